This is an optimization exercise on Yosys and OpenROAD, whose aim is small area, a short achievable clock period and few clock cycles, not a production implementation. Only simulation tests tie the RTL to the original design; equivalence was not proved. Order is by start time. A run may have started before the one above it ended, and the first run may already hold edits. Some runs may be left out. An edit can pass the tests and still lose a function that they never use.

File: flow/design.v
module tlvcrc16 (
    input  wire        clk,
    input  wire        rst,
    input  wire        bus_req,
    input  wire        bus_we,
    input  wire [12:0] bus_addr,
    input  wire [1:0]  bus_size,
    input  wire [31:0] bus_wdata,
    output reg         bus_ack,
    output reg         bus_err,
    output reg  [31:0] bus_rdata
);
    localparam OUT_CAP  = 256;
    localparam MAX_VAL  = 99;
    localparam E_VALUE_TOO_LONG = 4'd1;
    localparam E_ILLEGAL        = 4'd2;
    localparam E_SEQUENCE       = 4'd3;
    localparam E_INVALID_TAG    = 4'd4;
    localparam E_OVERFLOW       = 4'd5;
    localparam OP_NOP       = 4'h0;
    localparam OP_CLEAR     = 4'h1;
    localparam OP_CRC_INIT  = 4'h2;
    localparam OP_CRC_BYTE  = 4'h3;
    localparam OP_CRC_EMIT  = 4'h4;
    localparam OP_FLD_OPEN  = 4'h5;
    localparam OP_FLD_BYTE  = 4'h6;
    localparam OP_FLD_CLOSE = 4'h7;
    localparam OP_CMP_OPEN  = 4'h8;
    localparam OP_CMP_CLOSE = 4'h9;
    localparam OP_OUT_BYTE  = 4'hA;
    localparam SRC_FIELD = 2'd0;    
    localparam SRC_COMP  = 2'd1;    
    localparam SRC_HEX   = 2'd2;    
    reg [15:0] crc;
    reg        fopen;
    reg [15:0] ftag;
    reg [6:0]  flen;
    reg        copen;
    reg [15:0] ctag;
    reg [6:0]  clen;
    reg [8:0]  olen;
    reg        fault;
    reg [3:0]  errcode;
    reg [31:0] errcmd;
    reg [7:0]  vbuf [0:MAX_VAL-1];
    reg [7:0]  cbuf [0:MAX_VAL-1];
    reg [7:0]  obuf [0:OUT_CAP-1];
    reg        busy;
    reg [1:0]  src;
    reg        to_cbuf;       
    reg [6:0]  idx;           
    reg [6:0]  last;          
    function [15:0] crc_step;
        input [15:0] c;
        input [7:0]  b;
        integer i;
        reg [15:0] r;
        begin
            r = c ^ {b, 8'h00};
            for (i = 0; i < 8; i = i + 1)
                r = r[15] ? ((r << 1) ^ 16'h1021) : (r << 1);
            crc_step = r;
        end
    endfunction
    function [7:0] hex_char;
        input [3:0] n;
        begin
            hex_char = (n <= 4'd9) ? (8'h30 + {4'h0, n}) : (8'h41 + {4'h0, n} - 8'd10);
        end
    endfunction
    function is_digit;
        input [7:0] c;
        begin
            is_digit = (c >= 8'h30) && (c <= 8'h39);
        end
    endfunction
    wire        word_ok  = (bus_size == 2'd2) && (bus_addr[1:0] == 2'b00);
    wire        is_cmd   = word_ok && bus_we && (bus_addr == 13'h0000);
    wire [7:0]  obuf_idx = bus_addr[9:2];
    wire        in_obuf  = bus_addr[12] && (bus_addr[11:10] == 2'b00);
    wire        in_regs  = !bus_addr[12] && (bus_addr[11:2] >= 10'd1) && (bus_addr[11:2] <= 10'd8);
    wire [31:0] w      = bus_wdata;
    wire [3:0]  op     = w[31:28];
    wire [7:0]  opb    = w[7:0];
    wire [15:0] opt    = w[15:0];
    reg legal;
    always @(*) begin
        case (op)
            OP_NOP, OP_CLEAR, OP_CRC_INIT, OP_CRC_EMIT, OP_FLD_CLOSE, OP_CMP_CLOSE:
                legal = (w[27:0] == 28'd0);
            OP_CRC_BYTE, OP_FLD_BYTE, OP_OUT_BYTE:
                legal = (w[27:8] == 20'd0);
            OP_FLD_OPEN, OP_CMP_OPEN:
                legal = (w[27:16] == 12'd0);
            default:
                legal = 1'b0;
        endcase
    end
    wire tag_ok = is_digit(opt[15:8]) && is_digit(opt[7:0]);
    reg [3:0] chk;
    always @(*) begin
        chk = 4'd0;
        case (op)
            OP_CRC_EMIT:
                if (fopen || copen)                chk = E_SEQUENCE;
                else if (olen + 9'd4 > OUT_CAP)    chk = E_OVERFLOW;
            OP_FLD_OPEN:
                if (fopen)                         chk = E_SEQUENCE;
                else if (!tag_ok)                  chk = E_INVALID_TAG;
            OP_FLD_BYTE:
                if (!fopen)                        chk = E_SEQUENCE;
                else if (flen == MAX_VAL)          chk = E_VALUE_TOO_LONG;
            OP_FLD_CLOSE:
                if (!fopen)                        chk = E_SEQUENCE;
                else if (copen) begin
                    if ({1'b0, clen} + {1'b0, flen} + 8'd4 > MAX_VAL)             chk = E_VALUE_TOO_LONG;
                end else begin
                    if ({2'b00, olen} + {4'b0000, flen} + 11'd4 > OUT_CAP)   chk = E_OVERFLOW;
                end
            OP_CMP_OPEN:
                if (copen || fopen)                chk = E_SEQUENCE;
                else if (!tag_ok)                  chk = E_INVALID_TAG;
            OP_CMP_CLOSE:
                if (!copen || fopen)               chk = E_SEQUENCE;
                else if ({2'b00, olen} + {4'b0000, clen} + 11'd4 > OUT_CAP)  chk = E_OVERFLOW;
            OP_OUT_BYTE:
                if (fopen || copen)                chk = E_SEQUENCE;
                else if (olen == OUT_CAP)          chk = E_OVERFLOW;
            default:
                chk = 4'd0;
        endcase
    end
    wire [15:0] etag = (src == SRC_COMP) ? ctag : ftag;
    wire [6:0]  elen = (src == SRC_COMP) ? clen : flen;
    wire [6:0]  didx = idx - 7'd4;
    reg [7:0] ebyte;
    always @(*) begin
        if (src == SRC_HEX) begin
            case (idx[1:0])
                2'd0: ebyte = hex_char(crc[15:12]);
                2'd1: ebyte = hex_char(crc[11:8]);
                2'd2: ebyte = hex_char(crc[7:4]);
                default: ebyte = hex_char(crc[3:0]);
            endcase
        end else begin
            case (idx)
                7'd0: ebyte = etag[15:8];
                7'd1: ebyte = etag[7:0];
                7'd2: ebyte = 8'h30 + {1'b0, elen / 7'd10};
                7'd3: ebyte = 8'h30 + {1'b0, elen % 7'd10};
                default: ebyte = (src == SRC_COMP) ? cbuf[didx] : vbuf[didx];
            endcase
        end
    end
    wire elast = (idx == last);
    always @(*) begin
        bus_ack   = 1'b0;
        bus_err   = 1'b0;
        bus_rdata = 32'd0;
        if (busy) begin
            bus_ack = elast;
        end else if (bus_req) begin
            if (bus_we) begin
                bus_ack = !(is_cmd && !fault && legal && (chk == 4'd0) &&
                            (op == OP_CRC_EMIT || op == OP_FLD_CLOSE || op == OP_CMP_CLOSE));
                bus_err = !is_cmd;
            end else begin
                bus_ack = 1'b1;
                bus_err = !(word_ok && (in_regs || in_obuf));
                if (word_ok && in_obuf) begin
                    if ({1'b0, obuf_idx} < olen)
                        bus_rdata = {24'd0, obuf[obuf_idx]};
                end else if (word_ok && in_regs) begin
                    case (bus_addr[5:2])
                        4'd1: bus_rdata = {24'd0, errcode, 1'b0, fault, copen, fopen};
                        4'd2: bus_rdata = {16'd0, crc};
                        4'd3: bus_rdata = {23'd0, olen};
                        4'd4: bus_rdata = {25'd0, flen};
                        4'd5: bus_rdata = {25'd0, clen};
                        4'd6: bus_rdata = {16'd0, ftag};
                        4'd7: bus_rdata = {16'd0, ctag};
                        default: bus_rdata = errcmd;
                    endcase
                end
            end
        end
    end
    always @(posedge clk) begin
        if (rst) begin
            crc     <= 16'hFFFF;
            fopen   <= 1'b0;
            ftag    <= 16'h0000;
            flen    <= 7'd0;
            copen   <= 1'b0;
            ctag    <= 16'h0000;
            clen    <= 7'd0;
            olen    <= 9'd0;
            fault   <= 1'b0;
            errcode <= 4'd0;
            errcmd  <= 32'd0;
            busy    <= 1'b0;
            src     <= SRC_FIELD;
            to_cbuf <= 1'b0;
            idx     <= 7'd0;
            last    <= 7'd0;
        end else if (busy) begin
            if (to_cbuf) begin
                cbuf[clen] <= ebyte;
                clen <= clen + 7'd1;
            end else begin
                obuf[olen[7:0]] <= ebyte;
                olen <= olen + 9'd1;
                if (src != SRC_HEX)
                    crc <= crc_step(crc, ebyte);
            end
            idx <= idx + 7'd1;
            if (elast) begin
                busy <= 1'b0;
                if (src == SRC_FIELD) begin
                    fopen <= 1'b0;
                    flen  <= 7'd0;
                end
                if (src == SRC_COMP) begin
                    copen <= 1'b0;
                    clen  <= 7'd0;
                end
            end
        end else if (bus_req && is_cmd) begin
            if (fault) begin
                if (w == 32'h10000000) begin
                    crc     <= 16'hFFFF;
                    fopen   <= 1'b0;
                    ftag    <= 16'h0000;
                    flen    <= 7'd0;
                    copen   <= 1'b0;
                    ctag    <= 16'h0000;
                    clen    <= 7'd0;
                    olen    <= 9'd0;
                    fault   <= 1'b0;
                    errcode <= 4'd0;
                    errcmd  <= 32'd0;
                end
            end else if (!legal) begin
                fault   <= 1'b1;
                errcode <= E_ILLEGAL;
                errcmd  <= w;
            end else if (chk != 4'd0) begin
                fault   <= 1'b1;
                errcode <= chk;
                errcmd  <= w;
            end else begin
                case (op)
                    OP_CLEAR: begin
                        crc   <= 16'hFFFF;
                        fopen <= 1'b0;
                        ftag  <= 16'h0000;
                        flen  <= 7'd0;
                        copen <= 1'b0;
                        ctag  <= 16'h0000;
                        clen  <= 7'd0;
                        olen  <= 9'd0;
                    end
                    OP_CRC_INIT:
                        crc <= 16'hFFFF;
                    OP_CRC_BYTE:
                        crc <= crc_step(crc, opb);
                    OP_CRC_EMIT: begin
                        busy    <= 1'b1;
                        src     <= SRC_HEX;
                        to_cbuf <= 1'b0;
                        idx     <= 7'd0;
                        last    <= 7'd3;
                    end
                    OP_FLD_OPEN: begin
                        fopen <= 1'b1;
                        ftag  <= opt;
                        flen  <= 7'd0;
                    end
                    OP_FLD_BYTE: begin
                        vbuf[flen] <= opb;
                        flen <= flen + 7'd1;
                    end
                    OP_FLD_CLOSE: begin
                        busy    <= 1'b1;
                        src     <= SRC_FIELD;
                        to_cbuf <= copen;
                        idx     <= 7'd0;
                        last    <= flen + 7'd3;
                    end
                    OP_CMP_OPEN: begin
                        copen <= 1'b1;
                        ctag  <= opt;
                        clen  <= 7'd0;
                    end
                    OP_CMP_CLOSE: begin
                        busy    <= 1'b1;
                        src     <= SRC_COMP;
                        to_cbuf <= 1'b0;
                        idx     <= 7'd0;
                        last    <= clen + 7'd3;
                    end
                    OP_OUT_BYTE: begin
                        obuf[olen[7:0]] <= opb;
                        olen <= olen + 9'd1;
                        crc  <= crc_step(crc, opb);
                    end
                    default: ;
                endcase
            end
        end
    end
endmodule
File: flow/run.sh
#!/bin/bash
# synth_recipe.tcl (not shown) runs the flow's synth.tcl, then flattens the netlist and writes it again
# the make line also repeats each setting of config.mk as NAME=value (left out here)
make -C /OpenROAD-flow-scripts/flow DESIGN_CONFIG=/design/flow/config.mk WORK_HOME=/design/flow/orfs CLKGATE_MAP_FILE= SYNTH_SCRIPT=/design/flow/synth_recipe.tcl finish
File: flow/config.mk
export PLATFORM = sky130hd
export DESIGN_NAME = tlvcrc16
export DESIGN_NICKNAME = tlvcrc16
export VERILOG_FILES = /design/flow/design.v
export SDC_FILE = /design/flow/constraint.sdc
export NUM_CORES = 4
export LEC_CHECK = 0
export CAP_MARGIN = 20
export CORE_MARGIN = 2
export CORE_UTILIZATION = 40
export SLEW_MARGIN = 20
File: flow/constraint.sdc
create_clock -name core_clock -period 10.0 [get_ports {clk}]
set_input_delay 2.0000 -clock core_clock [delete_from_list [all_inputs] [get_ports {clk}]]
set_output_delay 2.0000 -clock core_clock [all_outputs]
set_load 0.01 [all_outputs]
==> impl_metrics.ini, run 1 <==
[critical_path]
worstPathCellList = clkdlybuf4s50_1 -> nand2b_1 -> or2_2 -> a31oi_1 -> nand3_1 -> and3_1 -> o211ai_1 -> or2_0 -> nor2_1 -> o21ai_1 -> clkdlybuf4s50_1
worst_path_largest_cell_delay_ns = 1.10
slowest_stage = clkdlybuf4s50_1
reg2reg_depth = 17
cp-end-kind = output port
cp.arrival_ns = 6.64
start_kind = primary input
path_common_cell = clkdlybuf4s50_1
critical_path_class = in2out
required_ns = 8.00
path_max_fanout = 18

[floorplan]
rows = 226
die_w_um = 620
start_util_pct = 40.1
die_area_um2 = 384000
core_um2 = 378000
die_h_um = 620
io_pins = 85

[timing]
final_max_slew_viol_count = 0
setup_violations = 0
hold_viol = 0
period_share_pct = 86.4
grt_setup_unrepaired = false
whs_ns = 0.477
max_freq_mhz = 116
fin_tns_setup_ns = 0
worst_slack_ns = 1.36
tightest_slew_ns = 1.22
finalCriticalPeriod_ns = 8.64
finalClockSkew_ns = 0.0846
relSlewSlack_pct = 18.4

[layout]
fill_cells = 31600
fin_nets = 7960
multi_input_area_um2 = 37700
syn_to_final_growth_pct = 12.8
fin_util_pct = 45.2
drive_gt1_share_pct = 23.1
seq_area_um2 = 112000

[clocking]
ctsResizeCount = 0
clock_latency_ns = 0.98
cts_hold_buf = 0
clkSinkCount = 3759
post_cts_buffers = 0
cts_tree = built
htree_num_levels = 5
clk_pin_slew_worst_paths_ns = 0.06
cts.path.max_buffers = 4
cts-buffers-inserted = 383
cts-root-buf = clkbuf_16

[place]
place_ws_ns = 1.45
dp_hpwl_mm = 247
place_congestion = 0.927
port-buffer-count = 84

[grt]
track_usage_pct = 20.9
grt_first_pass_wirelength_mm = 580
antenna_found_initial = 28
first_global_vias = 77700
grt_max_degree = 257
grt_overflow = 0

[routing]
drt_iter0_markers = 9694
postRouteAntennaNets = 0
drc = 0
first_pass_iters = 8
vias_per_cell = 5.90
routed_wl_mm = 406
vias = 77800
wire_per_inst_um = 30.8

[logic_synthesis]
synth_top_area_share_pct = 72.0
synth_nets = 7752
ys_ff_latch = 3759
ys_async_sr_fraction_pct = 0
netlist_area_um2 = 152000
syn_avg_cell_area_um2 = 19.9
synth_commonest_cells = 3632 x edfxtp_1, 1007 x mux4_2, 638 x nor2_1
ys_warn_count = 1
synth_area_leaders = edfxtp_1 72%, mux4_2 15%, dfxtp_1 1.7%
synth_ff_type = edfxtp_1
synth_cell_types = 113
seq_area_frac_synth_pct = 73.6
synth_edf_count = 3632
synthCells = 7627
synthMostInstantiatedCell = edfxtp_1
yosysTopAreaCell = edfxtp_1

[worst_hold_path]
worstHoldPathCells = 2
hold_class = reg2reg

[status]
status = no timing/DRC/antenna violations

[flow_run]
maxCapViolCount = 0
## stage by stage
step | cell area (um^2) | cells
after detailed placement | 159000 | 12500
after global routing | 171000 | 13200
after CTS | 171000 | 13200
after floorplan | 152000 | 7627
after global placement | 158000 | 12500
final | 171000 | 13200
## area by class of cell
class,count,share of cell area (%)
sequential,3759,65.3
clock inverter,218,1.21
inverter,61,0.135
clock buffer,484,5.95
antenna,13,0.0190
multi-input combinational,3339,22.1
timing repair buffer,291,1.63
tap,5016,3.67
## flip-flops by register name (all words and copies together), names as in the netlist, 3 cells and up
name	cells
flen	7
obuf	2048
vbuf	792
errcmd	32
clen	7
errcode	3
olen	9
crc	16
idx	7
cbuf	792
ctag	16
last	7
ftag	16
## logic make-up after synthesis
| logic type | share of synthesized area, % |
|---|---|
| buffers and inverters | 1.68 |
| flip-flops | 73.6 |
| multiplexers | 16.6 |
| AND/OR/NAND/NOR | 3.67 |
| XOR/XNOR | 0.450 |
| AO/OA/AOI/OAI | 3.29 |
| adder cells (fa/ha/maj) | 0.640 |
## critical path: cells and delay by family
kind | cells | cell delay (ns)
AO/OA/AOI/OAI | 3 | 1.18
buffers and inverters | 2 | 1.80
AND/OR/NAND/NOR | 6 | 1.62
## cells in the final DEF, fill, tap and decap left out, types with 35 or more instances in the layout
master	count
mux4_2	1007
mux2i_1	192
nand3_1	79
nor2b_1	35
dfxtp_1	124
o221ai_1	55
xnor2_1	44
clkinv_2	70
clkbuf_16	390
clkinv_1	79
o22ai_1	42
edfxtp_1	3632
nand2_1	231
a22oi_1	78
clkbuf_1	88
o21ai_0	89
clkdlybuf4s50_1	69
a21oi_1	155
and3_1	49
buf_4	173
nor3_1	64
ha_1	70
nor2_1	627
inv_1	55
## metal layers
| metal | GRT usage [%] | part of all wire (%) |
|---|---|---|
| met3 | 3.25 | 7.5 |
| met2 | 33.6 | 48 |
| met4 | 7.90 | 4.1 |
| met5 | 0 | 0.0027 |
| met1 | 28.8 | 40 |
## worst paths after layout
check                           slack, ns           from            to
worst max-delay path                 1.36  bus_wdata[28]       bus_ack
worst min-delay path                 0.48        ftag[9]       ftag[9]
worst max register to register       2.30        clen[2]  obuf[209][0]
worst min register to register       0.48        ftag[9]       ftag[9]
Testbench counts, summed over its fixed seeds: cycles 23,813.
Power of run 1 is not shown: the default activity estimate is doubtful for this run.
==> run 2, diff against run 1 <==
==> flow/design.v (replaced) <==
module tlvcrc16 (
    input  wire        clk,
    input  wire        rst,
    input  wire        bus_req,
    input  wire        bus_we,
    input  wire [12:0] bus_addr,
    input  wire [1:0]  bus_size,
    input  wire [31:0] bus_wdata,
    output reg         bus_ack,
    output reg         bus_err,
    output reg  [31:0] bus_rdata
);
    localparam E_VALUE_TOO_LONG = 4'd1;
    localparam E_ILLEGAL        = 4'd2;
    localparam E_SEQUENCE       = 4'd3;
    localparam E_INVALID_TAG    = 4'd4;
    localparam E_OVERFLOW       = 4'd5;
    localparam OP_NOP       = 4'h0;
    localparam OP_CLEAR     = 4'h1;
    localparam OP_CRC_INIT  = 4'h2;
    localparam OP_CRC_BYTE  = 4'h3;
    localparam OP_CRC_EMIT  = 4'h4;
    localparam OP_FLD_OPEN  = 4'h5;
    localparam OP_FLD_BYTE  = 4'h6;
    localparam OP_FLD_CLOSE = 4'h7;
    localparam OP_CMP_OPEN  = 4'h8;
    localparam OP_CMP_CLOSE = 4'h9;
    localparam OP_OUT_BYTE  = 4'hA;
    reg [15:0] crc;
    reg        fopen;
    reg [15:0] ftag;
    reg [6:0]  flen;
    reg        copen;
    reg [15:0] ctag;
    reg [6:0]  clen;
    reg [8:0]  olen;
    reg        fault;
    reg [3:0]  errcode;
    reg [31:0] errcmd;
    reg [8:0]  cpos;       
    reg [8:0]  vpos;       
    reg [15:0] racc;       
    reg        busy;       
    reg [7:0]  fcnt;
    reg [15:0] dfix;
    reg [2047:0] obuf;
    reg [7:0]  pidx;       
    reg [7:0]  rd0, rd1;   
    reg        v0, v1;
    function [15:0] crc_step;
        input [15:0] c;
        input [7:0]  b;
        integer i;
        reg [15:0] r;
        begin
            r = c ^ {b, 8'h00};
            for (i = 0; i < 8; i = i + 1)
                r = r[15] ? ((r << 1) ^ 16'h1021) : (r << 1);
            crc_step = r;
        end
    endfunction
    function [7:0] hex_char;
        input [3:0] n;
        begin
            hex_char = (n <= 4'd9) ? (8'h30 + {4'h0, n}) : (8'h41 + {4'h0, n} - 8'd10);
        end
    endfunction
    function is_digit;
        input [7:0] c;
        begin
            is_digit = (c >= 8'h30) && (c <= 8'h39);
        end
    endfunction
    function [23:0] dec2_tab;
        input [6:0] n;
        begin
            case (n)
                7'd0: dec2_tab = {4'd0, 4'd0, 16'h33C6};
                7'd1: dec2_tab = {4'd0, 4'd1, 16'hF301};
                7'd2: dec2_tab = {4'd0, 4'd2, 16'h872C};
                7'd3: dec2_tab = {4'd0, 4'd3, 16'hBBDB};
                7'd4: dec2_tab = {4'd0, 4'd4, 16'hAA64};
                7'd5: dec2_tab = {4'd0, 4'd5, 16'h3500};
                7'd6: dec2_tab = {4'd0, 4'd6, 16'hBE74};
                7'd7: dec2_tab = {4'd0, 4'd7, 16'h75C6};
                7'd8: dec2_tab = {4'd0, 4'd8, 16'h7066};
                7'd9: dec2_tab = {4'd0, 4'd9, 16'h77D2};
                7'd10: dec2_tab = {4'd1, 4'd0, 16'hA5C2};
                7'd11: dec2_tab = {4'd1, 4'd1, 16'h243A};
                7'd12: dec2_tab = {4'd1, 4'd2, 16'h9143};
                7'd13: dec2_tab = {4'd1, 4'd3, 16'hABF9};
                7'd14: dec2_tab = {4'd1, 4'd4, 16'h8516};
                7'd15: dec2_tab = {4'd1, 4'd5, 16'h7F09};
                7'd16: dec2_tab = {4'd1, 4'd6, 16'hB75E};
                7'd17: dec2_tab = {4'd1, 4'd7, 16'h790D};
                7'd18: dec2_tab = {4'd1, 4'd8, 16'h489F};
                7'd19: dec2_tab = {4'd1, 4'd9, 16'h637F};
                7'd20: dec2_tab = {4'd2, 4'd0, 16'h8F2D};
                7'd21: dec2_tab = {4'd2, 4'd1, 16'h20BF};
                7'd22: dec2_tab = {4'd2, 4'd2, 16'h347F};
                7'd23: dec2_tab = {4'd2, 4'd3, 16'h3ED4};
                7'd24: dec2_tab = {4'd2, 4'd4, 16'hCBB0};
                7'd25: dec2_tab = {4'd2, 4'd5, 16'h7446};
                7'd26: dec2_tab = {4'd2, 4'd6, 16'h47B9};
                7'd27: dec2_tab = {4'd2, 4'd7, 16'hA5B7};
                7'd28: dec2_tab = {4'd2, 4'd8, 16'h5768};
                7'd29: dec2_tab = {4'd2, 4'd9, 16'h4B0D};
                7'd30: dec2_tab = {4'd3, 4'd0, 16'h120C};
                7'd31: dec2_tab = {4'd3, 4'd1, 16'h6735};
                7'd32: dec2_tab = {4'd3, 4'd2, 16'hAF04};
                7'd33: dec2_tab = {4'd3, 4'd3, 16'hDC20};
                7'd34: dec2_tab = {4'd3, 4'd4, 16'h0F5B};
                7'd35: dec2_tab = {4'd3, 4'd5, 16'h83AE};
                7'd36: dec2_tab = {4'd3, 4'd6, 16'h0317};
                7'd37: dec2_tab = {4'd3, 4'd7, 16'hC3F8};
                7'd38: dec2_tab = {4'd3, 4'd8, 16'hC508};
                7'd39: dec2_tab = {4'd3, 4'd9, 16'h6F4D};
                7'd40: dec2_tab = {4'd4, 4'd0, 16'h8F77};
                7'd41: dec2_tab = {4'd4, 4'd1, 16'hD1B4};
                7'd42: dec2_tab = {4'd4, 4'd2, 16'hD0C2};
                7'd43: dec2_tab = {4'd4, 4'd3, 16'h4E91};
                7'd44: dec2_tab = {4'd4, 4'd4, 16'h34A1};
                7'd45: dec2_tab = {4'd4, 4'd5, 16'h7F2E};
                7'd46: dec2_tab = {4'd4, 4'd6, 16'hE77F};
                7'd47: dec2_tab = {4'd4, 4'd7, 16'h1828};
                7'd48: dec2_tab = {4'd4, 4'd8, 16'h02E3};
                7'd49: dec2_tab = {4'd4, 4'd9, 16'hD134};
                7'd50: dec2_tab = {4'd5, 4'd0, 16'hD3B5};
                7'd51: dec2_tab = {4'd5, 4'd1, 16'h355E};
                7'd52: dec2_tab = {4'd5, 4'd2, 16'hB8D3};
                7'd53: dec2_tab = {4'd5, 4'd3, 16'h69B4};
                7'd54: dec2_tab = {4'd5, 4'd4, 16'hB204};
                7'd55: dec2_tab = {4'd5, 4'd5, 16'hC25E};
                7'd56: dec2_tab = {4'd5, 4'd6, 16'h1700};
                7'd57: dec2_tab = {4'd5, 4'd7, 16'hF580};
                7'd58: dec2_tab = {4'd5, 4'd8, 16'h0F16};
                7'd59: dec2_tab = {4'd5, 4'd9, 16'h5CA0};
                7'd60: dec2_tab = {4'd6, 4'd0, 16'h036F};
                7'd61: dec2_tab = {4'd6, 4'd1, 16'h24BF};
                7'd62: dec2_tab = {4'd6, 4'd2, 16'hEFE2};
                7'd63: dec2_tab = {4'd6, 4'd3, 16'h3093};
                7'd64: dec2_tab = {4'd6, 4'd4, 16'hDE6B};
                7'd65: dec2_tab = {4'd6, 4'd5, 16'h0D2C};
                7'd66: dec2_tab = {4'd6, 4'd6, 16'hC775};
                7'd67: dec2_tab = {4'd6, 4'd7, 16'hE65C};
                7'd68: dec2_tab = {4'd6, 4'd8, 16'hC12D};
                7'd69: dec2_tab = {4'd6, 4'd9, 16'h91CB};
                7'd70: dec2_tab = {4'd7, 4'd0, 16'hF33E};
                7'd71: dec2_tab = {4'd7, 4'd1, 16'hC3FC};
                7'd72: dec2_tab = {4'd7, 4'd2, 16'h896E};
                7'd73: dec2_tab = {4'd7, 4'd3, 16'h9FAD};
                7'd74: dec2_tab = {4'd7, 4'd4, 16'h26AE};
                7'd75: dec2_tab = {4'd7, 4'd5, 16'h0BD8};
                7'd76: dec2_tab = {4'd7, 4'd6, 16'hCA5B};
                7'd77: dec2_tab = {4'd7, 4'd7, 16'hBF9E};
                7'd78: dec2_tab = {4'd7, 4'd8, 16'h5F93};
                7'd79: dec2_tab = {4'd7, 4'd9, 16'h672D};
                7'd80: dec2_tab = {4'd8, 4'd0, 16'h744F};
                7'd81: dec2_tab = {4'd8, 4'd1, 16'h2926};
                7'd82: dec2_tab = {4'd8, 4'd2, 16'hB06D};
                7'd83: dec2_tab = {4'd8, 4'd3, 16'h2B3B};
                7'd84: dec2_tab = {4'd8, 4'd4, 16'h8D24};
                7'd85: dec2_tab = {4'd8, 4'd5, 16'hBA88};
                7'd86: dec2_tab = {4'd8, 4'd6, 16'h1665};
                7'd87: dec2_tab = {4'd8, 4'd7, 16'h4598};
                7'd88: dec2_tab = {4'd8, 4'd8, 16'h45DC};
                7'd89: dec2_tab = {4'd8, 4'd9, 16'h31F5};
                7'd90: dec2_tab = {4'd9, 4'd0, 16'h9A30};
                7'd91: dec2_tab = {4'd9, 4'd1, 16'h3DFA};
                7'd92: dec2_tab = {4'd9, 4'd2, 16'h6848};
                7'd93: dec2_tab = {4'd9, 4'd3, 16'h225F};
                7'd94: dec2_tab = {4'd9, 4'd4, 16'h2A2D};
                7'd95: dec2_tab = {4'd9, 4'd5, 16'hD519};
                7'd96: dec2_tab = {4'd9, 4'd6, 16'h30B7};
                7'd97: dec2_tab = {4'd9, 4'd7, 16'hD924};
                7'd98: dec2_tab = {4'd9, 4'd8, 16'h3F89};
                7'd99: dec2_tab = {4'd9, 4'd9, 16'hC7DA};
                default: dec2_tab = 24'd0;
            endcase
        end
    endfunction
    wire        word_ok  = (bus_size == 2'd2) && (bus_addr[1:0] == 2'b00);
    wire        is_cmd   = (bus_size == 2'd2) && (bus_addr == 13'h0000);
    wire        in_obuf  = bus_addr[12] && (bus_addr[11:10] == 2'b00);
    wire        in_regs  = !bus_addr[12] && (bus_addr[11:6] == 6'd0) &&
                           (bus_addr[5:2] >= 4'd1) && (bus_addr[5:2] <= 4'd8);
    wire        rd_obuf  = !bus_we && word_ok && in_obuf;
    wire [31:0] w      = bus_wdata;
    wire [3:0]  op     = w[31:28];
    wire [7:0]  opb    = w[7:0];
    wire [15:0] opt    = w[15:0];
    reg legal;
    always @(*) begin
        case (op)
            OP_NOP, OP_CLEAR, OP_CRC_INIT, OP_CRC_EMIT, OP_FLD_CLOSE, OP_CMP_CLOSE:
                legal = (w[27:0] == 28'd0);
            OP_CRC_BYTE, OP_FLD_BYTE, OP_OUT_BYTE:
                legal = (w[27:8] == 20'd0);
            OP_FLD_OPEN, OP_CMP_OPEN:
                legal = (w[27:16] == 12'd0);
            default:
                legal = 1'b0;
        endcase
    end
    wire tag_ok = is_digit(opt[15:8]) && is_digit(opt[7:0]);
    wire ovf_emit  = (olen > 9'd252);                     
    wire ovf_ftop  = (vpos > 9'd256);                     
    wire vtl_fcmp  = ({1'b0, clen} + {1'b0, flen} > 8'd95);  
    wire ovf_cmp   = (cpos > 9'd256);                     
    wire out_full  = olen[8];                             
    wire flen_max  = (flen == 7'd99);
    reg [3:0] chk;
    always @(*) begin
        chk = 4'd0;
        case (op)
            OP_CRC_EMIT:
                if (fopen || copen)                chk = E_SEQUENCE;
                else if (ovf_emit)                 chk = E_OVERFLOW;
            OP_FLD_OPEN:
                if (fopen)                         chk = E_SEQUENCE;
                else if (!tag_ok)                  chk = E_INVALID_TAG;
            OP_FLD_BYTE:
                if (!fopen)                        chk = E_SEQUENCE;
                else if (flen_max)                 chk = E_VALUE_TOO_LONG;
            OP_FLD_CLOSE:
                if (!fopen)                        chk = E_SEQUENCE;
                else if (copen) begin
                    if (vtl_fcmp)                  chk = E_VALUE_TOO_LONG;
                end else begin
                    if (ovf_ftop)                  chk = E_OVERFLOW;
                end
            OP_CMP_OPEN:
                if (copen || fopen)                chk = E_SEQUENCE;
                else if (!tag_ok)                  chk = E_INVALID_TAG;
            OP_CMP_CLOSE:
                if (!copen || fopen)               chk = E_SEQUENCE;
                else if (ovf_cmp)                  chk = E_OVERFLOW;
            OP_OUT_BYTE:
                if (fopen || copen)                chk = E_SEQUENCE;
                else if (out_full)                 chk = E_OVERFLOW;
            default:
                chk = 4'd0;
        endcase
    end
    wire is_clear = (w == 32'h10000000);
    wire cmd      = bus_req && bus_we && is_cmd && !busy;
    wire exec     = cmd && !fault && legal && (chk == 4'd0);
    wire raise    = cmd && !fault && !(legal && (chk == 4'd0));
    wire fix_start = bus_req && bus_we && !busy && !fault && (fopen || copen) &&
                     (op == OP_CRC_INIT || op == OP_CRC_BYTE);
    wire [6:0]  hlen = fopen ? flen : clen;           
    wire [15:0] htag = fopen ? ftag : ctag;
    wire [23:0] tab  = dec2_tab(hlen);
    wire [31:0] hdr  = {htag, 4'h3, tab[23:20], 4'h3, tab[19:16]};
    wire [31:0] hexs = {hex_char(crc[15:12]), hex_char(crc[11:8]),
                        hex_char(crc[7:4]), hex_char(crc[3:0])};
    wire [31:0] quad = (fopen || copen) ? hdr : hexs;
    wire [8:0]  hpos = (fopen && copen) ? cpos : olen;
    wire op_b1  = (op == OP_FLD_BYTE) || (op == OP_OUT_BYTE);
    wire op_b4  = (op == OP_FLD_CLOSE) || (op == OP_CMP_CLOSE) || (op == OP_CRC_EMIT);
    wire wen    = exec && (op_b1 || op_b4);
    wire [8:0]  wpos = (op == OP_FLD_BYTE) ? vpos : hpos;
    wire [1:0]  wr   = wpos[1:0];
    wire [7:0]  wb0 = op_b1 ? opb : quad[31:24];
    wire [7:0]  wb1 = quad[23:16];
    wire [7:0]  wb2 = quad[15:8];
    wire [7:0]  wb3 = quad[7:0];
    reg  [7:0]  lane [0:3];
    always @(*) begin
        case (wr)
            2'd0: begin lane[0] = wb0; lane[1] = wb1; lane[2] = wb2; lane[3] = wb3; end
            2'd1: begin lane[0] = wb3; lane[1] = wb0; lane[2] = wb1; lane[3] = wb2; end
            2'd2: begin lane[0] = wb2; lane[1] = wb3; lane[2] = wb0; lane[3] = wb1; end
            default: begin lane[0] = wb1; lane[1] = wb2; lane[2] = wb3; lane[3] = wb0; end
        endcase
    end
    reg [3:0] la, lb;
    integer j;
    always @(*) begin
        for (j = 0; j < 4; j = j + 1) begin
            la[j] = wen && (j >= wr) && (op_b4 || (j == wr));
            lb[j] = wen && op_b4 && (j < wr);
        end
    end
    wire [6:0] wword = wpos[8:2];
    genvar gk, gj;
    generate
        for (gk = 0; gk < 64; gk = gk + 1) begin : ow
            wire sel_a = (wword == gk);
            wire sel_b;
            if (gk > 0) begin : nb
                assign sel_b = (wword == gk - 1);
            end else begin : fb
                assign sel_b = 1'b0;
            end
            for (gj = 0; gj < 4; gj = gj + 1) begin : ob
                always @(posedge clk)
                    if ((sel_a && la[gj]) || (sel_b && lb[gj]))
                        obuf[(4*gk+gj)*8 +: 8] <= lane[gj];
            end
        end
    endgenerate
    wire [7:0]  ridx  = bus_addr[9:2];
    wire        match = (ridx == pidx);
    wire        hit   = match && (pidx[0] ? v1 : v0);
    wire [6:0]  idx1  = pidx[7:1];
    wire [7:0]  idx0  = {1'b0, pidx[7:1]} + {7'd0, pidx[0]};
    wire [7:0]  b0    = obuf[{idx0[6:0], 1'b0} * 8 +: 8];
    wire [7:0]  b1    = obuf[{idx1, 1'b1} * 8 +: 8];
    wire        m0    = ({idx0, 1'b0} < olen);
    wire        m1    = ({1'b0, idx1, 1'b1} < olen);
    reg [31:0] regv;
    always @(*) begin
        case (bus_addr[5:2])
            4'd1: regv = {24'd0, errcode, 1'b0, fault, copen, fopen};
            4'd2: regv = {16'd0, crc};
            4'd3: regv = {23'd0, olen};
            4'd4: regv = {25'd0, flen};
            4'd5: regv = {25'd0, clen};
            4'd6: regv = {16'd0, ftag};
            4'd7: regv = {16'd0, ctag};
            default: regv = errcmd;
        endcase
    end
    always @(*) begin
        if (busy)
            bus_ack = (fcnt == 8'd0);
        else
            bus_ack = !(fix_start || (bus_req && rd_obuf && !hit));
        if (bus_we)
            bus_err = !is_cmd;
        else
            bus_err = !(word_ok && (in_regs || in_obuf));
        if (bus_addr[12])
            bus_rdata = {24'd0, bus_addr[2] ? rd1 : rd0};
        else
            bus_rdata = regv;
    end
    wire [15:0] crc_b    = crc_step(crc, opb);
    wire [15:0] racc_b   = crc_step(racc, opb);
    wire [15:0] racc_base = copen ? racc : crc;
    wire [15:0] racc_open = crc_step(crc_step(crc_step(crc_step(racc_base, opt[15:8]), opt[7:0]), 8'h00), 8'h00);
    wire [15:0] racc_y   = racc ^ tab[15:0];
    wire [8:0]  kfix     = (fopen ? vpos : cpos) - olen;
    reg [15:0] crc_n;
    always @(*) begin
        crc_n = crc;
        if (exec) begin
            case (op)
                OP_CRC_INIT: crc_n = 16'hFFFF;
                OP_CRC_BYTE: crc_n = crc_b;
                default: ;
            endcase
        end
    end
    always @(posedge clk) begin
        if (rst || (cmd && is_clear)) begin
            crc     <= 16'hFFFF;
            fopen   <= 1'b0;
            ftag    <= 16'h0000;
            flen    <= 7'd0;
            copen   <= 1'b0;
            ctag    <= 16'h0000;
            clen    <= 7'd0;
            olen    <= 9'd0;
            fault   <= 1'b0;
            errcode <= 4'd0;
            errcmd  <= 32'd0;
            busy    <= 1'b0;
        end else if (busy) begin
            if (fcnt == 8'd0) begin
                busy <= 1'b0;
                racc <= racc ^ dfix;
            end else begin
                fcnt <= fcnt - 8'd1;
                dfix <= crc_step(dfix, 8'h00);
            end
        end else begin
            if (fix_start) begin
                busy <= 1'b1;
                fcnt <= kfix[7:0];
                dfix <= crc ^ crc_n;
            end
            if (raise) begin
                fault   <= 1'b1;
                errcode <= legal ? chk : E_ILLEGAL;
                errcmd  <= w;
            end
            if (exec) begin
                crc <= crc_n;
                case (op)
                    OP_CRC_EMIT:
                        olen <= olen + 9'd4;
                    OP_FLD_OPEN: begin
                        fopen <= 1'b1;
                        ftag  <= opt;
                        flen  <= 7'd0;
                        racc  <= racc_open;
                        vpos  <= (copen ? cpos : olen) + 9'd4;
                    end
                    OP_FLD_BYTE: begin
                        flen <= flen + 7'd1;
                        vpos <= vpos + 9'd1;
                        racc <= racc_b;
                    end
                    OP_FLD_CLOSE: begin
                        fopen <= 1'b0;
                        flen  <= 7'd0;
                        if (copen) begin
                            racc <= racc_y;
                            clen <= clen + flen + 7'd4;
                            cpos <= vpos;
                        end else begin
                            crc  <= racc_y;
                            olen <= vpos;
                        end
                    end
                    OP_CMP_OPEN: begin
                        copen <= 1'b1;
                        ctag  <= opt;
                        clen  <= 7'd0;
                        racc  <= racc_open;
                        cpos  <= olen + 9'd4;
                    end
                    OP_CMP_CLOSE: begin
                        copen <= 1'b0;
                        clen  <= 7'd0;
                        crc   <= racc_y;
                        olen  <= cpos;
                    end
                    OP_OUT_BYTE: begin
                        olen <= olen + 9'd1;
                        crc  <= crc_b;
                    end
                    default: ;
                endcase
            end
        end
    end
    always @(posedge clk) begin
        rd0 <= m0 ? b0 : 8'd0;
        rd1 <= m1 ? b1 : 8'd0;
        if (rst || (cmd && is_clear)) begin
            pidx <= 8'd0;
            v0   <= 1'b0;
            v1   <= 1'b0;
        end else if (bus_req && bus_we) begin
            v0 <= 1'b0;
            v1 <= 1'b0;
        end else if (bus_req && rd_obuf && !match) begin
            pidx <= ridx;
            v0   <= 1'b0;
            v1   <= 1'b0;
        end else if (bus_req && rd_obuf && hit) begin
            pidx <= pidx + 8'd1;
            if (pidx[0]) v1 <= 1'b0;
            else         v0 <= 1'b0;
            if (pidx[0]) v0 <= 1'b1;
            else         v1 <= 1'b1;
        end else begin
            v0 <= 1'b1;
            v1 <= 1'b1;
        end
    end
endmodule
==> run 2 against run 1 <==
Compared with the run above: register-to-register slack improved by 1.4 ns; maximum frequency grew 16%; sequential share of layout area is 5.4 points lower; final cell count shrank 29%; critical path depth down 2; count of clock-buffer cells in the layout down 213; routed wire length fell by 22%; via count fell by 24%; synthesized area fell by 35%; global-route usage is 3.9 points higher; utilization about the same; largest cell class unchanged.
==> impl_metrics.ini, run 2 <==
[status]
status = no timing/DRC/antenna violations

[flow_run]
maxCapViolCount = 0

[timing]
final_max_slew_viol_count = 0
period_share_pct = 74.2
grt_setup_unrepaired = false
relSlewSlack_pct = 23.7
tightest_slew_ns = 1.14
finalClockSkew_ns = 0.0662
whs_ns = 0.446
max_freq_mhz = 135
fin_tns_setup_ns = 0
hold_viol = 0
setup_violations = 0
finalCriticalPeriod_ns = 7.42

[clocking]
clkSinkCount = 2242
clk_pin_slew_worst_paths_ns = 0.06
cts_hold_buf = 0
clock_latency_ns = 0.88
cts-buffers-inserted = 224
htree_num_levels = 4
cts.path.max_buffers = 3
post_cts_buffers = 0
ctsResizeCount = 0
cts-root-buf = clkbuf_16
cts_tree = built

[critical_path]
worstPathCellList = clkdlybuf4s50_1 -> buf_4 -> nand2_1 -> nor3_1 -> a222oi_1 -> o31ai_1 -> a2111oi_0 -> a21oi_1 -> clkdlybuf4s50_1
worst_path_largest_cell_delay_ns = 0.85
critical_path_class = in2out
path_common_cell = clkdlybuf4s50_1
slowest_stage = clkdlybuf4s50_1
path_max_fanout = 14
required_ns = 8.00
start_kind = primary input
cp-end-kind = output port
cp.arrival_ns = 5.42

[floorplan]
start_util_pct = 40.3
io_pins = 85
die_w_um = 500
die_area_um2 = 250000
die_h_um = 500
rows = 181
core_um2 = 244000

[logic_synthesis]
syn_avg_cell_area_um2 = 16.6
muxShareOfSynthArea_pct = 16.0
yosys.area_share.simple_pct = 5.54
synth_ff_type = edfxtp_1
synth_nets = 6034
ys_async_sr_fraction_pct = 0
yosysTopAreaCell = edfxtp_1
synth_adder_area_share_pct = 0.968
seq_area_frac_synth_pct = 67.2
synth_compound_area_share_pct = 5.96
synth_edf_count = 2106
synth_top_area_share_pct = 64.4
synth_area_leaders = edfxtp_1 64%, mux4_2 15%, dfxtp_1 2.8%
ys_warn_count = 2
synth_cell_types = 105
synth_xor_area_share_pct = 2.24
synthCells = 5912
synth_commonest_cells = 2106 x edfxtp_1, 642 x mux4_2, 482 x nand2_1
netlist_area_um2 = 98200
synth_comb_area_leader = multiplexers
synthMostInstantiatedCell = edfxtp_1
ys_ff_latch = 2242

[layout]
drive_gt1_share_pct = 20.0
final_common_cell = edfxtp_1
syn_to_final_growth_pct = 12.1
largest_reg_flops = 2048
fill_cells = 20900
final_cell_mix = 2106 x edfxtp_1, 642 x mux4_2, 481 x nand2_1, 341 x nor2_1, 233 x a21oi_1
fin_nets = 6056
stdcell_area_um2 = 110000

[place]
place_congestion = 0.931
port-buffer-count = 84
dp_hpwl_mm = 202
placed_area_um2 = 103000

[grt]
top_usage_layer = met2
grt_overflow = 0
track_usage_pct = 24.8
met1_usage_pct = 34.4
grt_first_pass_wirelength_mm = 445
first_global_vias = 57500
antenna_found_initial = 19
grtUsageMet2_pct = 38.2
grt_use_met3_pct = 5.75
grt_max_degree = 168

[routing]
drc = 0
postRouteAntennaNets = 0
first_pass_iters = 8
wire_per_inst_um = 33.8
vias = 59200
drt_iter0_markers = 8766
routed_wl_mm = 315
vias_per_cell = 6.34

[worst_hold_path]
hold_class = reg2reg
run 2: worst paths after layout:
| kind | start | to | slack, ns | cells after the start |
|---|---|---|---|---|
| max | bus_addr[2] | bus_rdata[6] | 2.58 | 9 |
| min | errcmd[21] | errcmd[21] | 0.45 | 2 |
| max reg2reg | fopen | obuf[1656] | 3.71 | 11 |
| min reg2reg | errcmd[21] | errcmd[21] | 0.45 | 2 |
run 2: worst max-delay path: cells and delay by family:
family                 cells  cell delay, ns
AO/OA/AOI/OAI              4            0.79
buffers and inverters      3            1.80
AND/OR/NAND/NOR            2            0.82
run 2: final cells by class:
cell class / count / area [um^2] / share of cell area, %
Clock inverter: 142 / 1280 / 1.16
Tap cell: 3202 / 4010 / 3.64
Multi-Input combinational cell: 3186 / 30800 / 28.0
Clock buffer: 271 / 5850 / 5.32
Inverter: 57 / 216 / 0.197
Antenna cell: 9 / 22.5 / 0.0205
Timing Repair Buffer: 223 / 1950 / 1.78
Sequential cell: 2242 / 66000 / 59.9
run 2: cell families after synthesis:
group,count (synthesis)
adder cells (fa/ha/maj),72
AND/OR/NAND/NOR,1215
flip-flops,2242
multiplexers,764
XOR/XNOR,235
AO/OA/AOI/OAI,900
buffers and inverters,484
run 2: metrics by stage:
| stage | setup slack, ns | instances | util [%] |
|---|---|---|---|
| floorplan | 3.01 | 5912 | - |
| global placement | 2.21 | 8909 | 42.2 |
| detailed placement | 2.06 | 8910 | 42.2 |
| CTS | 2.37 | 9323 | 45.2 |
| global route | 2.39 | 9327 | 45.2 |
| finish | 2.58 | 9332 | 45.2 |
run 2: per-layer routing:
layer	part of all wire (%)	vias to the layer above
met5	0.023	-
met1	39	30900
met3	11	584
met4	4.1	10
met2	46	3920
li1	-	23800
Testbench counts for the RTL of run 2, summed over its fixed seeds: cycles 13,460.
Power of run 2 is not shown: the default activity estimate is doubtful for this run.
==> run 3, diff against run 2 <==
--- a/flow/design.v
+++ b/flow/design.v
@@ -46,5 +46,3 @@
     reg [2047:0] obuf;
-    reg [7:0]  pidx;       
-    reg [7:0]  rd0, rd1;   
-    reg        v0, v1;
+    reg [3:0]  ph;         
     function [15:0] crc_step;
@@ -258,2 +256,3 @@
     wire [8:0]  hpos = (fopen && copen) ? cpos : olen;
+    wire [3:0]  ph_n = ph + 4'd1;
     wire op_b1  = (op == OP_FLD_BYTE) || (op == OP_OUT_BYTE);
@@ -262,3 +261,5 @@
     wire [8:0]  wpos = (op == OP_FLD_BYTE) ? vpos : hpos;
-    wire [1:0]  wr   = wpos[1:0];
+    wire [3:0]  wq   = wpos[3:0] - ph_n;           
+    wire [1:0]  wr   = wq[1:0];
+    wire [4:0]  wk   = wpos[8:4];                  
     wire [7:0]  wb0 = op_b1 ? opb : quad[31:24];
@@ -276,18 +277,21 @@
     end
-    reg [3:0] la, lb;
-    integer j;
+    reg [15:0] sa, sb;
+    reg [3:0]  sj;
+    reg [4:0]  so;
+    integer q;
     always @(*) begin
-        for (j = 0; j < 4; j = j + 1) begin
-            la[j] = wen && (j >= wr) && (op_b4 || (j == wr));
-            lb[j] = wen && op_b4 && (j < wr);
+        for (q = 0; q < 16; q = q + 1) begin
+            sj = q[3:0] - wq;
+            so = {1'b0, wpos[3:0]} + {1'b0, sj};
+            sa[q] = wen && (op_b4 ? (sj < 4'd4) : (sj == 4'd0)) && !so[4];
+            sb[q] = wen && (op_b4 ? (sj < 4'd4) : (sj == 4'd0)) && so[4];
         end
     end
-    wire [6:0] wword = wpos[8:2];
-    genvar gk, gj;
+    genvar gk, gq;
     generate
-        for (gk = 0; gk < 64; gk = gk + 1) begin : ow
-            wire sel_a = (wword == gk);
+        for (gk = 0; gk < 16; gk = gk + 1) begin : ow
+            wire sel_a = (wk == gk);
             wire sel_b;
             if (gk > 0) begin : nb
-                assign sel_b = (wword == gk - 1);
+                assign sel_b = (wk == gk - 1);
             end else begin : fb
@@ -295,6 +299,8 @@
             end
-            for (gj = 0; gj < 4; gj = gj + 1) begin : ob
+            for (gq = 0; gq < 16; gq = gq + 1) begin : ob
                 always @(posedge clk)
-                    if ((sel_a && la[gj]) || (sel_b && lb[gj]))
-                        obuf[(4*gk+gj)*8 +: 8] <= lane[gj];
+                    if ((sel_a && sa[gq]) || (sel_b && sb[gq]))
+                        obuf[(16*gk+gq)*8 +: 8] <= lane[gq % 4];
+                    else
+                        obuf[(16*gk+gq)*8 +: 8] <= obuf[(16*gk+(gq+1)%16)*8 +: 8];
             end
@@ -302,11 +308,10 @@
     endgenerate
+    always @(posedge clk) begin
+        if (rst) ph <= 4'd0;
+        else     ph <= ph_n;
+    end
     wire [7:0]  ridx  = bus_addr[9:2];
-    wire        match = (ridx == pidx);
-    wire        hit   = match && (pidx[0] ? v1 : v0);
-    wire [6:0]  idx1  = pidx[7:1];
-    wire [7:0]  idx0  = {1'b0, pidx[7:1]} + {7'd0, pidx[0]};
-    wire [7:0]  b0    = obuf[{idx0[6:0], 1'b0} * 8 +: 8];
-    wire [7:0]  b1    = obuf[{idx1, 1'b1} * 8 +: 8];
-    wire        m0    = ({idx0, 1'b0} < olen);
-    wire        m1    = ({1'b0, idx1, 1'b1} < olen);
+    wire        hit   = (ridx[3:0] == ph);
+    wire [7:0]  tapb  = obuf[{ridx[7:4], 4'd0} * 8 +: 8];
+    wire        tapm  = ({1'b0, ridx} < olen);
     reg [31:0] regv;
@@ -334,3 +339,3 @@
         if (bus_addr[12])
-            bus_rdata = {24'd0, bus_addr[2] ? rd1 : rd0};
+            bus_rdata = {24'd0, tapm ? tapb : 8'd0};
         else
@@ -438,27 +443,2 @@
         end
-    end
-    always @(posedge clk) begin
-        rd0 <= m0 ? b0 : 8'd0;
-        rd1 <= m1 ? b1 : 8'd0;
-        if (rst || (cmd && is_clear)) begin
-            pidx <= 8'd0;
-            v0   <= 1'b0;
-            v1   <= 1'b0;
-        end else if (bus_req && bus_we) begin
-            v0 <= 1'b0;
-            v1 <= 1'b0;
-        end else if (bus_req && rd_obuf && !match) begin
-            pidx <= ridx;
-            v0   <= 1'b0;
-            v1   <= 1'b0;
-        end else if (bus_req && rd_obuf && hit) begin
-            pidx <= pidx + 8'd1;
-            if (pidx[0]) v1 <= 1'b0;
-            else         v0 <= 1'b0;
-            if (pidx[0]) v0 <= 1'b1;
-            else         v1 <= 1'b1;
-        end else begin
-            v0 <= 1'b1;
-            v1 <= 1'b1;
-        end
     end
--- a/flow/config.mk
+++ b/flow/config.mk
@@ -10,2 +10,3 @@
 export CORE_UTILIZATION = 40
+export SETUP_SLACK_MARGIN = 5
 export SLEW_MARGIN = 20
==> run 3 against run 2 <==
Compared with the run above: synthesized cell count is 31% higher; critical path type unchanged; sequential cell count is 22 lower; non-clock buffer count is 673 higher; die area is 9.0% lower; utilization is 11 points higher; first-iteration DRC count is 19% lower; cell area is 14% higher; critical endpoint is now bus_rdata[1]; final cell count is 24% higher; via count is 13% higher; clock skew is 0.085 ns higher; count of clock-buffer cells in the layout is 57 higher; largest cell class is now multi-input gates.
==> impl_metrics.ini, run 3 <==
[critical_path]
cp-end-kind = output port
reg2reg_depth = 23
rr_endpoint = obuf[530]
path_max_fanout = 13
r2r_slack_ns = 4.54
cp.arrival_ns = 4.64
worst_path_largest_cell_delay_ns = 0.61
crit_buf_inv = 3
crit_family = compound AO/OA/AOI/OAI gates
start_kind = primary input
worstPathCellList = clkdlybuf4s50_1 -> buf_6 -> or2_4 -> o21ai_2 -> o22ai_1 -> o32ai_4 -> buf_2
r2r-start = copen
required_ns = 8.00
critical_path_class = in2out
slowest_stage = o21ai_2

[timing]
hold_viol = 0
grt_setup_unrepaired = true
finalClockSkew_ns = 0.151
final_max_slew_viol_count = 0
finalCriticalPeriod_ns = 6.64
fin_tns_setup_ns = 0
max_freq_mhz = 151
tightest_slew_ns = 1.31
setup_violations = 0
relSlewSlack_pct = 12.6
period_share_pct = 66.4

[grt]
track_usage_pct = 31.1
antenna_found_initial = 14
grt_overflow = 0
first_global_vias = 67200
grt_first_pass_wirelength_mm = 513
grt_max_degree = 71

[flow_run]
maxCapViolCount = 0

[layout]
drive_gt1_share_pct = 50.6
syn_to_final_growth_pct = 40.1
final_cell_mix = 2159 x dfxtp_1, 1620 x mux2_4, 443 x mux2_2, 289 x buf_12, 276 x nor2_1
final_common_cell = dfxtp_1
stdcell_area_um2 = 125000
final_cells = 11500
fin_nets = 8532
largest_reg_flops = 2048

[routing]
vias = 67100
wire_per_inst_um = 32.2
first_pass_iters = 9
routed_wl_mm = 371
drt_iter0_markers = 7130
postRouteAntennaNets = 0
vias_per_cell = 5.82
drc = 0

[place]
port-buffer-count = 84
placed_area_um2 = 98600
dp_hpwl_mm = 194
place_congestion = 0.945
place_inst = 10500

[logic_synthesis]
synth_top_area_share_pct = 48.5
synth_area_leaders = dfxtp_1 48%, mux2_2 18%, mux2_1 7.0%
synth_edf_count = 58
muxShareOfSynthArea_pct = 28.3
synth_ff_type = dfxtp_1
syn_avg_cell_area_um2 = 11.5
ys_ff_latch = 2220
synth_adder_area_share_pct = 1.68
seq_area_frac_synth_pct = 50.4
yosys.area_share.simple_pct = 7.35
synth_comb_area_leader = multiplexers
synth_nets = 7927
synth_cell_types = 104
ys_async_sr_fraction_pct = 0
synth_compound_area_share_pct = 7.09
yosysTopAreaCell = dfxtp_1
synth_commonest_cells = 2162 x dfxtp_1, 1425 x mux2_2, 559 x mux2_1
netlist_area_um2 = 89300
synthMostInstantiatedCell = dfxtp_1
synthCells = 7762
synth_xor_area_share_pct = 2.38
ys_warn_count = 2

[floorplan]
die_w_um = 476
rows = 173
core_um2 = 222000
die_h_um = 476
die_area_um2 = 227000
start_util_pct = 40.2
io_pins = 85

[worst_hold_path]
hold_end = obuf[1447]
worstHoldPathCells = 1
min_from = obuf[1455]
hold_class = reg2reg

[clocking]
cts-buffers-inserted = 222
htree_num_levels = 4
cts.path.max_buffers = 3
clk_pin_slew_worst_paths_ns = 0.06
cts-root-buf = clkbuf_16
cts_tree = built
clock_latency_ns = 0.94
clkSinkCount = 2220

[status]
status = no timing/DRC/antenna violations
## run 3: kinds of logic after synthesis
group                    count (synthesis)
flip-flops                            2220
multiplexers                          2210
AND/OR/NAND/NOR                       1334
AO/OA/AOI/OAI                         1031
buffers and inverters                  613
XOR/XNOR                               239
adder cells (fa/ha/maj)                115
## run 3: cell type report
cell class	count	area [um^2]
clock buffers	328	6490
fillers	17200	97000
repair buffers	896	12700
inverters	90	387
diodes	8	20.0
clock inverters	81	1330
multi-input cells	4937	55400
flip-flops and latches	2220	45000
well taps	2975	3720
## run 3: timing repair
action | CTS | global route
endpoints found under the setup margin | 2236 | 2120
setup buffers | 464 | 121
hold buffers | 0 | 0
gates cloned | 50 | 2
hold endpoints to repair | 0 | 0
gates resized for setup | 2122 | 499
pin swaps | 393 | 248
## run 3: metrics by stage
stage	utilization, %	worst slack (ns)	hold slack, ns
after CTS	54.8	3.52	0.371
after global placement	44.4	1.45	0.419
after floorplan	-	3.83	0.417
after detailed placement	44.4	1.37	0.423
after global routing	56.3	3.46	0.382
final	56.3	3.36	0.372
## run 3: worst register-to-register path, delay by kind of cell (launching register included)
family | cells | cell delay (ns)
flops | 1 | 0.81
mux | 2 | 0.56
buf+inv | 9 | 1.18
fa+ha+maj | 4 | 1.24
simple gates | 3 | 0.54
compound gates | 5 | 1.01
## run 3: worst max-delay path by stage
stage / startpoint / to / depth (start not counted)
floorplan: bus_wdata[30] / obuf[846] / 19
global placement: bus_wdata[30] / obuf[1473] / 18
detailed placement: bus_wdata[30] / obuf[1476] / 18
CTS: bus_addr[3] / bus_rdata[6] / 13
global route: bus_addr[8] / bus_rdata[1] / 7
finish: bus_addr[8] / bus_rdata[1] / 7
## run 3: routing by layer
layer	global-route usage (%)	up-vias	part of all wire [%]
li1	-	28600	-
met1	39.2	33600	40
met2	47.2	3720	43
met3	8.22	1263	9.2
met4	19.5	12	7.9
met5	0	-	0.021
Testbench counts for the RTL of run 3, summed over its fixed seeds: cycles 13,798.
Power of run 3 is not shown: the default activity estimate is doubtful for this run.
==> run 4, diff against run 3 <==
==> flow/design.v: back to that of run 2 <==
==> run 4 against run 3 <==
Compared with the run above: still clean; sequential cell count increased by 22; hold slack improved by 0.073 ns; die area increased by 9.9%; synthesized area increased by 10%; count of clock-buffer cells in the layout decreased by 74; clock skew decreased by 0.090 ns; worst setup slack improved by 0.83 ns; via count decreased by 11%; register-to-register slack improved by 0.43 ns; global-route usage decreased by 5.8 points.
==> impl_metrics.ini, run 4 <==
[worst_hold_path]
worstHoldPathCells = 2
hold_class = reg2reg

[grt]
grt_first_pass_wirelength_mm = 453
track_usage_pct = 25.3
antenna_found_initial = 7
grt_overflow = 0
grt_max_degree = 121
first_global_vias = 58500

[layout]
fin_util_pct = 47.8
largest_reg_flops = 2048
final_cell_mix = 2106 x edfxtp_1, 642 x mux4_2, 434 x nand2_1, 228 x clkbuf_16, 215 x nor2_1
syn_to_final_growth_pct = 18.6
final_common_cell = edfxtp_1
drive_gt1_share_pct = 30.2
fin_nets = 6230

[critical_path]
worst_path_largest_cell_delay_ns = 0.65
slowest_stage = clkdlybuf4s50_1
start_kind = primary input
reg2reg_depth = 12
critical_path_class = in2out
worstPathCellList = clkdlybuf4s50_1 -> nand2_2 -> nor2_2 -> a31oi_2 -> o21ai_2 -> nand2b_1 -> buf_2
cp.arrival_ns = 3.81
path_max_fanout = 4
required_ns = 8.00
cp-end-kind = output port

[clocking]
clkSinkCount = 2242
htree_num_levels = 4
clk_pin_slew_worst_paths_ns = 0.05
clock_latency_ns = 0.88
cts_tree = built
cts-buffers-inserted = 224
cts-root-buf = clkbuf_16
cts.path.max_buffers = 3
cts_hold_buf = 0

[place]
dp_hpwl_mm = 198
port-buffer-count = 84
place_congestion = 0.959

[logic_synthesis]
ys_ff_latch = 2242
synth_top_area_share_pct = 64.4
synth_commonest_cells = 2106 x edfxtp_1, 642 x mux4_2, 482 x nand2_1
yosysTopAreaCell = edfxtp_1
synth_area_leaders = edfxtp_1 64%, mux4_2 15%, dfxtp_1 2.8%
netlist_area_um2 = 98200
syn_avg_cell_area_um2 = 16.6
ys_async_sr_fraction_pct = 0
synth_cell_types = 105
ys_warn_count = 2
seq_area_frac_synth_pct = 67.2
synthMostInstantiatedCell = edfxtp_1
synth_nets = 6034
synth_edf_count = 2106
synthCells = 5912
synth_ff_type = edfxtp_1

[timing]
finalClockSkew_ns = 0.0607
final_max_slew_viol_count = 0
period_share_pct = 58.1
relSlewSlack_pct = 20.0
finalCriticalPeriod_ns = 5.81
hold_viol = 0
grt_setup_unrepaired = true
tightest_slew_ns = 1.18
fin_tns_setup_ns = 0
max_freq_mhz = 172
setup_violations = 0

[floorplan]
rows = 181
die_h_um = 500
die_w_um = 500
io_pins = 85
core_um2 = 244000
start_util_pct = 40.3
die_area_um2 = 250000

[routing]
vias_per_cell = 6.28
vias = 59700
drt_iter0_markers = 8528
postRouteAntennaNets = 0
routed_wl_mm = 322
drc = 0
first_pass_iters = 8
wire_per_inst_um = 33.8

[flow_run]
maxCapViolCount = 0

[status]
status = no timing/DRC/antenna violations
-- run 4: changes by cell type in the layout (fill, tap and decap cells not counted), moves of 230 or more --
cell / before / now
edfxtp_1: 58 / 2106
mux2_2: 443 / 12
dfxtp_1: 2159 / 128
nand2_4: 259 / 4
buf_12: 289 / 59
mux2_4: 1620 / 2
mux4_2: 23 / 642
-- run 4: worst max-delay path, delay by kind of cell --
family | cells | cell delay, ns
AOI/OAI and AO/OA | 2 | 0.30
buffers and inverters | 2 | 0.84
and+or+nand+nor | 3 | 0.65
-- run 4: kinds of logic after synthesis --
family                   synth area share (%)
flip-flops                               67.2
AND/OR/NAND/NOR                          5.54
AO/OA/AOI/OAI                            5.96
multiplexers                             16.0
buffers and inverters                    2.12
XOR/XNOR                                 2.24
adder cells (fa/ha/maj)                 0.968
-- run 4: metal layers --
| metal | global-route usage (%) | vias to the layer above | part of all wire [%] | wire (um) |
|---|---|---|---|---|
| met5 | 0 | - | 0 | 0 |
| met4 | 11.9 | 0 | 5.5 | 17800 |
| met3 | 5.02 | 693 | 9.5 | 30500 |
| met2 | 39.4 | 3610 | 46 | 149000 |
| met1 | 34.3 | 31200 | 39 | 125000 |
| li1 | - | 24200 | - | - |
-- run 4: layout make-up --
cell class	instances	area, um^2
Antenna cell	3	7.51
Clock buffer	254	5720
Clock inverter	169	1940
Fill cell	20300	127000
Inverter	57	221
Multi-Input combinational cell	3194	34200
Sequential cell	2242	66000
Tap cell	3202	4010
Timing Repair Buffer	388	4390
Timing Repair inverter	1	5.00
-- run 4: through the flow --
step	std cells	hold slack [ns]	cell area (um^2)	setup slack, ns
after global placement	8906	0.437	103000	2.33
after CTS	9465	0.450	116000	4.20
after global routing	9509	0.466	116000	4.20
after floorplan	5912	0.427	98800	4.51
after detailed placement	8909	0.441	103000	2.19
final	9510	0.445	116000	4.19
-- run 4: what timing repair did --
action | CTS | global route
resized for setup | 932 | 98
cloned | 19 | 4
pin swaps | 81 | 43
setup buffers | 114 | 38
setup endpoints to repair | 4240 | 3189
-- run 4: worst paths after layout --
path / start / to / slack (ns)
min: errcmd[23] / errcmd[23] / 0.44
max reg2reg: fopen / racc[6] / 4.97
min reg2reg: errcmd[23] / errcmd[23] / 0.44
max: bus_we / bus_ack / 4.19
Testbench counts for the RTL of run 4, summed over its fixed seeds: cycles 13,460.
Power of run 4 is not shown: the default activity estimate is doubtful for this run.
==> run 5, diff against run 4 <==
--- a/flow/design.v
+++ b/flow/design.v
@@ -39,2 +39,3 @@
     reg [31:0] errcmd;
+    reg [2:0]  ph;         
     reg [8:0]  cpos;       
@@ -46,5 +47,2 @@
     reg [2047:0] obuf;
-    reg [7:0]  pidx;       
-    reg [7:0]  rd0, rd1;   
-    reg        v0, v1;
     function [15:0] crc_step;
@@ -258,2 +256,6 @@
     wire [8:0]  hpos = (fopen && copen) ? cpos : olen;
+    localparam RB = 3;                  
+    localparam RL = 1 << RB;
+    localparam NR = 256 / RL;
+    wire [RB-1:0] ph_n = ph + 1'b1;
     wire op_b1  = (op == OP_FLD_BYTE) || (op == OP_OUT_BYTE);
@@ -261,4 +263,6 @@
     wire wen    = exec && (op_b1 || op_b4);
-    wire [8:0]  wpos = (op == OP_FLD_BYTE) ? vpos : hpos;
-    wire [1:0]  wr   = wpos[1:0];
+    wire [8:0]    wpos = (op == OP_FLD_BYTE) ? vpos : hpos;
+    wire [RB-1:0] wq   = wpos[RB-1:0] - ph_n;      
+    wire [1:0]    wr   = wq[1:0];
+    wire [8-RB:0] wk   = wpos[8:RB];               
     wire [7:0]  wb0 = op_b1 ? opb : quad[31:24];
@@ -276,18 +280,23 @@
     end
-    reg [3:0] la, lb;
-    integer j;
+    reg [RL-1:0] sa, sb;
+    reg [RB-1:0] sj;
+    reg [RB:0]   so;
+    reg          st;
+    integer q;
     always @(*) begin
-        for (j = 0; j < 4; j = j + 1) begin
-            la[j] = wen && (j >= wr) && (op_b4 || (j == wr));
-            lb[j] = wen && op_b4 && (j < wr);
+        for (q = 0; q < RL; q = q + 1) begin
+            sj = q[RB-1:0] - wq;
+            so = {1'b0, wpos[RB-1:0]} + {1'b0, sj};
+            st = wen && (op_b4 ? (sj < 3'd4) : (sj == 3'd0));
+            sa[q] = st && !so[RB];
+            sb[q] = st && so[RB];
         end
     end
-    wire [6:0] wword = wpos[8:2];
-    genvar gk, gj;
+    genvar gk, gq;
     generate
-        for (gk = 0; gk < 64; gk = gk + 1) begin : ow
-            wire sel_a = (wword == gk);
+        for (gk = 0; gk < NR; gk = gk + 1) begin : ow
+            wire sel_a = (wk == gk);
             wire sel_b;
             if (gk > 0) begin : nb
-                assign sel_b = (wword == gk - 1);
+                assign sel_b = (wk == gk - 1);
             end else begin : fb
@@ -295,6 +304,7 @@
             end
-            for (gj = 0; gj < 4; gj = gj + 1) begin : ob
+            for (gq = 0; gq < RL; gq = gq + 1) begin : ob
+                wire [7:0] wd = (gq % 2) ? lane[gq % 4] : ~lane[gq % 4];
                 always @(posedge clk)
-                    if ((sel_a && la[gj]) || (sel_b && lb[gj]))
-                        obuf[(4*gk+gj)*8 +: 8] <= lane[gj];
+                    obuf[(RL*gk+gq)*8 +: 8] <= ~(((sel_a && sa[gq]) || (sel_b && sb[gq])) ?
+                                                 wd : obuf[(RL*gk+(gq+1)%RL)*8 +: 8]);
             end
@@ -302,11 +312,15 @@
     endgenerate
-    wire [7:0]  ridx  = bus_addr[9:2];
-    wire        match = (ridx == pidx);
-    wire        hit   = match && (pidx[0] ? v1 : v0);
-    wire [6:0]  idx1  = pidx[7:1];
-    wire [7:0]  idx0  = {1'b0, pidx[7:1]} + {7'd0, pidx[0]};
-    wire [7:0]  b0    = obuf[{idx0[6:0], 1'b0} * 8 +: 8];
-    wire [7:0]  b1    = obuf[{idx1, 1'b1} * 8 +: 8];
-    wire        m0    = ({idx0, 1'b0} < olen);
-    wire        m1    = ({1'b0, idx1, 1'b1} < olen);
+    always @(posedge clk) begin
+        if (rst) ph <= {RB{1'b0}};
+        else     ph <= ph_n;
+    end
+    wire [7:0]    ridx  = bus_addr[9:2];
+    wire          hit   = (ridx[RB-1:0] == ph);
+    wire [7:0]    tapb  = obuf[{ridx[7:RB], {RB{1'b0}}} * 8 +: 8];
+    reg  [NR-1:0] tmask;
+    integer mk;
+    always @(*)
+        for (mk = 0; mk < NR; mk = mk + 1)
+            tmask[mk] = (olen[8:RB] > mk) || ((olen[8:RB] == mk) && (olen[RB-1:0] > ph));
+    wire          tapm  = tmask[ridx[7:RB]];
     reg [31:0] regv;
@@ -334,3 +348,3 @@
         if (bus_addr[12])
-            bus_rdata = {24'd0, bus_addr[2] ? rd1 : rd0};
+            bus_rdata = {24'd0, tapm ? tapb : 8'd0};
         else
@@ -438,27 +452,2 @@
         end
-    end
-    always @(posedge clk) begin
-        rd0 <= m0 ? b0 : 8'd0;
-        rd1 <= m1 ? b1 : 8'd0;
-        if (rst || (cmd && is_clear)) begin
-            pidx <= 8'd0;
-            v0   <= 1'b0;
-            v1   <= 1'b0;
-        end else if (bus_req && bus_we) begin
-            v0 <= 1'b0;
-            v1 <= 1'b0;
-        end else if (bus_req && rd_obuf && !match) begin
-            pidx <= ridx;
-            v0   <= 1'b0;
-            v1   <= 1'b0;
-        end else if (bus_req && rd_obuf && hit) begin
-            pidx <= pidx + 8'd1;
-            if (pidx[0]) v1 <= 1'b0;
-            else         v0 <= 1'b0;
-            if (pidx[0]) v0 <= 1'b1;
-            else         v1 <= 1'b1;
-        end else begin
-            v0 <= 1'b1;
-            v1 <= 1'b1;
-        end
     end
--- a/flow/config.mk
+++ b/flow/config.mk
@@ -10,3 +10,3 @@
 export CORE_UTILIZATION = 40
-export SETUP_SLACK_MARGIN = 5
+export SETUP_SLACK_MARGIN = 4.3
 export SLEW_MARGIN = 20
==> run 5 against run 4 <==
Compared with the run above: maximum frequency decreased by 5.3%; synthesized area is 10% lower; routed wire length grew 6.5%; synthesized cell count increased by 32%; clock skew up 0.022 ns; count of clock-buffer cells in the layout rose by 63; sequential cell count down 23; critical path depth increased by 1; hold slack got worse by 0.079 ns; via count grew 9.6%; cell area decreased by 11%.
==> impl_metrics.ini, run 5 <==
[critical_path]
slowest_stage = mux4_2
required_ns = 8.00
path_max_fanout = 5
worstPathCellList = buf_16 -> buf_12 -> buf_16 -> mux4_2 -> mux4_2 -> inv_2 -> o221ai_4 -> buf_6
r2r-start = fopen
crit_path_start = bus_addr[5]
cp-end-kind = output port
cp.arrival_ns = 4.13
critical_path_class = in2out
start_kind = primary input
worst_path_largest_cell_delay_ns = 0.67

[logic_synthesis]
ys_ff_latch = 2219
ys_warn_count = 2
yosysTopAreaCell = dfxtp_1
synth_edf_count = 58
ys_async_sr_fraction_pct = 0
synth_commonest_cells = 2161 x dfxtp_1, 2156 x mux2i_1, 468 x clkbuf_1
synth_cell_types = 100
synth_top_area_share_pct = 49.1
netlist_area_um2 = 88100
seq_area_frac_synth_pct = 51.1
syn_avg_cell_area_um2 = 11.3
synthMostInstantiatedCell = dfxtp_1
synth_nets = 7946
synth_ff_type = dfxtp_1
synth_area_leaders = dfxtp_1 49%, mux2i_1 24%, mux4_2 2.1%
synthCells = 7814

[layout]
seq_area_um2 = 45000
multi_input_area_um2 = 42600
fill_cells = 19600
final_common_cell = dfxtp_1
syn_to_final_growth_pct = 18.2
drive_gt1_share_pct = 16.5
final_cell_mix = 2155 x dfxtp_1, 2144 x mux2i_1, 331 x nand2_1, 257 x o21ai_0, 247 x a21oi_1
stdcell_area_um2 = 104000
largest_reg_flops = 2048
fin_nets = 8020

[routing]
vias_per_cell = 5.98
wire_per_inst_um = 31.3
drt_iter0_markers = 8010
postRouteAntennaNets = 0
first_pass_iters = 9
drc = 0
vias = 65400
routed_wl_mm = 343

[worst_hold_path]
hold_class = reg2reg
min_from = obuf[1992]

[timing]
period_share_pct = 61.3
finalClockSkew_ns = 0.0824
tightest_slew_ns = 1.16
setup_violations = 0
final_max_slew_viol_count = 0
fin_tns_setup_ns = 0
max_freq_mhz = 163
hold_viol = 0
relSlewSlack_pct = 22.4
finalCriticalPeriod_ns = 6.13
grt_setup_unrepaired = true

[grt]
antenna_found_initial = 8
grt_first_pass_wirelength_mm = 477
track_usage_pct = 29.3
first_global_vias = 63100
grt_max_degree = 72
grt_overflow = 0

[place]
placed_area_um2 = 93200
dp_hpwl_mm = 193
port-buffer-count = 84
place_congestion = 0.932

[status]
status = no timing/DRC/antenna violations

[clocking]
clock_latency_ns = 0.92
cts.path.max_buffers = 3
cts-buffers-inserted = 220
clk_pin_slew_worst_paths_ns = 0.06
cts-root-buf = clkbuf_16
htree_num_levels = 4
cts_hold_buf = 0
cts_tree = built
clkSinkCount = 2219

[floorplan]
rows = 172
die_h_um = 473
start_util_pct = 40.2
io_pins = 85
core_um2 = 219000
die_area_um2 = 224000
die_w_um = 473

[flow_run]
maxCapViolCount = 0
==> run 5: cell types whose count changed in the layout (fill, tap and decap cells not counted), sizes merged, moves of 44 or more <==
cell,delta
a21oi,+63
clkbuf,+62
o21ai,+150
mux2i,+2049
mux4,-559
o22ai,-126
edfxtp,-2048
clkinv,-59
and2,-44
nor3,+85
dfxtp,+2025
nand3,+115
==> run 5: critical path, delay by kind of cell <==
kind / cells / cell delay, ns
muxes: 2 / 1.19
buffers and inverters: 5 / 0.74
AOI/OAI and AO/OA: 1 / 0.15
==> run 5: stage by stage <==
stage / util, % / worst slack [ns] / instances / hold slack, ns
5_1_grt: 47.5 / 3.89 / 10900 / 0.381
3_3_place_gp: 42.5 / 2.03 / 10400 / 0.388
6_report: 47.5 / 3.87 / 10900 / 0.366
4_1_cts: 47.2 / 3.96 / 10900 / 0.370
2_1_floorplan: - / 4.23 / 7814 / 0.387
3_5_place_dp: 42.5 / 2.01 / 10400 / 0.392
==> run 5: cells by family after synthesis <==
| group | count (synthesis) | synth area share (%) |
|---|---|---|
| and+or+nand+nor | 1334 | 8.08 |
| buffers and inverters | 662 | 2.96 |
| muxes | 2270 | 27.0 |
| AOI/OAI and AO/OA | 1014 | 7.30 |
| DFF | 2219 | 51.1 |
| adders and majority gates | 85 | 1.26 |
| xor gates and xnor gates | 230 | 2.35 |
==> run 5: cell type report <==
cell class	instances	share of cell area, %
Tap cell	2871	3.45
Multi-Input combinational cell	4942	40.9
Clock buffer	317	6.19
Timing Repair inverter	3	0.0264
Clock inverter	87	1.12
Timing Repair Buffer	408	4.66
Antenna cell	5	0.0120
Inverter	94	0.423
Sequential cell	2219	43.2
==> run 5: worst paths after layout <==
kind                        to  cells past startpoint  slack [ns]
setup / recovery  bus_rdata[5]                      8        3.87
hold reg to reg     obuf[1984]                      1        0.37
hold / removal      obuf[1984]                      1        0.37
setup reg to reg     obuf[688]                     12        4.29
==> run 5: timing repair <==
item	CTS	global route
setup endpoints to repair	2141	1826
gates cloned	28	8
resized for setup	281	80
setup buffers	109	30
pin swaps	48	31
==> run 5: routing by layer <==
metal / up-vias / global-route usage, % / routed length [um]
met1: 32600 / 38.8 / 141000
met5: - / 0.389 / 293
met2: 3741 / 44.6 / 149000
met3: 945 / 6.43 / 31800
li1: 28100 / - / -
met4: 4 / 15.5 / 20500
Testbench counts for the RTL of run 5, summed over its fixed seeds: cycles 13,614.
Power of run 5 is not shown: the default activity estimate is doubtful for this run.
==> run 6, diff against run 5 <==
--- a/flow/design.v
+++ b/flow/design.v
@@ -40,2 +40,5 @@
     reg [2:0]  ph;         
+    reg [7:0]  rbyte;      
+    reg [7:0]  ridx_q;
+    reg        rvalid;
     reg [8:0]  cpos;       
@@ -316,11 +319,14 @@
     end
+    always @(posedge clk) begin
+        rbyte  <= cmask ? cbyte : 8'd0;
+        ridx_q <= cidx;
+        rvalid <= !rst && !(bus_req && bus_we);
+    end
     wire [7:0]    ridx  = bus_addr[9:2];
-    wire          hit   = (ridx[RB-1:0] == ph);
-    wire [7:0]    tapb  = obuf[{ridx[7:RB], {RB{1'b0}}} * 8 +: 8];
-    reg  [NR-1:0] tmask;
-    integer mk;
-    always @(*)
-        for (mk = 0; mk < NR; mk = mk + 1)
-            tmask[mk] = (olen[8:RB] > mk) || ((olen[8:RB] == mk) && (olen[RB-1:0] > ph));
-    wire          tapm  = tmask[ridx[7:RB]];
+    wire          nxt   = (ridx[RB-1:0] == ph);
+    wire [7-RB:0] cring = ridx[7:RB] + {{(7-RB){1'b0}}, nxt && (ph == {RB{1'b1}})};
+    wire [7:0]    cidx  = {cring, ph_n};
+    wire [7:0]    cbyte = ~obuf[({cring, {RB{1'b0}}} + 1) * 8 +: 8];    
+    wire          cmask = ({1'b0, cidx} < olen);
+    wire          hit   = rvalid && (ridx == ridx_q);
     reg [31:0] regv;
@@ -348,3 +354,3 @@
         if (bus_addr[12])
-            bus_rdata = {24'd0, tapm ? tapb : 8'd0};
+            bus_rdata = {24'd0, rbyte};
         else
--- a/flow/config.mk
+++ b/flow/config.mk
@@ -10,3 +10,3 @@
 export CORE_UTILIZATION = 40
-export SETUP_SLACK_MARGIN = 4.3
+export SETUP_SLACK_MARGIN = 4.6
 export SLEW_MARGIN = 20
==> run 6 against run 5 <==
Compared with the run above: still clean; first-iteration DRC count shrank 24%; synthesized cell count grew 0.58%; utilization is essentially flat; clock skew grew 0.013 ns; critical endpoint is now bus_rdata[1]; highest routed layer unchanged.
==> impl_metrics.ini, run 6 <==
[worst_hold_path]
worstHoldPathCells = 1
hold_class = reg2reg

[clocking]
clock_latency_ns = 0.90
cts.path.max_buffers = 3
clk_pin_slew_worst_paths_ns = 0.06
cts_tree = built
cts-buffers-inserted = 224
cts-root-buf = clkbuf_16
clkSinkCount = 2236
htree_num_levels = 4

[critical_path]
start_kind = primary input
required_ns = 8.00
crit_family = buffers and inverters
cp-end-kind = output port
worst_path_largest_cell_delay_ns = 0.27
worstPathCellList = buf_6 -> buf_12 -> buf_8 -> buf_6 -> nor3b_4 -> buf_4 -> a22oi_1 -> o21ai_1 -> nor3b_4 -> a21oi_2 -> buf_2
cp.arrival_ns = 3.69
slowest_stage = o21ai_1
critical_path_class = in2out
path_max_fanout = 5
cp_num_cells = 11
crit_buf_inv = 6
reg2reg_depth = 12

[logic_synthesis]
synth_ff_type = dfxtp_1
synth_commonest_cells = 2178 x dfxtp_1, 2131 x mux2i_1, 460 x a21oi_1
synthCells = 7859
yosysTopAreaCell = dfxtp_1
synth_nets = 7998
synthMostInstantiatedCell = dfxtp_1
synth_area_leaders = dfxtp_1 48%, mux2i_1 23%, nor2_8 5.3%
synth_top_area_share_pct = 47.7
netlist_area_um2 = 91500
synth_edf_count = 58
ys_ff_latch = 2236
syn_avg_cell_area_um2 = 11.6
ys_async_sr_fraction_pct = 0
ys_warn_count = 2
synth_cell_types = 104
seq_area_frac_synth_pct = 49.6

[grt]
track_usage_pct = 26.4
grt_overflow = 0
grt_first_pass_wirelength_mm = 451
first_global_vias = 62100
grt_max_degree = 91
antenna_found_initial = 5

[timing]
hold_viol = 0
grt_setup_unrepaired = true
fin_tns_setup_ns = 0
tightest_slew_ns = 1.15
finalCriticalPeriod_ns = 5.69
setup_violations = 0
whs_ns = 0.367
final_max_slew_viol_count = 0
period_share_pct = 56.9
finalClockSkew_ns = 0.0958
relSlewSlack_pct = 22.3
worst_slack_ns = 4.31
max_freq_mhz = 176

[routing]
drt_iter0_markers = 6049
wire_per_inst_um = 28.4
vias_per_cell = 5.68
postRouteAntennaNets = 0
drc = 0
routed_wl_mm = 315
first_pass_iters = 6
vias = 63100

[floorplan]
die_area_um2 = 233000
core_um2 = 227000
io_pins = 85
start_util_pct = 40.2
die_h_um = 482
die_w_um = 482
rows = 175

[layout]
drive_gt1_share_pct = 19.3
syn_to_final_growth_pct = 18.1
stdcell_area_um2 = 108000
final_common_cell = dfxtp_1
largest_reg_flops = 2048
fin_nets = 8050
final_cell_mix = 2175 x dfxtp_1, 2108 x mux2i_1, 361 x nand2_1, 240 x nor2_8, 235 x nor3_1

[place]
dp_hpwl_mm = 187
place_congestion = 0.938
place_ws_ns = 2.13
port-buffer-count = 84
placed_area_um2 = 97200

[flow_run]
maxCapViolCount = 0

[status]
status = no timing/DRC/antenna violations
==> run 6: changes by cell type in the layout (fill, tap and decap cells not counted), sizes merged, moves of 17 or more <==
| cell | previous run | this run |
|---|---|---|
| dfxtp | 2161 | 2178 |
| nand2 | 454 | 378 |
| nor3 | 153 | 280 |
| a222oi | 13 | 30 |
| and2 | 7 | 29 |
| mux2i | 2158 | 2132 |
| nand3 | 220 | 68 |
| nor2 | 326 | 468 |
| o221ai | 33 | 7 |
| a21oi | 303 | 462 |
| o21ai | 302 | 166 |
==> run 6: kinds of logic (layout without fill, tap and decap cells) <==
| kind of cell | after synthesis | in the layout | synth area share (%) |
|---|---|---|---|
| adders and majority gates | 89 | 89 | 1.28 |
| other | 0 | 3 | 0 |
| DFF | 2236 | 2236 | 49.6 |
| and+or+nand+nor | 1396 | 1401 | 11.4 |
| xor gates and xnor gates | 235 | 235 | 2.41 |
| buffers and inverters | 652 | 879 | 3.07 |
| AOI/OAI and AO/OA | 1031 | 1032 | 7.06 |
| muxes | 2220 | 2220 | 25.3 |
==> run 6: stage by stage <==
stage	util, %	cells
after global routing	47.5	11100
after detailed placement	42.7	10500
after floorplan	-	7859
final	47.5	11100
after CTS	47.3	11100
after global placement	42.7	10500
==> run 6: repair_timing <==
item / CTS / global route
setup buffers: 106 / 16
hold buffers: 0 / 0
pin swaps: 101 / 40
gates resized for setup: 449 / 73
cloned: 22 / 3
setup endpoints to repair: 2129 / 1889
==> run 6: layer usage <==
metal	track usage (%)	wire length, um	vias to the layer above
met5	0	13	-
met4	8.42	10900	2
met3	4.62	23700	592
met2	40.8	139000	2667
met1	37.3	142000	31700
li1	-	-	28200
==> run 6: cell type report <==
type | count | area, um^2
flip-flops and latches | 2236 | 45300
well taps | 3009 | 3760
clock inverters | 85 | 1140
repair buffers | 382 | 4720
multi-input cells | 4977 | 46200
clock buffers | 322 | 6560
fillers | 20200 | 119000
inverters | 90 | 355
diodes | 3 | 7.51
==> run 6: path summary, 6_finish.rpt <==
path                            slack (ns)      endpoint        start
worst max register to register        4.75      racc[12]        fopen
worst min-delay path                  0.37     obuf[871]    obuf[879]
worst max-delay path                  4.31  bus_rdata[1]  bus_addr[4]
worst min register to register        0.37     obuf[871]    obuf[879]
==> run 6: worst reg2reg max path, stage by stage (launching register included) <==
cell and delay, ns:
dfxtp_4 0.66, mux2i_2 0.29, buf_4 0.38, clkinv_2 0.46, ha_2 0.83, nor2_1 0.13, o21a_1 0.19, o311ai_0 0.56
a21oi_1 0.14, a41oi_1 0.46, xor2_1 0.47, o221ai_1 0.17, mux2_2 0.28
Testbench counts for the RTL of run 6, summed over its fixed seeds: cycles 13,614.
Power of run 6 is not shown: the default activity estimate is doubtful for this run.
==> run 7, diff against run 6 <==
--- a/flow/design.v
+++ b/flow/design.v
@@ -249,4 +249,4 @@
     wire raise    = cmd && !fault && !(legal && (chk == 4'd0));
-    wire fix_start = bus_req && bus_we && !busy && !fault && (fopen || copen) &&
-                     (op == OP_CRC_INIT || op == OP_CRC_BYTE);
+    wire fix_cond  = !fault && (fopen || copen) && (op == OP_CRC_INIT || op == OP_CRC_BYTE);
+    wire fix_start = bus_req && bus_we && !busy && fix_cond;
     wire [6:0]  hlen = fopen ? flen : clen;           
@@ -348,3 +348,3 @@
         else
-            bus_ack = !(fix_start || (bus_req && rd_obuf && !hit));
+            bus_ack = bus_we ? !fix_cond : !(bus_addr[12] && !hit);
         if (bus_we)
--- a/flow/config.mk
+++ b/flow/config.mk
@@ -9,3 +9,5 @@
 export CORE_MARGIN = 2
-export CORE_UTILIZATION = 40
+export CORE_UTILIZATION = 45
+export CTS_CLUSTER_DIAMETER = 100
+export CTS_CLUSTER_SIZE = 30
 export SETUP_SLACK_MARGIN = 4.6
==> run 7 against run 6 <==
Compared with the run above: still clean; worst setup slack better by 0.10 ns; non-clock buffer count increased by 111; global-route usage increased by 5.6 points; clock skew down 0.037 ns; die area is 14% lower; largest cell class is now sequential cells.
==> impl_metrics.ini, run 7 <==
[logic_synthesis]
ys_async_sr_fraction_pct = 0
synth_edf_count = 58
ys_warn_count = 2
synth_commonest_cells = 2178 x dfxtp_1, 2146 x mux2i_1, 473 x clkbuf_1
synth_top_area_share_pct = 49.2
syn_avg_cell_area_um2 = 11.2
synth_cell_types = 89
ys_ff_latch = 2236
netlist_area_um2 = 88600
seq_area_frac_synth_pct = 51.2
synthMostInstantiatedCell = dfxtp_1
synth_ff_type = dfxtp_1
synthCells = 7877
yosysTopAreaCell = dfxtp_1
synth_nets = 8016
synth_area_leaders = dfxtp_1 49%, mux2i_1 24%, a21oi_1 2.5%

[critical_path]
crit_end = bus_ack
r2r-start = fopen
crit_path_start = bus_addr[2]
cp.arrival_ns = 3.59
path_max_fanout = 6
critical_path_class = in2out
cp-end-kind = output port
required_ns = 8.00
start_kind = primary input
reg2reg_depth = 13
r2r_slack_ns = 4.62
rr_endpoint = racc[1]

[timing]
finalClockSkew_ns = 0.0586
period_share_pct = 55.9
relSlewSlack_pct = 20.2
finalCriticalPeriod_ns = 5.59
fin_tns_setup_ns = 0
final_max_slew_viol_count = 0
setup_violations = 0
hold_viol = 0
max_freq_mhz = 179
tightest_slew_ns = 1.19
grt_setup_unrepaired = true

[clocking]
htree_num_levels = 3
clkSinkCount = 2236
clk_pin_slew_worst_paths_ns = 0.12
cts_hold_buf = 0
cts-buffers-inserted = 88
cts.path.max_buffers = 3
cts_tree = built
clock_latency_ns = 0.80
cts-root-buf = clkbuf_16

[routing]
postRouteAntennaNets = 0
vias = 63200
drc = 0
vias_per_cell = 5.99
drt_iter0_markers = 6879
routed_wl_mm = 331
wire_per_inst_um = 31.3
first_pass_iters = 9

[grt]
track_usage_pct = 32.0
grt_max_degree = 71
first_global_vias = 60600
grt_overflow = 0
grt_first_pass_wirelength_mm = 461
antenna_found_initial = 9

[floorplan]
die_h_um = 448
start_util_pct = 45.4
die_w_um = 448
io_pins = 85
rows = 162
die_area_um2 = 200000
core_um2 = 195000

[layout]
largest_reg_flops = 2048
syn_to_final_growth_pct = 14.6
fin_nets = 8046
stdcell_area_um2 = 102000
final_common_cell = dfxtp_1
final_cell_mix = 2175 x dfxtp_1, 2119 x mux2i_1, 401 x nand2_1, 352 x nor2_1, 312 x a21oi_1
drive_gt1_share_pct = 15.9

[worst_hold_path]
hold_class = reg2reg

[place]
dp_hpwl_mm = 190
place_congestion = 0.944
port-buffer-count = 84
placed_area_um2 = 94200

[status]
status = no timing/DRC/antenna violations

[flow_run]
maxCapViolCount = 0
-- run 7: cell types whose count changed after synthesis, moves of 21 or more --
cell	previous run	this run
nor2_4	12	189
or3_1	8	34
nor2_2	0	54
clkbuf_1	440	473
o21ai_0	149	170
a21oi_1	460	435
nor2_8	240	0
nand2_1	372	414
xnor2_1	139	167
nor3_1	276	77
nor2_1	216	390
-- run 7: metal layers --
metal | global-route usage, % | up-vias | routed length (um)
li1 | - | 27800 | -
met1 | 43.3 | 31700 | 140000
met2 | 49.6 | 3031 | 146000
met3 | 5.73 | 768 | 26400
met4 | 15.0 | 2 | 18300
met5 | 0 | - | 10
-- run 7: through the flow --
stage | utilization (%) | cells | hold slack (ns) | setup WS, ns
2_1_floorplan | - | 7877 | 0.387 | 4.38
3_5_place_dp | 48.3 | 10200 | 0.392 | 2.02
5_1_grt | 52.0 | 10600 | 0.380 | 4.34
4_1_cts | 51.8 | 10500 | 0.365 | 4.34
6_report | 52.0 | 10600 | 0.376 | 4.41
3_3_place_gp | 48.2 | 10200 | 0.388 | 2.08
-- run 7: logic make-up (layout without fill, tap and decap cells) --
group                    count (synthesis)  in the layout  synth area share [%]
buffers and inverters                  638            683                  2.82
AND/OR/NAND/NOR                       1411           1414                  8.74
adder cells (fa/ha/maj)                 89             89                  1.32
other                                    0              2                     0
XOR/XNOR                               254            254                  2.53
multiplexers                          2239           2239                  26.4
AO/OA/AOI/OAI                         1010           1015                  7.06
flip-flops                            2236           2236                  51.2
-- run 7: worst min path at each step --
stage,startpoint,to,slack (ns),cells after the start
after global routing,obuf[110],obuf[102],0.38,1
final,obuf[110],obuf[102],0.38,1
after global placement,obuf[381],obuf[373],0.39,1
after floorplan,obuf[1008],obuf[1000],0.39,1
after CTS,obuf[110],obuf[102],0.37,1
after detailed placement,obuf[1684],obuf[1676],0.39,1
-- run 7: timing repair --
item	4_1_cts	5_1_grt
gates resized for setup	354	67
gates cloned	29	1
setup buffers	208	12
setup endpoints to repair	2247	2019
pin swaps	163	40
-- run 7: layout make-up --
type,instances,area [um^2]
fillers,17000,93600
flip-flops and latches,2236,45300
multi-input cells,5011,43700
repair buffers,493,6400
well taps,2624,3280
clock buffers,97,2300
inverters,77,307
clock inverters,16,282
diodes,2,5.00
-- run 7: worst max-delay path: stages --
cell and delay (ns):
buf_8 0.10, buf_12 0.13, buf_6 0.12, xnor2_2 0.12, nand4_1 0.11, nor4_2 0.35, and3_1 0.22, o21ai_2 0.08
o21ai_2 0.20, buf_6 0.15
Testbench counts for the RTL of run 7, summed over its fixed seeds: cycles 13,614.
Power of run 7 is not shown: the default activity estimate is doubtful for this run.
==> run 8, diff against run 7 <==
--- a/flow/design.v
+++ b/flow/design.v
@@ -333,10 +333,10 @@
     always @(*) begin
-        case (bus_addr[5:2])
-            4'd1: regv = {24'd0, errcode, 1'b0, fault, copen, fopen};
-            4'd2: regv = {16'd0, crc};
-            4'd3: regv = {23'd0, olen};
-            4'd4: regv = {25'd0, flen};
-            4'd5: regv = {25'd0, clen};
-            4'd6: regv = {16'd0, ftag};
-            4'd7: regv = {16'd0, ctag};
+        case (bus_addr[4:2])
+            3'd1: regv = {24'd0, errcode, 1'b0, fault, copen, fopen};
+            3'd2: regv = {16'd0, crc};
+            3'd3: regv = {23'd0, olen};
+            3'd4: regv = {25'd0, flen};
+            3'd5: regv = {25'd0, clen};
+            3'd6: regv = {16'd0, ftag};
+            3'd7: regv = {16'd0, ctag};
             default: regv = errcmd;
--- a/flow/config.mk
+++ b/flow/config.mk
@@ -9,5 +9,3 @@
 export CORE_MARGIN = 2
-export CORE_UTILIZATION = 45
-export CTS_CLUSTER_DIAMETER = 100
-export CTS_CLUSTER_SIZE = 30
+export CORE_UTILIZATION = 40
 export SETUP_SLACK_MARGIN = 4.6
==> run 8 against run 7 <==
Compared with the run above: count of clock-buffer cells in the layout rose by 229; global-route usage fell by 4.2 points; first-iteration DRC count rose by 14%; highest routed layer unchanged; final cell count rose by 6.3%; critical path depth did not move.
==> impl_metrics.ini, run 8 <==
[grt]
met1_usage_pct = 38.7
grt_max_degree = 74
grt_use_met3_pct = 5.87
antenna_found_initial = 8
grt_overflow = 0
grtUsageMet2_pct = 42.1
top_usage_layer = met2
track_usage_pct = 27.8
first_global_vias = 63000
grt_first_pass_wirelength_mm = 466

[logic_synthesis]
synth_top_area_share_pct = 48.8
ys_async_sr_fraction_pct = 0
syn_avg_cell_area_um2 = 11.1
synth_edf_count = 58
synth_ff_type = dfxtp_1
synth_cell_types = 102
synth_area_leaders = dfxtp_1 49%, mux2i_1 24%, nand2_1 2.2%
synth_nets = 8176
ys_warn_count = 2
seq_area_frac_synth_pct = 50.7
yosysTopAreaCell = dfxtp_1
ys_ff_latch = 2236
synthMostInstantiatedCell = dfxtp_1
synth_commonest_cells = 2178 x dfxtp_1, 2140 x mux2i_1, 534 x nand2_1
synthCells = 8037
netlist_area_um2 = 89400

[floorplan]
start_util_pct = 40.2
die_w_um = 477
die_h_um = 477
die_area_um2 = 227000
io_pins = 85
core_um2 = 222000
rows = 173

[layout]
drive_gt1_share_pct = 16.6
fill_cells = 20000
final_cell_mix = 2175 x dfxtp_1, 2122 x mux2i_1, 519 x nand2_1, 379 x nor2_1, 260 x a21oi_1
final_common_cell = dfxtp_1
syn_to_final_growth_pct = 17.9
fin_nets = 8199
largest_reg_flops = 2048

[place]
dp_hpwl_mm = 190
place_congestion = 0.926
port-buffer-count = 84

[timing]
hold_viol = 0
grt_setup_unrepaired = true
finalClockSkew_ns = 0.0693
period_share_pct = 55.4
tightest_slew_ns = 1.21
final_max_slew_viol_count = 0
relSlewSlack_pct = 18.9
setup_violations = 0
max_freq_mhz = 180
fin_tns_setup_ns = 0
finalCriticalPeriod_ns = 5.54

[critical_path]
crit_buf_inv = 4
critical_path_class = in2out
start_kind = primary input
required_ns = 8.00
worstPathCellList = buf_12 -> buf_12 -> buf_6 -> xor2_1 -> nor4_1 -> nand3_1 -> o41ai_2 -> nor2_1 -> o21ai_1 -> buf_2
slowest_stage = o41ai_2
path_max_fanout = 4
worst_path_largest_cell_delay_ns = 0.31
crit_family = buffers and inverters
cp.arrival_ns = 3.54
path_common_cell = buf_12
cp-end-kind = output port

[clocking]
cts-buffers-inserted = 223
clk_pin_slew_worst_paths_ns = 0.06
clock_latency_ns = 0.91
clkSinkCount = 2236
cts-root-buf = clkbuf_16
cts_hold_buf = 0
cts_tree = built
cts.path.max_buffers = 3
htree_num_levels = 4

[routing]
wire_per_inst_um = 29.3
drc = 0
drt_iter0_markers = 7865
vias_per_cell = 5.78
postRouteAntennaNets = 0
first_pass_iters = 8
routed_wl_mm = 329
vias = 64900

[worst_hold_path]
hold_class = reg2reg

[status]
status = no timing/DRC/antenna violations

[flow_run]
maxCapViolCount = 0
[run 8: changes by cell type after synthesis, moves of 54 or more]
cell      change
o21ai_0     +108
nand2_1     +120
buf_2        +85
nor2_2       -54
clkbuf_1     -80
nor2_4      -129
a21oi_1      -91
[run 8: final cells by class]
class / instances / area, um^2 / area share (%)
Clock buffer: 326 / 6530 / 6.19
Antenna cell: 6 / 15.0 / 0.0142
Clock inverter: 84 / 1110 / 1.05
Timing Repair Buffer: 375 / 4300 / 4.08
Multi-Input combinational cell: 5125 / 44000 / 41.7
Timing Repair inverter: 2 / 13.8 / 0.0131
Inverter: 97 / 380 / 0.361
Tap cell: 2975 / 3720 / 3.53
Sequential cell: 2236 / 45300 / 43.0
[run 8: logic make-up after synthesis]
group	after synthesis	synth area share, %
adder cells (fa/ha/maj)	91	1.33
multiplexers	2243	26.2
AND/OR/NAND/NOR	1508	8.96
XOR/XNOR	246	2.46
AO/OA/AOI/OAI	1023	7.08
buffers and inverters	690	3.25
flip-flops	2236	50.7
[run 8: through the flow]
step	worst slack, ns	util [%]	cell area, um^2	instances	hold slack [ns]
2_1_floorplan	4.29	-	91400	8037	0.387
3_3_place_gp	1.75	42.6	94600	10700	0.388
3_5_place_dp	1.65	42.6	94600	10700	0.392
4_1_cts	4.46	47.2	105000	11200	0.367
5_1_grt	4.39	47.4	105000	11200	0.374
6_report	4.46	47.4	105000	11200	0.372
[run 8: final timing paths]
| check | from | endpoint | slack, ns | cells past startpoint |
|---|---|---|---|---|
| worst max-delay path | bus_addr[4] | bus_ack | 4.46 | 10 |
| worst min-delay path | obuf[373] | obuf[365] | 0.37 | 1 |
| worst min register to register | obuf[373] | obuf[365] | 0.37 | 1 |
| worst max register to register | fopen | crc[11] | 4.71 | 14 |
[run 8: timing repair]
action,4_1_cts,5_1_grt
cloned,27,5
setup endpoints to repair,2182,1821
setup buffers,104,21
pin swaps,46,44
resized for setup,383,126
[run 8: layer usage]
layer	vias to the layer above	routed length, um
met5	-	85
met2	3145	142000
li1	28500	-
met3	698	29000
met1	32600	144000
met4	2	14000
Testbench counts for the RTL of run 8, summed over its fixed seeds: cycles 13,614.
Power of run 8 is not shown: the default activity estimate is doubtful for this run.
==> run 9, diff against run 8 <==
--- a/flow/config.mk
+++ b/flow/config.mk
@@ -9,3 +9,5 @@
 export CORE_MARGIN = 2
-export CORE_UTILIZATION = 40
+export CORE_UTILIZATION = 45
+export CTS_CLUSTER_DIAMETER = 100
+export CTS_CLUSTER_SIZE = 30
 export SETUP_SLACK_MARGIN = 4.6
==> run 9 against run 8 <==
Compared with the run above: critical endpoint is now bus_rdata[0]; hold slack worse by 0.0031 ns; synthesized area stayed put; synthesized cell count stayed put; die area is 11% lower; first-iteration DRC count is 1.9% lower; final cell count is 5.1% lower; sequential share of layout area is 1.8 points higher.
==> impl_metrics.ini, run 9 <==
[timing]
period_share_pct = 55.0
grt_setup_unrepaired = true
fin_tns_setup_ns = 0
relSlewSlack_pct = 13.9
hold_viol = 0
tightest_slew_ns = 1.29
finalClockSkew_ns = 0.0771
finalCriticalPeriod_ns = 5.50
setup_violations = 0
final_max_slew_viol_count = 0
max_freq_mhz = 182

[grt]
grt_overflow = 0
grt_max_degree = 74
first_global_vias = 61300
antenna_found_initial = 10
track_usage_pct = 30.7
grt_first_pass_wirelength_mm = 456

[logic_synthesis]
ys_async_sr_fraction_pct = 0
synth_cell_types = 102
synth_top_area_share_pct = 48.8
ys_ff_latch = 2236
synthCells = 8037
seq_area_frac_synth_pct = 50.7
synth_edf_count = 58
synth_ff_type = dfxtp_1
synth_commonest_cells = 2178 x dfxtp_1, 2140 x mux2i_1, 534 x nand2_1
synth_area_leaders = dfxtp_1 49%, mux2i_1 24%, nand2_1 2.2%
ys_warn_count = 2
synth_nets = 8176
syn_avg_cell_area_um2 = 11.1
netlist_area_um2 = 89400
yosysTopAreaCell = dfxtp_1
synthMostInstantiatedCell = dfxtp_1

[routing]
first_pass_iters = 8
vias_per_cell = 6.00
drc = 0
wire_per_inst_um = 30.3
drt_iter0_markers = 7716
vias = 63900
routed_wl_mm = 323
postRouteAntennaNets = 0

[clocking]
cts_hold_buf = 0
cts.path.max_buffers = 3
htree_num_levels = 3
clk_pin_slew_worst_paths_ns = 0.12
cts-buffers-inserted = 90
clock_latency_ns = 0.81
cts_tree = built
cts-root-buf = clkbuf_16
clkSinkCount = 2236

[layout]
drive_gt1_share_pct = 14.8
final_cell_mix = 2175 x dfxtp_1, 2125 x mux2i_1, 518 x nand2_1, 376 x nor2_1, 259 x a21oi_1
seq_area_um2 = 45300
multi_input_area_um2 = 44100
final_cells = 10700
fill_cells = 17500
largest_reg_flops = 2048
final_common_cell = dfxtp_1
syn_to_final_growth_pct = 13.1
fin_nets = 8125

[floorplan]
die_h_um = 450
die_w_um = 450
io_pins = 85
die_area_um2 = 202000
start_util_pct = 45.3
rows = 163
core_um2 = 197000

[worst_hold_path]
hold_class = reg2reg

[flow_run]
maxCapViolCount = 0

[place]
port-buffer-count = 84
place_inst = 10300
dp_hpwl_mm = 189
place_congestion = 0.957

[critical_path]
required_ns = 8.00
path_max_fanout = 6
start_kind = primary input
critical_path_class = in2out
cp-end-kind = output port
cp.arrival_ns = 3.50

[status]
status = no timing/DRC/antenna violations
run 9: changes by cell type in the layout (fill, tap and decap cells not counted), sizes merged, moves of 8 or more:
| cell | previous run | this run |
|---|---|---|
| buf | 294 | 362 |
| bufinv | 19 | 2 |
| clkbuf | 355 | 106 |
| clkinv | 50 | 16 |
| clkinvlp | 14 | 6 |
| dlygate4sd2 | 7 | 15 |
run 9: repair_timing:
item | 4_1_cts | 5_1_grt
gates resized for setup | 403 | 115
pin swaps | 78 | 57
setup buffers | 120 | 49
endpoints found under the hold margin | 0 | 0
endpoints found under the setup margin | 2151 | 1870
cloned | 30 | 6
run 9: kinds of logic after synthesis:
family | after synthesis | synth area share (%)
xor gates and xnor gates | 246 | 2.46
AOI/OAI and AO/OA | 1023 | 7.08
buffers and inverters | 690 | 3.25
adders and majority gates | 91 | 1.33
DFF | 2236 | 50.7
and+or+nand+nor | 1508 | 8.96
muxes | 2243 | 26.2
run 9: worst paths after layout:
kind | start | endpoint | slack (ns) | cells after the start
max | bus_addr[3] | bus_rdata[0] | 4.50 | 10
min | obuf[1513] | obuf[1505] | 0.37 | 1
max reg2reg | fopen | racc[10] | 4.83 | 11
min reg2reg | obuf[1513] | obuf[1505] | 0.37 | 1
run 9: routing by layer:
layer	GRT usage [%]	part of all wire, %	vias to the layer above
li1	-	-	28100
met5	0	0.020	-
met1	43.6	44	32000
met3	5.97	9.0	645
met4	12.2	4.5	10
met2	45.8	42	3118
run 9: per-stage QoR:
stage / worst slack (ns) / hold WS (ns) / utilization [%] / instance area (um^2)
floorplan: 4.29 / 0.387 / - / 91400
detailed placement: 1.63 / 0.392 / 47.8 / 94400
finish: 4.50 / 0.369 / 51.2 / 101000
global placement: 1.77 / 0.388 / 47.7 / 94200
global route: 4.47 / 0.379 / 51.2 / 101000
CTS: 4.43 / 0.373 / 50.7 / 100000
run 9: final cells by class:
| cell class | count | area share [%] |
|---|---|---|
| multi-input cells | 5122 | 43.6 |
| diodes | 3 | 0.00742 |
| repair buffers | 438 | 5.20 |
| clock inverters | 25 | 0.397 |
| repair inverters | 1 | 0.00495 |
| inverters | 97 | 0.391 |
| well taps | 2640 | 3.27 |
| clock buffers | 95 | 2.30 |
| flip-flops and latches | 2236 | 44.8 |
run 9: worst max-delay path, stage by stage:
cell and delay (ns):
buf_12 0.12, buf_12 0.14, buf_4 0.14, buf_4 0.12, mux2_2 0.29, a31oi_4 0.20, o21ai_4 0.11, o22ai_4 0.13
o21ai_4 0.08, buf_2 0.14
Power of run 9 is not shown: the default activity estimate is doubtful for this run.
==> run 10, diff against run 9 <==
--- a/flow/config.mk
+++ b/flow/config.mk
@@ -12,3 +12,3 @@
 export CTS_CLUSTER_SIZE = 30
-export SETUP_SLACK_MARGIN = 4.6
+export SETUP_SLACK_MARGIN = 4.8
 export SLEW_MARGIN = 20
==> run 10 against run 9 <==
Compared with the run above: synthesized area unchanged; still clean on timing, DRC and antenna; first-iteration DRC count down 4.1%; global-route usage up 0.42 points; highest routed layer unchanged.
==> impl_metrics.ini, run 10 <==
[place]
port-buffer-count = 84
dp_hpwl_mm = 197
place_congestion = 0.929

[logic_synthesis]
synth_commonest_cells = 2178 x dfxtp_1, 2140 x mux2i_1, 534 x nand2_1
synth_area_leaders = dfxtp_1 49%, mux2i_1 24%, nand2_1 2.2%
synth_edf_count = 58
synth_ff_type = dfxtp_1
syn_avg_cell_area_um2 = 11.1
yosysTopAreaCell = dfxtp_1
netlist_area_um2 = 89400
ys_async_sr_fraction_pct = 0
synthMostInstantiatedCell = dfxtp_1
seq_area_frac_synth_pct = 50.7
synth_cell_types = 102
synth_nets = 8176
synth_top_area_share_pct = 48.8
synthCells = 8037
ys_ff_latch = 2236
ys_warn_count = 2

[clocking]
cts-buffers-inserted = 91
cts_tree = built
clkSinkCount = 2236
cts_hold_buf = 0
cts.path.max_buffers = 3
cts-root-buf = clkbuf_16
htree_num_levels = 3
clock_latency_ns = 0.80
clk_pin_slew_worst_paths_ns = 0.12

[timing]
hold_viol = 0
final_max_slew_viol_count = 0
finalClockSkew_ns = 0.0476
max_freq_mhz = 182
relSlewSlack_pct = 10.7
fin_tns_setup_ns = 0
grt_setup_unrepaired = true
setup_violations = 0
period_share_pct = 54.8
tightest_slew_ns = 1.33
finalCriticalPeriod_ns = 5.48

[floorplan]
rows = 163
start_util_pct = 45.3
io_pins = 85
core_um2 = 197000
die_h_um = 450
die_area_um2 = 202000
die_w_um = 450

[grt]
antenna_found_initial = 9
grt_first_pass_wirelength_mm = 463
track_usage_pct = 31.1
grt_overflow = 0
grt_max_degree = 74
first_global_vias = 62400

[worst_hold_path]
hold_end = obuf[218]
min_from = obuf[226]
worstHoldPathCells = 1
hold_class = reg2reg

[routing]
postRouteAntennaNets = 0
vias = 64800
routed_wl_mm = 331
drc = 0
drt_iter0_markers = 7396
first_pass_iters = 7
vias_per_cell = 6.00
wire_per_inst_um = 30.7

[layout]
fill_cells = 17000
largest_reg_flops = 2048
fin_nets = 8253
final_common_cell = dfxtp_1
final_cell_mix = 2175 x dfxtp_1, 2098 x mux2i_1, 465 x nand2_1, 350 x nor2_1, 253 x buf_4
fin_util_pct = 53.0
syn_to_final_growth_pct = 17.0
drive_gt1_share_pct = 19.2

[critical_path]
start_kind = primary input
critical_path_class = in2out
cp-end-kind = output port
cp.arrival_ns = 3.48
rr_endpoint = obuf[192]
required_ns = 8.00
reg2reg_depth = 8
path_max_fanout = 4
r2r-start = copen
r2r_slack_ns = 4.81

[flow_run]
maxCapViolCount = 0

[status]
status = no timing/DRC/antenna violations
-- run 10: cell types whose count changed in the layout (fill, tap and decap cells not counted), sizes merged, moves of 2 or more --
| cell | before | now |
|---|---|---|
| diode | 3 | 7 |
| clkdlybuf4s15 | 3 | 0 |
| inv | 99 | 104 |
| dlygate4sd2 | 15 | 1 |
| buf | 362 | 497 |
| clkinvlp | 6 | 1 |
| clkdlybuf4s50 | 34 | 38 |
| dlymetal6s2s | 4 | 2 |
| clkbuf | 106 | 125 |
-- run 10: worst max path at each step --
stage,from,to,depth (start not counted)
detailed placement,bus_wdata[29],obuf[121],15
finish,bus_addr[4],bus_err,10
floorplan,bus_wdata[28],obuf[2003],19
global route,bus_addr[4],bus_err,10
CTS,bus_addr[4],bus_err,10
global placement,bus_wdata[29],obuf[1582],14
-- run 10: kinds of logic (layout without fill, tap and decap cells) --
| group | Yosys count | count (layout) | share of synthesized area [%] |
|---|---|---|---|
| AOI/OAI and AO/OA | 1023 | 1031 | 7.08 |
| xor gates and xnor gates | 246 | 246 | 2.46 |
| adders and majority gates | 91 | 91 | 1.33 |
| buffers and inverters | 690 | 792 | 3.25 |
| DFF | 2236 | 2236 | 50.7 |
| muxes | 2243 | 2243 | 26.2 |
| other | 0 | 7 | 0 |
| and+or+nand+nor | 1508 | 1511 | 8.96 |
-- run 10: timing repair --
| action | CTS | global route |
|---|---|---|
| pin swaps | 98 | 97 |
| setup buffers | 156 | 90 |
| gates cloned | 34 | 14 |
| setup endpoints to repair | 2225 | 1954 |
| resized for setup | 547 | 392 |
-- run 10: through the flow --
step	cell area [um^2]	hold WS, ns	setup WS, ns	std cells
final	105000	0.383	4.52	10800
after global routing	105000	0.399	4.39	10800
after global placement	94800	0.389	1.94	10400
after floorplan	91800	0.387	4.29	8037
after CTS	102000	0.394	4.48	10700
after detailed placement	94900	0.392	1.88	10400
-- run 10: final cells by class --
class	instances	area, um^2	area share [%]
multi-input combinational	5122	45600	43.6
tap	2640	3300	3.16
timing repair buffer	566	7150	6.83
clock inverter	24	357	0.341
clock buffer	105	2430	2.33
sequential	2236	45300	43.4
inverter	97	392	0.374
antenna	7	17.5	0.0167
-- run 10: critical path, stage by stage --
cell	delay, ns
buf_12	0.11
buf_16	0.12
or3_4	0.39
buf_12	0.15
and2_0	0.16
nor3_2	0.15
a21oi_1	0.06
nor2_1	0.13
o21ai_2	0.05
buf_2	0.16
-- run 10: metal layers --
layer / track usage, % / share of wire, % / up-vias
met5: 0 / 0.086 / -
li1: - / - / 28400
met4: 12.1 / 4.4 / 10
met3: 6.53 / 9.2 / 709
met1: 43.5 / 43 / 32500
met2: 46.9 / 43 / 3172
Power of run 10 is not shown: the default activity estimate is doubtful for this run.

what the ideal ports hide:
How much do the figures lean on ideal ports? The routed layouts below were timed once more, with nothing changed but the port constraints.
Step 1 (the two cells are an assumption about what drives the block):
set clk [get_ports {clk}]
set_driving_cell -lib_cell sky130_fd_sc_hd__clkbuf_16 $clk
set_driving_cell -lib_cell sky130_fd_sc_hd__buf_2 [delete_from_list [all_inputs] $clk]
Step 2, shift: input delay + t, output delay - t, t = (earliest + latest rising clock arrival at the registers) / 2. This alone moves slack from input paths to output paths.
Slacks: ideal / step 1 / step 2; pairs: ideal / step 1.
run	shift t [ns]	setup slack, ns	worst hold slack (ns)	slew at the worst register clock pin (ns)
run 1	1.030	1.359 / 1.235 / 1.235	0.477 / 0.477 / 0.477	0.07 / 0.07
run 2	0.932	2.581 / 2.395 / 1.874	0.446 / 0.446 / 0.446	0.07 / 0.07
run 3	0.954	3.364 / 3.341 / 3.341	0.372 / 0.372 / 0.372	0.07 / 0.07
run 4	0.950	4.193 / 4.113 / 4.067	0.445 / 0.445 / 0.445	0.07 / 0.07
run 5	0.965	3.866 / 3.523 / 3.361	0.366 / 0.366 / 0.366	0.07 / 0.07
run 6	0.943	4.313 / 4.206 / 3.705	0.367 / 0.367 / 0.367	0.07 / 0.07
run 7	0.847	4.412 / 4.317 / 3.684	0.376 / 0.376 / 0.376	0.12 / 0.12
run 8	0.968	4.459 / 4.410 / 3.567	0.372 / 0.372 / 0.372	0.07 / 0.07
run 9	0.861	4.500 / 4.435 / 3.727	0.369 / 0.369 / 0.369	0.12 / 0.12
run 10	0.869	4.518 / 4.436 / 3.899	0.383 / 0.383 / 0.383	0.12 / 0.12
After both steps setup and hold are still met in every run listed. For run 8, which loses most, drivers alone change the setup slack by -0.049 ns; drivers and shift together by -0.892 ns.
